Source: an optimization exercise on an open RTL-to-GDS flow (aim: small area, a short achievable clock period and few clock cycles per item). Production flows keep margins and buffers that such runs may drop. Only simulation tests tie the RTL to the original design; equivalence was not proved. The runs stand in the order in which they began. Some may have run side by side, so a run need not build on the results above it, and the first need not be the original design. Not every run is shown, and edits may drop behaviour that the tests do not exercise. No activity file was given, so power comes from the tool's default toggle rates.

`flow/design.v`:
```
module lc4_core (
    input  wire        clk,
    input  wire        rst,
    output wire [15:0] imem_addr,
    input  wire [15:0] imem_rdata,
    output wire [15:0] dmem_addr,
    input  wire [15:0] dmem_rdata,
    output wire        dmem_we,
    output wire [15:0] dmem_wdata,
    output wire        trace_valid,
    output wire [15:0] trace_pc,
    output wire [15:0] trace_insn,
    output wire        trace_reg_we,
    output wire [2:0]  trace_reg_sel,
    output wire [15:0] trace_reg_in,
    output wire        trace_flag_we,
    output wire [2:0]  trace_flag_out,
    output wire        trace_mem_we,
    output wire [15:0] trace_mem_addr,
    output wire [15:0] trace_mem_val,
    output wire        halted
);
    localparam [15:0] RESET_PC = 16'h8200;
    localparam [15:0] HALT_PC  = 16'h80FF;
    localparam [3:0] OP_BR    = 4'd0,
                     OP_ARITH = 4'd1,
                     OP_CMP   = 4'd2,
                     OP_JSR   = 4'd4,
                     OP_LOGIC = 4'd5,
                     OP_LDR   = 4'd6,
                     OP_STR   = 4'd7,
                     OP_RTI   = 4'd8,
                     OP_CONST = 4'd9,
                     OP_SHIFT = 4'd10,
                     OP_JMP   = 4'd12,
                     OP_HICON = 4'd13,
                     OP_TRAP  = 4'd15;
    reg [15:0] pc;
    reg [15:0] regs [0:7];
    reg [2:0]  nzp;         
    reg        priv;        
    reg        run_halted;
    reg        sig_reg_we;
    reg [2:0]  sig_reg_sel;
    reg [15:0] sig_reg_in;
    reg        sig_flag_we;
    reg [2:0]  sig_flag_out;
    reg        sig_mem_we;
    reg [15:0] sig_mem_addr;
    reg [15:0] sig_mem_val;
    wire        at_halt = (pc == HALT_PC);
    wire        execute = !run_halted && !at_halt;
    wire [15:0] insn = imem_rdata;
    wire [3:0]  op   = insn[15:12];
    wire [2:0]  f_d  = insn[11:9];
    wire [2:0]  f_s  = insn[8:6];
    wire [2:0]  f_t  = insn[2:0];
    wire [2:0]  subA = insn[5:3];
    wire [1:0]  subS = insn[5:4];
    wire [1:0]  subC = insn[8:7];
    wire [2:0]  cond = insn[11:9];
    wire        m11  = insn[11];
    wire [15:0] sext6  = {{10{insn[5]}}, insn[5:0]};
    wire [15:0] zext6  = {10'd0, insn[5:0]};
    wire [15:0] sext9  = {{7{insn[8]}}, insn[8:0]};
    wire [15:0] sext11 = {{5{insn[10]}}, insn[10:0]};
    wire [3:0]  u4     = insn[3:0];
    wire [7:0]  u8     = insn[7:0];
    wire [15:0] pc_plus1 = pc + 16'd1;
    wire [15:0] rs_val = regs[f_s];
    wire [15:0] rt_val = regs[f_t];
    wire [15:0] rd_val = regs[f_d];
    wire [15:0] r7_val = regs[7];
    wire signed [15:0] s_a = rs_val;
    wire signed [15:0] s_b = rt_val;
    wire [15:0] add_res = rs_val + rt_val;
    wire [15:0] sub_res = rs_val - rt_val;
    wire [15:0] mul_res = rs_val * rt_val;
    wire signed [15:0] s_quot = s_a / s_b;
    wire signed [15:0] s_rem  = s_a % s_b;
    wire [15:0] div_res = (rt_val == 16'd0) ? 16'd0 : s_quot;
    wire [15:0] mod_res = (rt_val == 16'd0) ? 16'd0 : s_rem;
    wire [15:0] addi_res = rs_val + sext6;
    wire [15:0] andi_res = rs_val & sext6;
    wire [15:0] sll_res = rs_val << u4;
    wire [15:0] srl_res = rs_val >> u4;
    wire [15:0] sra_res = s_a >>> u4;
    wire [15:0] cmp_b   = subC[1] ? (subC[0] ? zext6 : sext6) : rt_val;
    wire        cmp_uns = subC[0];
    wire        cmp_lt  = cmp_uns ? (rd_val < cmp_b)
                                  : ($signed(rd_val) < $signed(cmp_b));
    wire        cmp_eq  = (rd_val == cmp_b);
    wire [2:0]  cmp_code = cmp_eq ? 3'd2 : (cmp_lt ? 3'd4 : 3'd1);
    wire [15:0] ea = rs_val + sext6;
    function [2:0] flag_code(input [15:0] v);
        flag_code = v[15] ? 3'd4 : ((v == 16'd0) ? 3'd2 : 3'd1);
    endfunction
    reg        n_reg_we;
    reg [2:0]  n_reg_sel;
    reg [15:0] n_reg_in;
    reg        n_flag_we;
    reg [2:0]  n_flag_out;
    reg        n_mem_we;
    reg [15:0] n_mem_addr;
    reg [15:0] n_mem_val;
    reg [15:0] n_pc;
    reg        n_priv_set;
    reg        n_status_clr;
    always @(*) begin
        n_reg_we     = 1'b0;
        n_reg_sel    = 3'd0;
        n_reg_in     = 16'd0;
        n_flag_we    = 1'b0;
        n_flag_out   = 3'd0;
        n_mem_we     = 1'b0;
        n_mem_addr   = 16'd0;
        n_mem_val    = 16'd0;
        n_pc         = pc_plus1;
        n_priv_set   = 1'b0;
        n_status_clr = 1'b0;
        case (op)
            OP_BR: begin
                if (cond == 3'b111 || (cond & nzp) != 3'b000)
                    n_pc = pc_plus1 + sext9;
            end
            OP_ARITH: begin
                n_reg_we  = 1'b1;
                n_reg_sel = f_d;
                if (subA[2])
                    n_reg_in = addi_res;
                else case (subA[1:0])
                    2'd0: n_reg_in = add_res;
                    2'd1: n_reg_in = mul_res;
                    2'd2: n_reg_in = sub_res;
                    default: n_reg_in = div_res;
                endcase
                n_flag_we  = 1'b1;
                n_flag_out = flag_code(n_reg_in);
            end
            OP_CMP: begin
                n_flag_we  = 1'b1;
                n_flag_out = cmp_code;
            end
            OP_JSR: begin
                n_reg_we   = 1'b1;
                n_reg_sel  = 3'd7;
                n_reg_in   = pc_plus1;
                n_flag_we  = 1'b1;
                n_flag_out = flag_code(pc_plus1);
                if (m11)
                    n_pc = pc_plus1 + sext11;
                else if (f_s == 3'd7)
                    n_pc = pc_plus1 + sext6;    
                else
                    n_pc = rs_val + sext6;
            end
            OP_LOGIC: begin
                n_reg_we  = 1'b1;
                n_reg_sel = f_d;
                if (subA[2])
                    n_reg_in = andi_res;
                else case (subA[1:0])
                    2'd0: n_reg_in = rs_val & rt_val;
                    2'd1: n_reg_in = ~rs_val;
                    2'd2: n_reg_in = rs_val | rt_val;
                    default: n_reg_in = rs_val ^ rt_val;
                endcase
                n_flag_we  = 1'b1;
                n_flag_out = flag_code(n_reg_in);
            end
            OP_LDR: begin
                n_reg_we   = 1'b1;
                n_reg_sel  = f_d;
                n_reg_in   = dmem_rdata;
                n_flag_we  = 1'b1;
                n_flag_out = flag_code(dmem_rdata);
                n_mem_addr = ea;
                n_mem_val  = dmem_rdata;
            end
            OP_STR: begin
                n_mem_we   = 1'b1;
                n_mem_addr = ea;
                n_mem_val  = rd_val;
            end
            OP_RTI: begin
                n_pc         = r7_val;
                n_status_clr = 1'b1;
            end
            OP_CONST: begin
                n_reg_we   = 1'b1;
                n_reg_sel  = f_d;
                n_reg_in   = sext9;
                n_flag_we  = 1'b1;
                n_flag_out = flag_code(sext9);
            end
            OP_SHIFT: begin
                n_reg_we  = 1'b1;
                n_reg_sel = f_d;
                case (subS)
                    2'd0: n_reg_in = sll_res;
                    2'd1: n_reg_in = sra_res;
                    2'd2: n_reg_in = srl_res;
                    default: n_reg_in = mod_res;
                endcase
                n_flag_we  = 1'b1;
                n_flag_out = flag_code(n_reg_in);
            end
            OP_JMP: begin
                if (m11)
                    n_pc = pc_plus1 + sext11;
                else
                    n_pc = rs_val + sext6;
            end
            OP_HICON: begin
                n_reg_we   = 1'b1;
                n_reg_sel  = f_d;
                n_reg_in   = {u8, rd_val[7:0]};
                n_flag_we  = 1'b1;
                n_flag_out = flag_code(n_reg_in);
            end
            OP_TRAP: begin
                n_reg_we   = 1'b1;
                n_reg_sel  = 3'd7;
                n_reg_in   = pc_plus1;
                n_flag_we  = 1'b1;
                n_flag_out = flag_code(pc_plus1);
                n_priv_set = 1'b1;
                n_pc       = {8'h80, u8};
            end
            default: ;   
        endcase
    end
    integer i;
    always @(posedge clk) begin
        if (rst) begin
            pc           <= RESET_PC;
            for (i = 0; i < 8; i = i + 1)
                regs[i] <= 16'd0;
            nzp          <= 3'd0;
            priv         <= 1'b0;
            run_halted   <= 1'b0;
            sig_reg_we   <= 1'b0;
            sig_reg_sel  <= 3'd0;
            sig_reg_in   <= 16'd0;
            sig_flag_we  <= 1'b0;
            sig_flag_out <= 3'd0;
            sig_mem_we   <= 1'b0;
            sig_mem_addr <= 16'd0;
            sig_mem_val  <= 16'd0;
        end else if (!run_halted) begin
            if (at_halt) begin
                run_halted <= 1'b1;
            end else begin
                pc <= n_pc;
                if (n_reg_we)
                    regs[n_reg_sel] <= n_reg_in;
                if (n_status_clr) begin
                    nzp  <= 3'd0;
                    priv <= 1'b0;
                end else begin
                    if (n_flag_we)
                        nzp <= n_flag_out;
                    if (n_priv_set)
                        priv <= 1'b1;
                end
                sig_reg_we   <= n_reg_we;
                sig_reg_sel  <= n_reg_sel;
                sig_reg_in   <= n_reg_in;
                sig_flag_we  <= n_flag_we;
                sig_flag_out <= n_flag_out;
                sig_mem_we   <= n_mem_we;
                sig_mem_addr <= n_mem_addr;
                sig_mem_val  <= n_mem_val;
            end
        end
    end
    assign imem_addr  = pc;
    assign dmem_addr  = ea;
    assign dmem_we    = execute && (op == OP_STR);
    assign dmem_wdata = rd_val;
    assign trace_valid    = execute;
    assign trace_pc       = pc;
    assign trace_insn     = insn;
    assign trace_reg_we   = sig_reg_we;
    assign trace_reg_sel  = sig_reg_sel;
    assign trace_reg_in   = sig_reg_in;
    assign trace_flag_we  = sig_flag_we;
    assign trace_flag_out = sig_flag_out;
    assign trace_mem_we   = sig_mem_we;
    assign trace_mem_addr = sig_mem_addr;
    assign trace_mem_val  = sig_mem_val;
    assign halted = run_halted;
endmodule
```
`flow/run.sh`:
```
#!/bin/bash
# synth_recipe.tcl (not shown) runs the flow's synth.tcl, then flattens the netlist and writes it again
# the make line also repeats each setting of config.mk as NAME=value (left out here)
make -C /OpenROAD-flow-scripts/flow DESIGN_CONFIG=/design/flow/config.mk WORK_HOME=/design/flow/orfs CLKGATE_MAP_FILE= SYNTH_SCRIPT=/design/flow/synth_recipe.tcl finish
```
`flow/config.mk`:
```
export PLATFORM = sky130hd
export DESIGN_NAME = lc4_core
export DESIGN_NICKNAME = lc4_core
export VERILOG_FILES = /design/flow/design.v
export SDC_FILE = /design/flow/constraint.sdc
export NUM_CORES = 4
export LEC_CHECK = 0
export CAP_MARGIN = 20
export CORE_MARGIN = 2
export CORE_UTILIZATION = 40
export SLEW_MARGIN = 20
```
`flow/constraint.sdc`:
```
create_clock -name core_clock -period 55.0 [get_ports {clk}]
set_input_delay 11.0000 -clock core_clock [delete_from_list [all_inputs] [get_ports {clk}]]
set_output_delay 11.0000 -clock core_clock [all_outputs]
set_load 0.01 [all_outputs]
```
==> results of run 1 <==
==> state kept, by name (all words and copies together), names as in the netlist, 3 cells and up <==
name,flops
sig_reg_sel,3
sig_flag_out,3
sig_mem_addr,16
nzp,3
pc,16
regs,128
sig_reg_in,16
sig_mem_val,16
==> layer usage <==
metal  part of all wire  track usage
met1               0.39        0.422
met5                  0            0
met3               0.10       0.0517
met4              0.064        0.172
met2               0.44        0.510
==> how the worst max path moves through the flow <==
stage | start | endpoint | cells past startpoint
3_5_place_dp | imem_rdata[0] | regs[6][9] | 153
3_3_place_gp | imem_rdata[0] | regs[2][9] | 155
6_report | imem_rdata[0] | sig_flag_out[1] | 155
2_1_floorplan | imem_rdata[0] | sig_flag_out[0] | 166
5_1_grt | imem_rdata[0] | regs[0][13] | 159
4_1_cts | imem_rdata[0] | regs[6][9] | 153
==> cells by family after synthesis <==
family	share of synthesized area
mux	0.104
xor+xnor	0.0650
compound gates	0.230
flops	0.166
fa+ha+maj	0.168
simple gates	0.200
buf+inv	0.0666
==> worst reg2reg max path: cells and delay by family, from the launching register on <==
family / cells / cell delay [ns]
simple gates: 50 / 12.03
flops: 1 / 0.55
buf+inv: 11 / 3.25
mux: 5 / 2.16
fa+ha+maj: 16 / 5.02
xor+xnor: 1 / 0.43
compound gates: 70 / 17.23
==> cell type report <==
class / count / area share
clock buffer: 28 / 0.0168
timing repair buffer: 276 / 0.0687
multi-input combinational: 3317 / 0.698
sequential: 205 / 0.150
inverter: 253 / 0.0267
clock inverter: 10 / 0.00245
tap: 1060 / 0.0371
==> metrics by stage <==
| stage | util | setup slack [ns] | hold slack (ns) | instance area, µm² |
|---|---|---|---|---|
| finish | 0.445 | 3.37 | 0.440 | 35800 |
| detailed placement | 0.436 | 1.73 | 0.430 | 35000 |
| global placement | 0.436 | 2.38 | 0.425 | 35000 |
| CTS | 0.444 | 2.12 | 0.442 | 35700 |
| global route | 0.445 | 0.0948 | 0.465 | 35800 |
| floorplan | - | 8.96 | 0.437 | 32400 |
==> power by group <==
group          switching, mW  internal, mW
combinational           1.37         0.729
sequential           0.00866         0.172
clock                 0.0674        0.0826
total                   1.44         0.984
==> placed cells by master (no fill, tap or decap), types with 28 or more instances in the layout <==
master	count
ha_1	300
nand2b_1	40
dfxtp_1	77
or3_1	30
mux2i_1	56
nor3_1	76
o211ai_1	29
nand4_1	36
a21boi_0	28
nand3_1	89
inv_1	227
clkdlybuf4s50_1	160
nor2_1	539
buf_4	104
xor2_1	55
a21oi_1	249
mux4_2	104
a31oi_1	44
o21ai_0	200
fa_1	84
o31ai_1	29
o21a_1	61
a22oi_1	30
a211oi_1	48
nor4_1	32
a21o_1	48
edfxtp_1	128
nand2_1	417
nor2b_1	37
xnor2_1	180
==> flow_summary.toml, run 1 <==
[logic_synthesis]
synth.yosys.seq_area_share = 0.166
post_synth_most_frequent_cells = "nor2_1, nand2_1, ha_1"
synth_top_flop_cell = "edfxtp_1"
synth.most_common_cell = "nor2_1"
synth_cells = 4024
syn_area_per_cell_um2 = 8.06
syn_area_um2 = 32400
synth_largest_area_cell = "edfxtp_1"
yosys_register_bits = 205
synth-async-reset-ratio = 0
synth.top_cells.by_area = "edfxtp_1, ha_1, mux4_2, nor2_1, fa_1"
synth_top_area_frac = 0.119
yosysWarnings = 1
syn_nets = 4442
yosys.cell_types.count = 121
synth_edf_count = 128

[timing]
fin_skew_ns = 0.0248
totalNegativeSetupSlack_ns = 0
slew_viol_final = 0
period_minus_slack_ns = 51.63
max_freq_mhz = 19.4
rsz0062_at_grt = "no"
worst_slew_pin_slew_ns = 1.22
setup_viol = 0
final-hold-violation-count = 0
finalCritPeriodShare = 0.939
slew_headroom = 0.166

[cts]
clkTransAtPathRegs_ns = 0.07
clockRootBuffer = "clkbuf_16"
cts_resized = 0
hold_buffers = 0
clk_latency_ns = 0.55
post-cts-setup-buffer-count = 0
cts_tree = "done"
cts_num_sinks = 205
cts_buffer_depth = 3
cts_made_buffers = 21
h-tree-depth = 1

[critical_path]
path_max_fanout = 52
r2r.worst_path.cells = 153
slowest_delay_ns = 0.76
worstSetupPathType = "in2reg"
cp_top_family = "compound AO/OA/AOI/OAI gates"
rrSetupSlack_ns = 14.26
arrival_ns = 52.11
timing.critical_path.buf_inv = 13
regToRegEndpoint = "sig_flag_out[1]"
crit_path_end_kind = "flop"
worstPathRequired_ns = 55.48
slowest_stage = "a211oi_1"
crit_top_cell = "ha_1"
reg2reg_from = "regs[7][6]"
startpoint_type = "input port"

[grt]
antenna_found_initial = 1
grt_pass1_wl_um = 203000
grt_max_degree = 74
grt_pass1_vias = 31100
overflow = 0
groute.usage.overall = 0.322

[min_path]
hold_class = "reg2reg"
hold_end = "sig_mem_val[11]"
min_path_cells = 2
hp-start = "sig_mem_val[11]"

[die]
die_x_um = 289
die_h_um = 289
start_util = 0.403
num_rows = 104
design.core.area_um2 = 80400
io_pins = 174
dieArea_um2 = 83400

[detailed_routing]
wl_per_cell_um = 26.8
num_vias = 33000
vias_per_cell = 6.41
drtIter0Drc = 3844
drcViolationCount = 0
antenna_left = 0
dr.pass1.iters = 7
drt_wl_total_um = 138000

[finish]
area.sequential_um2 = 5390
area_delta_synth_final_pct = 10.4
instances_no_fill = 5149
fin_nets = 4492
fill_cells = 8165
layout-drive-gt1-share = 0.100
n_antenna_cell = 0
multiInputGateArea_um2 = 25000

[power_and_ir_drop]
ir_worst_vdd_v = 0.0000892
power_density_nw_per_um2 = 67.8
p_leak_nw = 14.5
totalPowerFinal_mw = 2.43

[placed_design]
dp.final_hpwl_um = 103000
gp_congestion = 1.01
portBuffers = 173
place_inst = 5109

[run_status]
status = "timing/DRC/antenna clean"

[flow_run]
cap_violations = 0
Testbench counts, summed over its fixed seeds: cycles 51,758, instructions 51,630.
==> inputs of run 2 (changes only) <==
==> flow/design.v (replaced) <==
module lc4_core (
    input  wire        clk,
    input  wire        rst,
    output wire [15:0] imem_addr,
    input  wire [15:0] imem_rdata,
    output wire [15:0] dmem_addr,
    input  wire [15:0] dmem_rdata,
    output wire        dmem_we,
    output wire [15:0] dmem_wdata,
    output wire        trace_valid,
    output wire [15:0] trace_pc,
    output wire [15:0] trace_insn,
    output wire        trace_reg_we,
    output wire [2:0]  trace_reg_sel,
    output wire [15:0] trace_reg_in,
    output wire        trace_flag_we,
    output wire [2:0]  trace_flag_out,
    output wire        trace_mem_we,
    output wire [15:0] trace_mem_addr,
    output wire [15:0] trace_mem_val,
    output wire        halted
);
    localparam [15:0] RESET_PC = 16'h8200;
    localparam [15:0] HALT_PC  = 16'h80FF;
    localparam [3:0] OP_BR    = 4'd0,
                     OP_ARITH = 4'd1,
                     OP_CMP   = 4'd2,
                     OP_JSR   = 4'd4,
                     OP_LOGIC = 4'd5,
                     OP_LDR   = 4'd6,
                     OP_STR   = 4'd7,
                     OP_RTI   = 4'd8,
                     OP_CONST = 4'd9,
                     OP_SHIFT = 4'd10,
                     OP_JMP   = 4'd12,
                     OP_HICON = 4'd13,
                     OP_TRAP  = 4'd15;
    reg [15:0] pcf;         
    reg [15:0] pce;         
    reg [15:0] ir;          
    reg        ev;          
    reg        ld_ph;       
    reg        dv_busy;     
    reg [3:0]  dv_cnt;
    reg [15:0] dv_r;
    reg [15:0] dv_q;
    reg        hlt;
    reg [15:0] regs [0:7];
    reg [2:0]  nzp;
    reg        priv;
    reg [15:0] da;          
    reg [15:0] rv;          
    reg        st_we;       
    reg        s_rwe;
    reg [2:0]  s_rsel;
    reg        s_fwe;
    reg        s_mwe;
    reg        s_mem;       
    wire [3:0]  op   = ir[15:12];
    wire [2:0]  f_d  = ir[11:9];
    wire [2:0]  f_s  = ir[8:6];
    wire [2:0]  f_t  = ir[2:0];
    wire [2:0]  subA = ir[5:3];
    wire [1:0]  subS = ir[5:4];
    wire [1:0]  subC = ir[8:7];
    wire        m11  = ir[11];
    wire [15:0] sext6  = {{10{ir[5]}}, ir[5:0]};
    wire [15:0] zext6  = {10'd0, ir[5:0]};
    wire [15:0] sext9  = {{7{ir[8]}}, ir[8:0]};
    wire [15:0] sext11 = {{5{ir[10]}}, ir[10:0]};
    wire [3:0]  u4     = ir[3:0];
    wire [7:0]  u8     = ir[7:0];
    wire is_arith = (op == OP_ARITH);
    wire is_cmp   = (op == OP_CMP);
    wire is_jsr   = (op == OP_JSR);
    wire is_logic = (op == OP_LOGIC);
    wire is_ldr   = (op == OP_LDR);
    wire is_str   = (op == OP_STR);
    wire is_rti   = (op == OP_RTI);
    wire is_const = (op == OP_CONST);
    wire is_shift = (op == OP_SHIFT);
    wire is_jmp   = (op == OP_JMP);
    wire is_hicon = (op == OP_HICON);
    wire is_trap  = (op == OP_TRAP);
    wire is_br    = (op == OP_BR);
    wire is_div = is_arith && subA == 3'b011;
    wire is_mod = is_shift && subS == 2'b11;
    wire is_dm  = is_div || is_mod;
    wire [2:0]  ra = (is_cmp || is_hicon) ? f_d : (is_rti ? 3'd7 : f_s);
    wire [2:0]  rb = is_str ? f_d : f_t;
    wire [15:0] va = regs[ra];
    wire [15:0] vb = regs[rb];
    wire        use_b  = ((is_arith && !subA[2]) || (is_cmp && !subC[1]));
    wire [15:0] add_y  = use_b ? vb : ((is_cmp && subC[0]) ? zext6 : sext6);
    wire        add_sub = is_cmp || (is_arith && subA == 3'b010);
    wire [16:0] add_r  = {1'b0, va} + {1'b0, add_y ^ {16{add_sub}}} + {16'd0, add_sub};
    wire [15:0] add_o  = add_r[15:0];
    wire        cmp_eq = (add_o == 16'd0);
    wire        cmp_lt = subC[0] ? !add_r[16]
                                 : ((va[15] != add_y[15]) ? va[15] : add_o[15]);
    wire [2:0]  cmp_code = cmp_eq ? 3'd2 : (cmp_lt ? 3'd4 : 3'd1);
    wire [15:0] pc_off = is_br ? sext9 : (m11 ? sext11 : sext6);
    wire [15:0] pc_tgt = pcf + pc_off;
    wire [15:0] pcf_inc = pcf + 16'd1;
    function [15:0] cneg(input [15:0] x, input c);
        cneg = (x ^ {16{c}}) + {15'd0, c};
    endfunction
    function [4:0] lzc(input [15:0] x);
        integer k;
        begin
            lzc = 5'd16;
            for (k = 0; k < 16; k = k + 1)
                if (x[k]) lzc = 5'd15 - k[4:0];
        end
    endfunction
    wire        sgn_a = va[15];
    wire        sgn_b = vb[15];
    wire [15:0] abs_b = cneg(vb, sgn_b);
    wire [15:0] shl_in  = dv_busy ? abs_b : va;
    wire [3:0]  shl_amt = dv_busy ? dv_cnt : u4;
    wire [15:0] shl_o   = shl_in << shl_amt;
    wire [16:0] dv_diff = {1'b0, dv_r} - {1'b0, shl_o};
    wire        dv_ge   = !dv_diff[16];
    wire [15:0] dv_rn   = dv_ge ? dv_diff[15:0] : dv_r;
    wire [15:0] dv_qn   = {dv_q[14:0], dv_ge};
    wire        dv_last = (dv_cnt == 4'd0);
    wire [15:0] neg_in  = dv_busy ? (is_div ? dv_qn : dv_rn) : va;
    wire        neg_c   = dv_busy ? (is_div ? (sgn_a ^ sgn_b) : sgn_a) : sgn_a;
    wire [15:0] neg_o   = cneg(neg_in, neg_c);
    wire [15:0] abs_a   = neg_o;
    wire [4:0]  lz_a    = lzc(abs_a);
    wire [4:0]  lz_b    = lzc(abs_b);
    wire        b_zero  = (vb == 16'd0);
    wire        dv_now  = b_zero || (lz_a > lz_b);
    wire [15:0] dv_now_res = (b_zero || is_div) ? 16'd0 : va;
    wire [4:0]  dv_k    = lz_b - lz_a;
    wire [15:0] mul_o = va * vb;
    wire [15:0] srl_o = va >> u4;
    wire [15:0] sra_o = $signed(va) >>> u4;
    function [2:0] flag_code(input [15:0] v);
        flag_code = v[15] ? 3'd4 : ((v == 16'd0) ? 3'd2 : 3'd1);
    endfunction
    reg [15:0] ex_res;
    always @(*) begin
        ex_res = 16'd0;
        case (op)
            OP_ARITH: begin
                if (subA[2] || subA[1:0] == 2'd0 || subA[1:0] == 2'd2)
                    ex_res = add_o;
                else if (subA[1:0] == 2'd1)
                    ex_res = mul_o;
                else
                    ex_res = dv_busy ? neg_o : dv_now_res;
            end
            OP_LOGIC: begin
                if (subA[2])
                    ex_res = va & sext6;
                else case (subA[1:0])
                    2'd0: ex_res = va & vb;
                    2'd1: ex_res = ~va;
                    2'd2: ex_res = va | vb;
                    default: ex_res = va ^ vb;
                endcase
            end
            OP_SHIFT: begin
                case (subS)
                    2'd0: ex_res = shl_o;
                    2'd1: ex_res = sra_o;
                    2'd2: ex_res = srl_o;
                    default: ex_res = dv_busy ? neg_o : dv_now_res;
                endcase
            end
            OP_CONST: ex_res = sext9;
            OP_HICON: ex_res = {u8, va[7:0]};
            default:  ex_res = pcf;         
        endcase
    end
    wire wr_op  = is_arith || is_logic || is_shift || is_const || is_hicon
               || is_jsr || is_trap;        
    wire w7     = is_jsr || is_trap;
    wire br_take = (f_d == 3'b111) || ((f_d & nzp) != 3'b000);
    wire redirect = is_rti || is_trap || is_jsr || is_jmp || (is_br && br_take);
    wire [15:0] tgt = is_rti ? va :
                      is_trap ? {8'h80, u8} :
                      ((is_jsr || is_jmp) && !m11 && !(is_jsr && f_s == 3'd7)) ? add_o :
                      pc_tgt;
    wire e_first  = ev;
    wire e_goes_dv = e_first && is_dm && !dv_now;
    wire e_dv_fin  = dv_busy && dv_last;
    wire        wr_en   = ld_ph || e_dv_fin || (e_first && wr_op && !e_goes_dv);
    wire [2:0]  wr_sel  = (w7 && !ld_ph) ? 3'd7 : f_d;
    wire [15:0] wr_data = ld_ph ? dmem_rdata : ex_res;
    wire [15:0] wr_d    = rst ? 16'd0 : wr_data;
    wire ex_st_hit  = e_first && is_str && (add_o == pcf);
    wire mem_st_hit = st_we && (da == pcf);
    wire halt_wait  = (pcf == HALT_PC) && e_first && is_str;
    wire e_block    = (e_first && (redirect || is_ldr || e_goes_dv))
                   || (dv_busy && !dv_last);
    wire cap        = !hlt && !e_block && !ex_st_hit && !mem_st_hit && !halt_wait;
    integer i;
    always @(posedge clk) begin
        for (i = 0; i < 8; i = i + 1)
            if (rst || (wr_en && wr_sel == i[2:0]))
                regs[i] <= wr_d;
    end
    always @(posedge clk) begin
        if (rst) begin
            pcf     <= RESET_PC;
            ev      <= 1'b0;
            ld_ph   <= 1'b0;
            dv_busy <= 1'b0;
            hlt     <= 1'b0;
            nzp     <= 3'd0;
            priv    <= 1'b0;
            st_we   <= 1'b0;
            s_rwe   <= 1'b0;
            s_rsel  <= 3'd0;
            s_fwe   <= 1'b0;
            s_mwe   <= 1'b0;
            s_mem   <= 1'b0;
        end else begin
            if (cap) begin
                ir  <= imem_rdata;
                pce <= pcf;
                pcf <= pcf_inc;
                ev  <= (pcf != HALT_PC);
                hlt <= (pcf == HALT_PC);
            end else begin
                ev <= 1'b0;
                if (e_first && redirect) begin
                    pcf <= tgt;
                    hlt <= (tgt == HALT_PC);
                end
            end
            ld_ph <= e_first && is_ldr;
            st_we <= e_first && is_str;
            if (e_goes_dv) begin
                dv_busy <= 1'b1;
                dv_cnt  <= dv_k[3:0];
                dv_r    <= abs_a;
                dv_q    <= 16'd0;
            end else if (dv_busy) begin
                dv_busy <= !dv_last;
                dv_cnt  <= dv_cnt - 4'd1;
                dv_r    <= dv_rn;
                dv_q    <= dv_qn;
            end
            if (wr_en)
                nzp <= flag_code(wr_data);
            if (e_first && is_cmp)
                nzp <= cmp_code;
            if (e_first && is_rti) begin
                nzp  <= 3'd0;
                priv <= 1'b0;
            end
            if (e_first && is_trap)
                priv <= 1'b1;
            if (e_first) begin
                s_rwe  <= wr_op || is_ldr;
                s_rsel <= (wr_op || is_ldr) ? (w7 ? 3'd7 : f_d) : 3'd0;
                s_fwe  <= wr_op || is_ldr || is_cmp;
                s_mwe  <= is_str;
                s_mem  <= is_str || is_ldr;
                if (is_str || is_ldr)
                    da <= add_o;
                if (is_str)
                    rv <= vb;
            end
            if (wr_en)
                rv <= wr_data;
        end
    end
    assign imem_addr  = pcf;
    assign dmem_addr  = da;
    assign dmem_we    = st_we;
    assign dmem_wdata = rv;
    assign trace_valid    = ev;
    assign trace_pc       = pce;
    assign trace_insn     = ir;
    assign trace_reg_we   = s_rwe;
    assign trace_reg_sel  = s_rsel;
    assign trace_reg_in   = rv & {16{s_rwe}};
    assign trace_flag_we  = s_fwe;
    assign trace_flag_out = nzp & {3{s_fwe}};
    assign trace_mem_we   = s_mwe;
    assign trace_mem_addr = da & {16{s_mem}};
    assign trace_mem_val  = rv & {16{s_mem}};
    assign halted = hlt;
endmodule
==> flow_summary.toml, run 2 <==
[placed_design]
dp.final_hpwl_um = 104000
gp_congestion = 1.08
portBuffers = 173
post-place-ws_ns = 39.87

[logic_synthesis]
syn_area_um2 = 28400
synth_largest_area_cell = "edfxtp_1"
yosys.cell_types.count = 113
yosysWarnings = 2
post_synth_most_frequent_cells = "nor2_1, nand2_1, o21ai_0"
synth_comb_area_leader = "compound AO/OA/AOI/OAI gates"
synth.most_common_cell = "nor2_1"
synth-async-reset-ratio = 0
muxShareOfSynthArea = 0.0545
synth_xor_area_frac = 0.0511
synth.yosys.seq_area_share = 0.262
synth_cells = 3439
syn_area_per_cell_um2 = 8.26
synth_top_flop_cell = "edfxtp_1"
synth_top_area_frac = 0.240
yosys_register_bits = 258
synth.top_cells.by_area = "edfxtp_1, ha_1, fa_1, nor2_1, xnor2_1"
synth_compound_area_frac = 0.237
synthAdderAreaFrac = 0.121
syn_nets = 3698
synthSimpleGateAreaFrac = 0.211
synth_edf_count = 227

[die]
io_pins = 174
start_util = 0.405
die_h_um = 270
design.core.area_um2 = 70100
dieArea_um2 = 73100
die_x_um = 270
num_rows = 97

[critical_path]
timing.critical_path.buf_inv = 3
startpoint_type = "flop"
cp_top_family = "compound AO/OA/AOI/OAI gates"
path_max_fanout = 47
arrival_ns = 16.09
slowest_stage = "a221oi_1"
crit_path_end_kind = "flop"
worstSetupPathType = "reg2reg"
worstPathRequired_ns = 55.28
slowest_delay_ns = 0.91
cp-startpoint = "ir[15]"
reg2reg_from = "ir[15]"

[finish]
area_delta_synth_final_pct = 14.0
largest_reg_flops = 128
layout-drive-gt1-share = 0.0886
area.sequential_um2 = 7440
fin_nets = 3801
final_cell_mix = "nor2_1, nand2_1, edfxtp_1"
multiInputGateArea_um2 = 19200
final_common_cell = "nor2_1"
fill_cells = 7034
largest_register = "regs"

[detailed_routing]
drcViolationCount = 0
drt_wl_total_um = 139000
route.met2.wl_um = 58300
vias_per_cell = 6.69
antenna_left = 0
routedLengthMet1_um = 53900
met3_length_um = 17400
top_layer_used = "met5"
dr.pass1.iters = 9
drtIter0Drc = 4545
num_vias = 30100
wl_per_cell_um = 30.7

[timing]
max_freq_mhz = 63.3
fin_ws_ns = 39.20
setup_viol = 0
finalCritPeriodShare = 0.287
totalNegativeSetupSlack_ns = 0
holdWs_ns = 0.464
rsz0062_at_grt = "no"
final-hold-violation-count = 0
worst_slew_pin_slew_ns = 1.22
fin_skew_ns = 0.0483
slew_viol_final = 0
slew_headroom = 0.172
period_minus_slack_ns = 15.80

[min_path]
hp-start = "s_rsel[2]"
hold_class = "reg2reg"

[grt]
grt_pass1_vias = 27800
groute.usage.overall = 0.367
grt_pass1_wl_um = 199000
overflow = 0
grt_max_degree = 54
antenna_found_initial = 9

[flow_run]
cap_violations = 0

[cts]
cts_tree = "done"
post-cts-setup-buffer-count = 0
h-tree-depth = 1
clk_latency_ns = 0.66
cts_buffer_depth = 3
cts_num_sinks = 258
cts_resized = 0
hold_buffers = 0
cts_made_buffers = 30
clkTransAtPathRegs_ns = 0.07
clockRootBuffer = "clkbuf_16"

[power_and_ir_drop]
ir_worst_vdd_v = 0.0000508
power_density_nw_per_um2 = 44.2
p_leak_nw = 12.3

[run_status]
status = "timing/DRC/antenna clean"
## run 2: per-layer routing
metal / GRT usage / vias up
li1: - / 12800
met1: 0.488 / 14400
met2: 0.547 / 2398
met3: 0.0949 / 499
met4: 0.191 / 10
met5: 0 / -
## run 2: layout make-up
| type | count | area share |
|---|---|---|
| clock buffer | 40 | 0.0247 |
| antenna | 4 | 0.000309 |
| inverter | 227 | 0.0263 |
| multi-input combinational | 2721 | 0.594 |
| timing repair buffer | 304 | 0.0836 |
| clock inverter | 15 | 0.00452 |
| sequential | 258 | 0.230 |
| tap | 940 | 0.0363 |
## run 2: path summary, 6_finish.rpt
path                to  slack [ns]  depth (start not counted)
min reg2reg  s_rsel[2]        0.46                          2
min          s_rsel[2]        0.46                          2
max reg2reg     ir[14]       39.20                         44
max             ir[14]       39.20                         44
## run 2: logic make-up after synthesis
logic type,after synthesis
AND/OR/NAND/NOR,1218
AO/OA/AOI/OAI,999
buffers and inverters,460
flip-flops,258
adder cells (fa/ha/maj),225
XOR/XNOR,164
multiplexers,115
## run 2: worst min-delay path, delay by kind of cell (launching register included)
kind,cells,cell delay (ns)
flip-flops,1,0.31
AND/OR/NAND/NOR,1,0.06
AO/OA/AOI/OAI,1,0.05
## run 2: stage by stage
step,power (mW),area (µm²),util,cells
2_1_floorplan,0.896,28400,-,3439
3_3_place_gp,1.20,31400,0.448,4449
3_5_place_dp,1.21,31400,0.448,4449
4_1_cts,1.41,32400,0.461,4504
5_1_grt,1.52,32400,0.461,4505
6_report,1.43,32400,0.461,4509
## run 2: report_power, final
part	internal [mW]	total, mW	switching, mW
clock	0.107	0.197	0.0902
combinational	0.367	0.979	0.613
sequential	0.236	0.254	0.0178
Testbench counts for the RTL of run 2, summed over its fixed seeds: cycles 69,208, instructions 51,630.
==> inputs of run 3 (changes only) <==
--- a/flow/design.v
+++ b/flow/design.v
@@ -37,2 +37,69 @@
                      OP_TRAP  = 4'd15;
+    function [16:0] radd16(input [15:0] a, input [15:0] b, input ci);
+        integer k;
+        reg c;
+        begin
+            c = ci;
+            for (k = 0; k < 16; k = k + 1) begin
+                radd16[k] = a[k] ^ b[k] ^ c;
+                c = (a[k] & b[k]) | (a[k] & c) | (b[k] & c);
+            end
+            radd16[16] = c;
+        end
+    endfunction
+    function [8:0] radd8(input [7:0] a, input [7:0] b, input ci);
+        integer k;
+        reg c;
+        begin
+            c = ci;
+            for (k = 0; k < 8; k = k + 1) begin
+                radd8[k] = a[k] ^ b[k] ^ c;
+                c = (a[k] & b[k]) | (a[k] & c) | (b[k] & c);
+            end
+            radd8[8] = c;
+        end
+    endfunction
+    function [15:0] csadd16(input [15:0] a, input [15:0] b);
+        reg [8:0] lo, h0, h1;
+        begin
+            lo = radd8(a[7:0], b[7:0], 1'b0);
+            h0 = radd8(a[15:8], b[15:8], 1'b0);
+            h1 = radd8(a[15:8], b[15:8], 1'b1);
+            csadd16 = {(lo[8] ? h1[7:0] : h0[7:0]), lo[7:0]};
+        end
+    endfunction
+    function [15:0] inc16(input [15:0] x, input ci);
+        integer k;
+        reg c;
+        begin
+            c = ci;
+            for (k = 0; k < 16; k = k + 1) begin
+                inc16[k] = x[k] ^ c;
+                c = x[k] & c;
+            end
+        end
+    endfunction
+    function [15:0] cneg(input [15:0] x, input c);
+        cneg = inc16(x ^ {16{c}}, c);
+    endfunction
+    function [4:0] lzc(input [15:0] x);
+        integer k;
+        begin
+            lzc = 5'd16;
+            for (k = 0; k < 16; k = k + 1)
+                if (x[k]) lzc = 5'd15 - k[4:0];
+        end
+    endfunction
+    function [15:0] therm(input [15:0] x);
+        integer k;
+        begin
+            therm[15] = x[15];
+            for (k = 14; k >= 0; k = k - 1)
+                therm[k] = therm[k+1] | x[k];
+        end
+    endfunction
+    function [2:0] flag_code(input [15:0] v);
+        flag_code = v[15] ? 3'd4 : ((v == 16'd0) ? 3'd2 : 3'd1);
+    endfunction
+    reg        rst_q;
     reg [15:0] pcf;         
@@ -43,5 +110,4 @@
     reg        dv_busy;     
+    reg        dv_fix;      
     reg [3:0]  dv_cnt;
-    reg [15:0] dv_r;
-    reg [15:0] dv_q;
     reg        hlt;
@@ -58,2 +124,3 @@
     reg        s_mem;       
+    wire rst_any = rst || rst_q;
     wire [3:0]  op   = ir[15:12];
@@ -88,12 +155,23 @@
     wire is_dm  = is_div || is_mod;
-    wire [2:0]  ra = (is_cmp || is_hicon) ? f_d : (is_rti ? 3'd7 : f_s);
-    wire [2:0]  rb = is_str ? f_d : f_t;
-    wire [15:0] va = regs[ra];
-    wire [15:0] vb = regs[rb];
-    wire        use_b  = ((is_arith && !subA[2]) || (is_cmp && !subC[1]));
-    wire [15:0] add_y  = use_b ? vb : ((is_cmp && subC[0]) ? zext6 : sext6);
+    reg  [7:0]  sel_a, sel_b;
+    reg  [15:0] va, vb;
+    integer r;
+    always @(*) begin
+        va = 16'd0;
+        vb = 16'd0;
+        for (r = 0; r < 8; r = r + 1) begin
+            va = va | (regs[r] & {16{sel_a[r]}});
+            vb = vb | (regs[r] & {16{sel_b[r]}});
+        end
+    end
+    wire [3:0]  f_op = imem_rdata[15:12];
+    wire [2:0]  f_ra = (f_op == OP_CMP || f_op == OP_HICON) ? imem_rdata[11:9] :
+                       (f_op == OP_RTI) ? 3'd7 : imem_rdata[8:6];
+    wire [2:0]  f_rb = (f_op == OP_STR) ? imem_rdata[11:9] : imem_rdata[2:0];
+    wire        use_b   = ((is_arith && !subA[2]) || (is_cmp && !subC[1]));
+    wire [15:0] add_y   = use_b ? vb : ((is_cmp && subC[0]) ? zext6 : sext6);
     wire        add_sub = is_cmp || (is_arith && subA == 3'b010);
-    wire [16:0] add_r  = {1'b0, va} + {1'b0, add_y ^ {16{add_sub}}} + {16'd0, add_sub};
-    wire [15:0] add_o  = add_r[15:0];
-    wire        cmp_eq = (add_o == 16'd0);
+    wire [16:0] add_r   = radd16(va, add_y ^ {16{add_sub}}, add_sub);
+    wire [15:0] add_o   = add_r[15:0];
+    wire        cmp_eq = (va == add_y);
     wire        cmp_lt = subC[0] ? !add_r[16]
@@ -101,16 +179,219 @@
     wire [2:0]  cmp_code = cmp_eq ? 3'd2 : (cmp_lt ? 3'd4 : 3'd1);
-    wire [15:0] pc_off = is_br ? sext9 : (m11 ? sext11 : sext6);
-    wire [15:0] pc_tgt = pcf + pc_off;
-    wire [15:0] pcf_inc = pcf + 16'd1;
-    function [15:0] cneg(input [15:0] x, input c);
-        cneg = (x ^ {16{c}}) + {15'd0, c};
-    endfunction
-    function [4:0] lzc(input [15:0] x);
-        integer k;
-        begin
-            lzc = 5'd16;
-            for (k = 0; k < 16; k = k + 1)
-                if (x[k]) lzc = 5'd15 - k[4:0];
-        end
-    endfunction
+    wire [15:0] pc_off  = is_br ? sext9 : (m11 ? sext11 : sext6);
+    wire [16:0] pc_sum  = radd16(pcf, pc_off, 1'b0);
+    wire [15:0] pc_tgt  = pc_sum[15:0];
+    wire [15:0] pcf_inc = inc16(pcf, 1'b1);
+    wire s1 = (va[13] & vb[0]) ^ (va[12] & vb[1]);
+    wire c2 = (va[13] & vb[0]) & (va[12] & vb[1]);
+    wire s3 = (va[14] & vb[0]) ^ (va[13] & vb[1]) ^ (va[12] & vb[2]);
+    wire c4 = ((va[14] & vb[0]) & (va[13] & vb[1])) | ((va[14] & vb[0]) & (va[12] & vb[2])) | ((va[13] & vb[1]) & (va[12] & vb[2]));
+    wire s5 = (va[11] & vb[3]) ^ (va[10] & vb[4]);
+    wire c6 = (va[11] & vb[3]) & (va[10] & vb[4]);
+    wire s7 = (va[15] & vb[0]) ^ (va[14] & vb[1]) ^ (va[13] & vb[2]);
+    wire c8 = ((va[15] & vb[0]) & (va[14] & vb[1])) | ((va[15] & vb[0]) & (va[13] & vb[2])) | ((va[14] & vb[1]) & (va[13] & vb[2]));
+    wire s9 = (va[12] & vb[3]) ^ (va[11] & vb[4]) ^ (va[10] & vb[5]);
+    wire c10 = ((va[12] & vb[3]) & (va[11] & vb[4])) | ((va[12] & vb[3]) & (va[10] & vb[5])) | ((va[11] & vb[4]) & (va[10] & vb[5]));
+    wire s11 = (va[9] & vb[6]) ^ (va[8] & vb[7]);
+    wire c12 = (va[9] & vb[6]) & (va[8] & vb[7]);
+    wire s13 = (va[9] & vb[0]) ^ (va[8] & vb[1]);
+    wire c14 = (va[9] & vb[0]) & (va[8] & vb[1]);
+    wire s15 = (va[10] & vb[0]) ^ (va[9] & vb[1]) ^ (va[8] & vb[2]);
+    wire c16 = ((va[10] & vb[0]) & (va[9] & vb[1])) | ((va[10] & vb[0]) & (va[8] & vb[2])) | ((va[9] & vb[1]) & (va[8] & vb[2]));
+    wire s17 = (va[7] & vb[3]) ^ (va[6] & vb[4]);
+    wire c18 = (va[7] & vb[3]) & (va[6] & vb[4]);
+    wire s19 = (va[11] & vb[0]) ^ (va[10] & vb[1]) ^ (va[9] & vb[2]);
+    wire c20 = ((va[11] & vb[0]) & (va[10] & vb[1])) | ((va[11] & vb[0]) & (va[9] & vb[2])) | ((va[10] & vb[1]) & (va[9] & vb[2]));
+    wire s21 = (va[8] & vb[3]) ^ (va[7] & vb[4]) ^ (va[6] & vb[5]);
+    wire c22 = ((va[8] & vb[3]) & (va[7] & vb[4])) | ((va[8] & vb[3]) & (va[6] & vb[5])) | ((va[7] & vb[4]) & (va[6] & vb[5]));
+    wire s23 = (va[5] & vb[6]) ^ (va[4] & vb[7]);
+    wire c24 = (va[5] & vb[6]) & (va[4] & vb[7]);
+    wire s25 = (va[12] & vb[0]) ^ (va[11] & vb[1]) ^ (va[10] & vb[2]);
+    wire c26 = ((va[12] & vb[0]) & (va[11] & vb[1])) | ((va[12] & vb[0]) & (va[10] & vb[2])) | ((va[11] & vb[1]) & (va[10] & vb[2]));
+    wire s27 = (va[9] & vb[3]) ^ (va[8] & vb[4]) ^ (va[7] & vb[5]);
+    wire c28 = ((va[9] & vb[3]) & (va[8] & vb[4])) | ((va[9] & vb[3]) & (va[7] & vb[5])) | ((va[8] & vb[4]) & (va[7] & vb[5]));
+    wire s29 = (va[6] & vb[6]) ^ (va[5] & vb[7]) ^ (va[4] & vb[8]);
+    wire c30 = ((va[6] & vb[6]) & (va[5] & vb[7])) | ((va[6] & vb[6]) & (va[4] & vb[8])) | ((va[5] & vb[7]) & (va[4] & vb[8]));
+    wire s31 = (va[3] & vb[9]) ^ (va[2] & vb[10]);
+    wire c32 = (va[3] & vb[9]) & (va[2] & vb[10]);
+    wire s33 = s1 ^ (va[11] & vb[2]) ^ (va[10] & vb[3]);
+    wire c34 = (s1 & (va[11] & vb[2])) | (s1 & (va[10] & vb[3])) | ((va[11] & vb[2]) & (va[10] & vb[3]));
+    wire s35 = (va[9] & vb[4]) ^ (va[8] & vb[5]) ^ (va[7] & vb[6]);
+    wire c36 = ((va[9] & vb[4]) & (va[8] & vb[5])) | ((va[9] & vb[4]) & (va[7] & vb[6])) | ((va[8] & vb[5]) & (va[7] & vb[6]));
+    wire s37 = (va[6] & vb[7]) ^ (va[5] & vb[8]) ^ (va[4] & vb[9]);
+    wire c38 = ((va[6] & vb[7]) & (va[5] & vb[8])) | ((va[6] & vb[7]) & (va[4] & vb[9])) | ((va[5] & vb[8]) & (va[4] & vb[9]));
+    wire s39 = (va[3] & vb[10]) ^ (va[2] & vb[11]) ^ (va[1] & vb[12]);
+    wire c40 = ((va[3] & vb[10]) & (va[2] & vb[11])) | ((va[3] & vb[10]) & (va[1] & vb[12])) | ((va[2] & vb[11]) & (va[1] & vb[12]));
+    wire s41 = c2 ^ s3 ^ s5;
+    wire c42 = (c2 & s3) | (c2 & s5) | (s3 & s5);
+    wire s43 = (va[9] & vb[5]) ^ (va[8] & vb[6]) ^ (va[7] & vb[7]);
+    wire c44 = ((va[9] & vb[5]) & (va[8] & vb[6])) | ((va[9] & vb[5]) & (va[7] & vb[7])) | ((va[8] & vb[6]) & (va[7] & vb[7]));
+    wire s45 = (va[6] & vb[8]) ^ (va[5] & vb[9]) ^ (va[4] & vb[10]);
+    wire c46 = ((va[6] & vb[8]) & (va[5] & vb[9])) | ((va[6] & vb[8]) & (va[4] & vb[10])) | ((va[5] & vb[9]) & (va[4] & vb[10]));
+    wire s47 = (va[3] & vb[11]) ^ (va[2] & vb[12]) ^ (va[1] & vb[13]);
+    wire c48 = ((va[3] & vb[11]) & (va[2] & vb[12])) | ((va[3] & vb[11]) & (va[1] & vb[13])) | ((va[2] & vb[12]) & (va[1] & vb[13]));
+    wire s49 = c4 ^ c6 ^ s7;
+    wire c50 = (c4 & c6) | (c4 & s7) | (c6 & s7);
+    wire s51 = s9 ^ s11 ^ (va[7] & vb[8]);
+    wire c52 = (s9 & s11) | (s9 & (va[7] & vb[8])) | (s11 & (va[7] & vb[8]));
+    wire s53 = (va[6] & vb[9]) ^ (va[5] & vb[10]) ^ (va[4] & vb[11]);
+    wire c54 = ((va[6] & vb[9]) & (va[5] & vb[10])) | ((va[6] & vb[9]) & (va[4] & vb[11])) | ((va[5] & vb[10]) & (va[4] & vb[11]));
+    wire s55 = (va[3] & vb[12]) ^ (va[2] & vb[13]) ^ (va[1] & vb[14]);
+    wire c56 = ((va[3] & vb[12]) & (va[2] & vb[13])) | ((va[3] & vb[12]) & (va[1] & vb[14])) | ((va[2] & vb[13]) & (va[1] & vb[14]));
+    wire s57 = (va[6] & vb[0]) ^ (va[5] & vb[1]);
+    wire c58 = (va[6] & vb[0]) & (va[5] & vb[1]);
+    wire s59 = (va[7] & vb[0]) ^ (va[6] & vb[1]) ^ (va[5] & vb[2]);
+    wire c60 = ((va[7] & vb[0]) & (va[6] & vb[1])) | ((va[7] & vb[0]) & (va[5] & vb[2])) | ((va[6] & vb[1]) & (va[5] & vb[2]));
+    wire s61 = (va[4] & vb[3]) ^ (va[3] & vb[4]);
+    wire c62 = (va[4] & vb[3]) & (va[3] & vb[4]);
+    wire s63 = (va[8] & vb[0]) ^ (va[7] & vb[1]) ^ (va[6] & vb[2]);
+    wire c64 = ((va[8] & vb[0]) & (va[7] & vb[1])) | ((va[8] & vb[0]) & (va[6] & vb[2])) | ((va[7] & vb[1]) & (va[6] & vb[2]));
+    wire s65 = (va[5] & vb[3]) ^ (va[4] & vb[4]) ^ (va[3] & vb[5]);
+    wire c66 = ((va[5] & vb[3]) & (va[4] & vb[4])) | ((va[5] & vb[3]) & (va[3] & vb[5])) | ((va[4] & vb[4]) & (va[3] & vb[5]));
+    wire s67 = (va[2] & vb[6]) ^ (va[1] & vb[7]);
+    wire c68 = (va[2] & vb[6]) & (va[1] & vb[7]);
+    wire s69 = s13 ^ (va[7] & vb[2]) ^ (va[6] & vb[3]);
+    wire c70 = (s13 & (va[7] & vb[2])) | (s13 & (va[6] & vb[3])) | ((va[7] & vb[2]) & (va[6] & vb[3]));
+    wire s71 = (va[5] & vb[4]) ^ (va[4] & vb[5]) ^ (va[3] & vb[6]);
+    wire c72 = ((va[5] & vb[4]) & (va[4] & vb[5])) | ((va[5] & vb[4]) & (va[3] & vb[6])) | ((va[4] & vb[5]) & (va[3] & vb[6]));
+    wire s73 = (va[2] & vb[7]) ^ (va[1] & vb[8]) ^ (va[0] & vb[9]);
+    wire c74 = ((va[2] & vb[7]) & (va[1] & vb[8])) | ((va[2] & vb[7]) & (va[0] & vb[9])) | ((va[1] & vb[8]) & (va[0] & vb[9]));
+    wire s75 = c14 ^ s15 ^ s17;
+    wire c76 = (c14 & s15) | (c14 & s17) | (s15 & s17);
+    wire s77 = (va[5] & vb[5]) ^ (va[4] & vb[6]) ^ (va[3] & vb[7]);
+    wire c78 = ((va[5] & vb[5]) & (va[4] & vb[6])) | ((va[5] & vb[5]) & (va[3] & vb[7])) | ((va[4] & vb[6]) & (va[3] & vb[7]));
+    wire s79 = (va[2] & vb[8]) ^ (va[1] & vb[9]) ^ (va[0] & vb[10]);
+    wire c80 = ((va[2] & vb[8]) & (va[1] & vb[9])) | ((va[2] & vb[8]) & (va[0] & vb[10])) | ((va[1] & vb[9]) & (va[0] & vb[10]));
+    wire s81 = c16 ^ c18 ^ s19;
+    wire c82 = (c16 & c18) | (c16 & s19) | (c18 & s19);
+    wire s83 = s21 ^ s23 ^ (va[3] & vb[8]);
+    wire c84 = (s21 & s23) | (s21 & (va[3] & vb[8])) | (s23 & (va[3] & vb[8]));
+    wire s85 = (va[2] & vb[9]) ^ (va[1] & vb[10]) ^ (va[0] & vb[11]);
+    wire c86 = ((va[2] & vb[9]) & (va[1] & vb[10])) | ((va[2] & vb[9]) & (va[0] & vb[11])) | ((va[1] & vb[10]) & (va[0] & vb[11]));
+    wire s87 = c20 ^ c22 ^ c24;
+    wire c88 = (c20 & c22) | (c20 & c24) | (c22 & c24);
+    wire s89 = s25 ^ s27 ^ s29;
+    wire c90 = (s25 & s27) | (s25 & s29) | (s27 & s29);
+    wire s91 = s31 ^ (va[1] & vb[11]) ^ (va[0] & vb[12]);
+    wire c92 = (s31 & (va[1] & vb[11])) | (s31 & (va[0] & vb[12])) | ((va[1] & vb[11]) & (va[0] & vb[12]));
+    wire s93 = c26 ^ c28 ^ c30;
+    wire c94 = (c26 & c28) | (c26 & c30) | (c28 & c30);
+    wire s95 = c32 ^ s33 ^ s35;
+    wire c96 = (c32 & s33) | (c32 & s35) | (s33 & s35);
+    wire s97 = s37 ^ s39 ^ (va[0] & vb[13]);
+    wire c98 = (s37 & s39) | (s37 & (va[0] & vb[13])) | (s39 & (va[0] & vb[13]));
+    wire s99 = c34 ^ c36 ^ c38;
+    wire c100 = (c34 & c36) | (c34 & c38) | (c36 & c38);
+    wire s101 = c40 ^ s41 ^ s43;
+    wire c102 = (c40 & s41) | (c40 & s43) | (s41 & s43);
+    wire s103 = s45 ^ s47 ^ (va[0] & vb[14]);
+    wire c104 = (s45 & s47) | (s45 & (va[0] & vb[14])) | (s47 & (va[0] & vb[14]));
+    wire s105 = c42 ^ c44 ^ c46;
+    wire c106 = (c42 & c44) | (c42 & c46) | (c44 & c46);
+    wire s107 = c48 ^ s49 ^ s51;
+    wire c108 = (c48 & s49) | (c48 & s51) | (s49 & s51);
+    wire s109 = s53 ^ s55 ^ (va[0] & vb[15]);
+    wire c110 = (s53 & s55) | (s53 & (va[0] & vb[15])) | (s55 & (va[0] & vb[15]));
+    wire s111 = (va[4] & vb[0]) ^ (va[3] & vb[1]);
+    wire c112 = (va[4] & vb[0]) & (va[3] & vb[1]);
+    wire s113 = (va[5] & vb[0]) ^ (va[4] & vb[1]) ^ (va[3] & vb[2]);
+    wire c114 = ((va[5] & vb[0]) & (va[4] & vb[1])) | ((va[5] & vb[0]) & (va[3] & vb[2])) | ((va[4] & vb[1]) & (va[3] & vb[2]));
+    wire s115 = (va[2] & vb[3]) ^ (va[1] & vb[4]);
+    wire c116 = (va[2] & vb[3]) & (va[1] & vb[4]);
+    wire s117 = s57 ^ (va[4] & vb[2]) ^ (va[3] & vb[3]);
+    wire c118 = (s57 & (va[4] & vb[2])) | (s57 & (va[3] & vb[3])) | ((va[4] & vb[2]) & (va[3] & vb[3]));
+    wire s119 = (va[2] & vb[4]) ^ (va[1] & vb[5]) ^ (va[0] & vb[6]);
+    wire c120 = ((va[2] & vb[4]) & (va[1] & vb[5])) | ((va[2] & vb[4]) & (va[0] & vb[6])) | ((va[1] & vb[5]) & (va[0] & vb[6]));
+    wire s121 = c58 ^ s59 ^ s61;
+    wire c122 = (c58 & s59) | (c58 & s61) | (s59 & s61);
+    wire s123 = (va[2] & vb[5]) ^ (va[1] & vb[6]) ^ (va[0] & vb[7]);
+    wire c124 = ((va[2] & vb[5]) & (va[1] & vb[6])) | ((va[2] & vb[5]) & (va[0] & vb[7])) | ((va[1] & vb[6]) & (va[0] & vb[7]));
+    wire s125 = c60 ^ c62 ^ s63;
+    wire c126 = (c60 & c62) | (c60 & s63) | (c62 & s63);
+    wire s127 = s65 ^ s67 ^ (va[0] & vb[8]);
+    wire c128 = (s65 & s67) | (s65 & (va[0] & vb[8])) | (s67 & (va[0] & vb[8]));
+    wire s129 = c64 ^ c66 ^ c68;
+    wire c130 = (c64 & c66) | (c64 & c68) | (c66 & c68);
+    wire s131 = s69 ^ s71 ^ s73;
+    wire c132 = (s69 & s71) | (s69 & s73) | (s71 & s73);
+    wire s133 = c70 ^ c72 ^ c74;
+    wire c134 = (c70 & c72) | (c70 & c74) | (c72 & c74);
+    wire s135 = s75 ^ s77 ^ s79;
+    wire c136 = (s75 & s77) | (s75 & s79) | (s77 & s79);
+    wire s137 = c76 ^ c78 ^ c80;
+    wire c138 = (c76 & c78) | (c76 & c80) | (c78 & c80);
+    wire s139 = s81 ^ s83 ^ s85;
+    wire c140 = (s81 & s83) | (s81 & s85) | (s83 & s85);
+    wire s141 = c82 ^ c84 ^ c86;
+    wire c142 = (c82 & c84) | (c82 & c86) | (c84 & c86);
+    wire s143 = s87 ^ s89 ^ s91;
+    wire c144 = (s87 & s89) | (s87 & s91) | (s89 & s91);
+    wire s145 = c88 ^ c90 ^ c92;
+    wire c146 = (c88 & c90) | (c88 & c92) | (c90 & c92);
+    wire s147 = s93 ^ s95 ^ s97;
+    wire c148 = (s93 & s95) | (s93 & s97) | (s95 & s97);
+    wire s149 = c94 ^ c96 ^ c98;
+    wire c150 = (c94 & c96) | (c94 & c98) | (c96 & c98);
+    wire s151 = s99 ^ s101 ^ s103;
+    wire c152 = (s99 & s101) | (s99 & s103) | (s101 & s103);
+    wire s153 = c100 ^ c102 ^ c104;
+    wire c154 = (c100 & c102) | (c100 & c104) | (c102 & c104);
+    wire s155 = s105 ^ s107 ^ s109;
+    wire c156 = (s105 & s107) | (s105 & s109) | (s107 & s109);
+    wire s157 = (va[3] & vb[0]) ^ (va[2] & vb[1]);
+    wire c158 = (va[3] & vb[0]) & (va[2] & vb[1]);
+    wire s159 = s111 ^ (va[2] & vb[2]) ^ (va[1] & vb[3]);
+    wire c160 = (s111 & (va[2] & vb[2])) | (s111 & (va[1] & vb[3])) | ((va[2] & vb[2]) & (va[1] & vb[3]));
+    wire s161 = c112 ^ s113 ^ s115;
+    wire c162 = (c112 & s113) | (c112 & s115) | (s113 & s115);
+    wire s163 = c114 ^ c116 ^ s117;
+    wire c164 = (c114 & c116) | (c114 & s117) | (c116 & s117);
+    wire s165 = c118 ^ c120 ^ s121;
+    wire c166 = (c118 & c120) | (c118 & s121) | (c120 & s121);
+    wire s167 = c122 ^ c124 ^ s125;
+    wire c168 = (c122 & c124) | (c122 & s125) | (c124 & s125);
+    wire s169 = c126 ^ c128 ^ s129;
+    wire c170 = (c126 & c128) | (c126 & s129) | (c128 & s129);
+    wire s171 = c130 ^ c132 ^ s133;
+    wire c172 = (c130 & c132) | (c130 & s133) | (c132 & s133);
+    wire s173 = c134 ^ c136 ^ s137;
+    wire c174 = (c134 & c136) | (c134 & s137) | (c136 & s137);
+    wire s175 = c138 ^ c140 ^ s141;
+    wire c176 = (c138 & c140) | (c138 & s141) | (c140 & s141);
+    wire s177 = c142 ^ c144 ^ s145;
+    wire c178 = (c142 & c144) | (c142 & s145) | (c144 & s145);
+    wire s179 = c146 ^ c148 ^ s149;
+    wire c180 = (c146 & c148) | (c146 & s149) | (c148 & s149);
+    wire s181 = c150 ^ c152 ^ s153;
+    wire c182 = (c150 & c152) | (c150 & s153) | (c152 & s153);
+    wire s183 = (va[2] & vb[0]) ^ (va[1] & vb[1]);
+    wire c184 = (va[2] & vb[0]) & (va[1] & vb[1]);
+    wire s185 = s157 ^ (va[1] & vb[2]) ^ (va[0] & vb[3]);
+    wire c186 = (s157 & (va[1] & vb[2])) | (s157 & (va[0] & vb[3])) | ((va[1] & vb[2]) & (va[0] & vb[3]));
+    wire s187 = c158 ^ s159 ^ (va[0] & vb[4]);
+    wire c188 = (c158 & s159) | (c158 & (va[0] & vb[4])) | (s159 & (va[0] & vb[4]));
+    wire s189 = c160 ^ s161 ^ (va[0] & vb[5]);
+    wire c190 = (c160 & s161) | (c160 & (va[0] & vb[5])) | (s161 & (va[0] & vb[5]));
+    wire s191 = c162 ^ s163 ^ s119;
+    wire c192 = (c162 & s163) | (c162 & s119) | (s163 & s119);
+    wire s193 = c164 ^ s165 ^ s123;
+    wire c194 = (c164 & s165) | (c164 & s123) | (s165 & s123);
+    wire s195 = c166 ^ s167 ^ s127;
+    wire c196 = (c166 & s167) | (c166 & s127) | (s167 & s127);
+    wire s197 = c168 ^ s169 ^ s131;
+    wire c198 = (c168 & s169) | (c168 & s131) | (s169 & s131);
+    wire s199 = c170 ^ s171 ^ s135;
+    wire c200 = (c170 & s171) | (c170 & s135) | (s171 & s135);
+    wire s201 = c172 ^ s173 ^ s139;
+    wire c202 = (c172 & s173) | (c172 & s139) | (s173 & s139);
+    wire s203 = c174 ^ s175 ^ s143;
+    wire c204 = (c174 & s175) | (c174 & s143) | (s175 & s143);
+    wire s205 = c176 ^ s177 ^ s147;
+    wire c206 = (c176 & s177) | (c176 & s147) | (s177 & s147);
+    wire s207 = c178 ^ s179 ^ s151;
+    wire c208 = (c178 & s179) | (c178 & s151) | (s179 & s151);
+    wire s209 = c180 ^ s181 ^ s155;
+    wire c210 = (c180 & s181) | (c180 & s155) | (s181 & s155);
+    wire [15:0] mul_ra = {c208, c206, c204, c202, c200, c198, c196, c194, c192, c190, c188, c186, c184, s183, (va[1] & vb[0]), (va[0] & vb[0])};
+    wire [15:0] mul_rb = {s209, s207, s205, s203, s201, s199, s197, s195, s193, s191, s189, s187, s185, (va[0] & vb[2]), (va[0] & vb[1]), 1'b0};
+    wire [15:0] mul_o = csadd16(mul_ra, mul_rb);
     wire        sgn_a = va[15];
@@ -118,12 +399,18 @@
     wire [15:0] abs_b = cneg(vb, sgn_b);
-    wire [15:0] shl_in  = dv_busy ? abs_b : va;
+    wire [15:0] ub_a   = sgn_a ? {~va[14:0], 1'b1} : va;
+    wire [15:0] lb_b   = sgn_b ? ~vb : vb;
+    wire        b_zero = (vb == 16'd0);
+    wire        dv_now = b_zero || ((therm(lb_b) & ~therm(ub_a)) != 16'd0);
+    wire [15:0] dv_now_res = (b_zero || is_div) ? 16'd0 : va;
+    wire [15:0] shl_in  = dv_busy ? pce : va;
     wire [3:0]  shl_amt = dv_busy ? dv_cnt : u4;
     wire [15:0] shl_o   = shl_in << shl_amt;
-    wire [16:0] dv_diff = {1'b0, dv_r} - {1'b0, shl_o};
-    wire        dv_ge   = !dv_diff[16];
-    wire [15:0] dv_rn   = dv_ge ? dv_diff[15:0] : dv_r;
-    wire [15:0] dv_qn   = {dv_q[14:0], dv_ge};
+    wire [16:0] dv_diff = radd16(da, ~shl_o, 1'b1);
+    wire        dv_ge   = dv_diff[16];
+    wire [15:0] dv_rn   = dv_ge ? dv_diff[15:0] : da;
+    wire [15:0] dv_qn   = {rv[14:0], dv_ge};
     wire        dv_last = (dv_cnt == 4'd0);
-    wire [15:0] neg_in  = dv_busy ? (is_div ? dv_qn : dv_rn) : va;
-    wire        neg_c   = dv_busy ? (is_div ? (sgn_a ^ sgn_b) : sgn_a) : sgn_a;
+    wire        dv_neg  = is_div ? (sgn_a ^ sgn_b) : sgn_a;
+    wire [15:0] neg_in  = dv_fix ? (is_div ? rv : da) : va;
+    wire        neg_c   = dv_fix || sgn_a;
     wire [15:0] neg_o   = cneg(neg_in, neg_c);
@@ -132,12 +419,9 @@
     wire [4:0]  lz_b    = lzc(abs_b);
-    wire        b_zero  = (vb == 16'd0);
-    wire        dv_now  = b_zero || (lz_a > lz_b);
-    wire [15:0] dv_now_res = (b_zero || is_div) ? 16'd0 : va;
     wire [4:0]  dv_k    = lz_b - lz_a;
-    wire [15:0] mul_o = va * vb;
+    wire [3:0]  dv_k0   = (lz_a > lz_b) ? 4'd0 : dv_k[3:0];
+    wire [15:0] dm_res = dv_fix  ? neg_o :
+                         dv_busy ? (is_div ? dv_qn : dv_rn) :
+                                   dv_now_res;
     wire [15:0] srl_o = va >> u4;
     wire [15:0] sra_o = $signed(va) >>> u4;
-    function [2:0] flag_code(input [15:0] v);
-        flag_code = v[15] ? 3'd4 : ((v == 16'd0) ? 3'd2 : 3'd1);
-    endfunction
     reg [15:0] ex_res;
@@ -152,3 +436,3 @@
                 else
-                    ex_res = dv_busy ? neg_o : dv_now_res;
+                    ex_res = dm_res;
             end
@@ -169,3 +453,3 @@
                     2'd2: ex_res = srl_o;
-                    default: ex_res = dv_busy ? neg_o : dv_now_res;
+                    default: ex_res = dm_res;
                 endcase
@@ -180,3 +464,3 @@
     wire w7     = is_jsr || is_trap;
-    wire br_take = (f_d == 3'b111) || ((f_d & nzp) != 3'b000);
+    wire br_take  = (f_d == 3'b111) || ((f_d & nzp) != 3'b000);
     wire redirect = is_rti || is_trap || is_jsr || is_jmp || (is_br && br_take);
@@ -186,9 +470,10 @@
                       pc_tgt;
-    wire e_first  = ev;
+    wire e_first   = ev;
     wire e_goes_dv = e_first && is_dm && !dv_now;
-    wire e_dv_fin  = dv_busy && dv_last;
-    wire        wr_en   = ld_ph || e_dv_fin || (e_first && wr_op && !e_goes_dv);
+    wire dv_end    = dv_busy && dv_last;
+    wire dv_wr     = (dv_end && !dv_neg) || dv_fix;
+    wire        wr_en   = ld_ph || dv_wr || (e_first && wr_op && !e_goes_dv);
     wire [2:0]  wr_sel  = (w7 && !ld_ph) ? 3'd7 : f_d;
     wire [15:0] wr_data = ld_ph ? dmem_rdata : ex_res;
-    wire [15:0] wr_d    = rst ? 16'd0 : wr_data;
+    wire [15:0] wr_d    = rst_q ? 16'd0 : wr_data;
     wire ex_st_hit  = e_first && is_str && (add_o == pcf);
@@ -197,4 +482,5 @@
     wire e_block    = (e_first && (redirect || is_ldr || e_goes_dv))
-                   || (dv_busy && !dv_last);
-    wire cap        = !hlt && !e_block && !ex_st_hit && !mem_st_hit && !halt_wait;
+                   || (dv_busy && !(dv_last && !dv_neg));
+    wire cap_fast   = !hlt && !e_block && !mem_st_hit && !halt_wait;
+    wire cap        = cap_fast && !ex_st_hit;
     integer i;
@@ -202,3 +488,3 @@
         for (i = 0; i < 8; i = i + 1)
-            if (rst || (wr_en && wr_sel == i[2:0]))
+            if (rst_q || (wr_en && wr_sel == i[2:0]))
                 regs[i] <= wr_d;
@@ -206,11 +492,29 @@
     always @(posedge clk) begin
-        if (rst) begin
+        rst_q <= rst;
+    end
+    always @(posedge clk) begin
+        if (rst_any) begin
+            ev    <= 1'b0;
+            hlt   <= 1'b0;
+            st_we <= 1'b0;
+        end else begin
+            st_we <= e_first && is_str;
+            if (cap) begin
+                ev  <= (pcf != HALT_PC);
+                hlt <= (pcf == HALT_PC);
+            end else begin
+                ev <= 1'b0;
+                if (e_first && redirect)
+                    hlt <= (tgt == HALT_PC);
+            end
+        end
+    end
+    always @(posedge clk) begin
+        if (rst_q) begin
             pcf     <= RESET_PC;
-            ev      <= 1'b0;
             ld_ph   <= 1'b0;
             dv_busy <= 1'b0;
-            hlt     <= 1'b0;
+            dv_fix  <= 1'b0;
             nzp     <= 3'd0;
             priv    <= 1'b0;
-            st_we   <= 1'b0;
             s_rwe   <= 1'b0;
@@ -221,36 +525,35 @@
         end else begin
+            if (cap_fast) begin
+                ir    <= imem_rdata;
+                sel_a <= 8'd1 << f_ra;
+                sel_b <= 8'd1 << f_rb;
+                pce   <= pcf;
+            end
             if (cap) begin
-                ir  <= imem_rdata;
-                pce <= pcf;
-                pcf <= pcf_inc;
-                ev  <= (pcf != HALT_PC);
-                hlt <= (pcf == HALT_PC);
-            end else begin
-                ev <= 1'b0;
-                if (e_first && redirect) begin
-                    pcf <= tgt;
-                    hlt <= (tgt == HALT_PC);
-                end
+                pcf   <= pcf_inc;
+            end else if (e_first && redirect) begin
+                pcf <= tgt;
             end
             ld_ph <= e_first && is_ldr;
-            st_we <= e_first && is_str;
             if (e_goes_dv) begin
                 dv_busy <= 1'b1;
-                dv_cnt  <= dv_k[3:0];
-                dv_r    <= abs_a;
-                dv_q    <= 16'd0;
+                dv_cnt  <= dv_k0;
+                pce     <= abs_b;
             end else if (dv_busy) begin
                 dv_busy <= !dv_last;
+                dv_fix  <= dv_last && dv_neg;
                 dv_cnt  <= dv_cnt - 4'd1;
-                dv_r    <= dv_rn;
-                dv_q    <= dv_qn;
+            end else begin
+                dv_fix  <= 1'b0;
             end
-            if (wr_en)
-                nzp <= flag_code(wr_data);
-            if (e_first && is_cmp)
+            if (ld_ph)
+                nzp <= flag_code(dmem_rdata);
+            else if (wr_en)
+                nzp <= flag_code(ex_res);
+            else if (e_first && is_cmp)
                 nzp <= cmp_code;
-            if (e_first && is_rti) begin
-                nzp  <= 3'd0;
+            else if (e_first && is_rti)
+                nzp <= 3'd0;
+            if (e_first && is_rti)
                 priv <= 1'b0;
-            end
             if (e_first && is_trap)
@@ -263,6 +566,11 @@
                 s_mem  <= is_str || is_ldr;
-                if (is_str || is_ldr)
-                    da <= add_o;
-                if (is_str)
-                    rv <= vb;
+            end
+            if (e_goes_dv) begin
+                da <= abs_a;
+                rv <= 16'd0;
+            end else if (dv_busy) begin
+                da <= dv_rn;
+                rv <= dv_qn;
+            end else if (e_first && (is_str || is_ldr)) begin
+                da <= add_o;
             end
@@ -270,2 +578,4 @@
                 rv <= wr_data;
+            else if (e_first && is_str)
+                rv <= vb;
         end
==> flow/flow/run.sh (new file) <==
#!/bin/bash
# The standard layout (standard.sh, unchanged synthesis, floorplan,
# placement, CTS and routing), with ORFS's repair_timing asked to leave 43 ns
# of setup slack at the design's 55 ns clock: it then works towards a 12 ns
# period instead of stopping at 55 ns. The SDC and every other setting are
# the standard flow's.
set -euo pipefail
export SETUP_SLACK_MARGIN=43
bash standard.sh > standard.log 2>&1
==> flow/standard.sh (new file) <==
#!/bin/bash
# synth_recipe.tcl (not shown) runs the flow's synth.tcl, then flattens the netlist and writes it again
# the make line also repeats each setting of config.mk as NAME=value (left out here)
make -C /OpenROAD-flow-scripts/flow DESIGN_CONFIG=/design/flow/config.mk WORK_HOME=/design/flow/orfs CLKGATE_MAP_FILE= SYNTH_SCRIPT=/design/flow/synth_recipe.tcl "${@:-finish}"
--- a/flow/config.mk
+++ b/flow/config.mk
@@ -9,3 +9,3 @@
 export CORE_MARGIN = 2
-export CORE_UTILIZATION = 40
+export CORE_UTILIZATION = 60
 export SLEW_MARGIN = 20
removed: flow/run.sh
==> flow_summary.toml, run 3 <==
[run_status]
status = "stopped before the end"
stop_stage = "global routing (5_1_grt)"
firstError = "[ERROR GRT-0232] Routing congestion too high. Check the congestion heatmap in the GUI."

[logic_synthesis]
synthAdderAreaFrac = 0.160
synth.most_common_cell = "nor2_1"
yosys_register_bits = 245
synth_top_flop_cell = "edfxtp_1"
synth.top_cells.by_area = "edfxtp_1, fa_1, ha_1, nor2_1, a22oi_1"
synthSimpleGateAreaFrac = 0.173
syn_nets = 3131
synth_largest_area_cell = "edfxtp_1"
synth_top_area_frac = 0.256
synth-async-reset-ratio = 0
synth_comb_area_leader = "compound AO/OA/AOI/OAI gates"
syn_area_um2 = 24900
post_synth_most_frequent_cells = "nor2_1, nand2_1, edfxtp_1"
synth_compound_area_frac = 0.214
muxShareOfSynthArea = 0.0551
syn_area_per_cell_um2 = 8.70
synth_edf_count = 212
yosys.cell_types.count = 90
synth_xor_area_frac = 0.0469
yosysWarnings = 2
synth_cells = 2858
synth.yosys.seq_area_share = 0.283

[die]
io_pins = 174
die_x_um = 208
num_rows = 74
start_util = 0.609
die_h_um = 208

[timing]
worstEpCategory = "top-level output"
crit_endpoint = "trace_mem_val[7]"

[placed_design]
dp.final_hpwl_um = 90500
placed_area_um2 = 27100
post-place-ws_ns = 42.12
portBuffers = 173
place_inst = 3445
gp_congestion = 1.10

[grt]
grt_max_degree = 62
antenna_found_initial = 32
overflow = 10
groute.usage.overall = 0.791

[cts]
clockRootBuffer = "clkbuf_16"
hold_buffers = 0
cts_num_sinks = 245
cts_buffer_depth = 3
cts_made_buffers = 27
h-tree-depth = 1
[run 3: power by group through the flow]
stage               sequential (mW)  clock, mW  combinational [mW]
floorplan                     0.233          0               0.780
global placement              0.235          0                1.15
detailed placement            0.237          0                1.22
CTS                           0.232      0.185                1.27
[run 3: how the worst max path moves through the flow]
stage                               from                to  depth (start not counted)
after floorplan           imem_rdata[15]          sel_b[6]                          4
after global placement    imem_rdata[13]          sel_b[6]                          5
after detailed placement  imem_rdata[12]          sel_b[0]                          5
after CTS                          s_mem  trace_mem_val[6]                          4
[run 3: timing repair]
| action | CTS |
|---|---|
| setup endpoints to repair | 158 |
| cloned | 4 |
| resized for setup | 767 |
| pin swaps | 38 |
| setup buffers | 137 |
[run 3: routing by layer]
layer	GRT usage	GRT overflow
met1	0.796	0
met4	0.760	4
met3	0.693	2
met5	0.442	1
met2	0.912	3
[run 3: cell families after synthesis]
| group | after synthesis |
|---|---|
| simple gates | 905 |
| compound gates | 805 |
| buf+inv | 420 |
| flops | 245 |
| fa+ha+maj | 240 |
| xor+xnor | 130 |
| mux | 113 |
Testbench counts for the RTL of run 3, summed over its fixed seeds: cycles 69,974, instructions 51,630.
==> inputs of run 4 (changes only) <==
--- a/flow/design.v
+++ b/flow/design.v
@@ -175,3 +175,3 @@
     wire [15:0] add_o   = add_r[15:0];
-    wire        cmp_eq = (va == add_y);
+    wire        cmp_eq = (add_o == 16'd0);
     wire        cmp_lt = subC[0] ? !add_r[16]
@@ -424,4 +424,4 @@
                                    dv_now_res;
-    wire [15:0] srl_o = va >> u4;
-    wire [15:0] sra_o = $signed(va) >>> u4;
+    wire [31:0] sr_w  = {{16{subS[0] & va[15]}}, va} >> u4;
+    wire [15:0] sr_o  = sr_w[15:0];
     reg [15:0] ex_res;
@@ -451,4 +451,4 @@
                     2'd0: ex_res = shl_o;
-                    2'd1: ex_res = sra_o;
-                    2'd2: ex_res = srl_o;
+                    2'd1: ex_res = sr_o;
+                    2'd2: ex_res = sr_o;
                     default: ex_res = dm_res;
==> flow/flow/run.sh (replaced) <==
#!/bin/bash
set -euo pipefail
export BUFFER_PORTS_ARGS="-buffer_cell sky130_fd_sc_hd__buf_2"
export SETUP_SLACK_MARGIN=42.45
bash standard.sh > standard.log 2>&1
--- a/flow/config.mk
+++ b/flow/config.mk
@@ -9,3 +9,3 @@
 export CORE_MARGIN = 2
-export CORE_UTILIZATION = 60
+export CORE_UTILIZATION = 55
 export SLEW_MARGIN = 20
==> flow_summary.toml, run 4 <==
[critical_path]
arrival_ns = 1.60
crit_path_end_kind = "primary output"
reg2reg_from = "ir[15]"
r2r.worst_path.cells = 27
worstSetupPathType = "reg2out"
rrSetupSlack_ns = 42.96
regToRegEndpoint = "nzp[0]"
worstPathRequired_ns = 44.00
startpoint_type = "flop"
path_max_fanout = 5

[finish]
area_delta_synth_final_pct = 10.8
final_cell_area_um2 = 26700
final_common_cell = "nor2_1"
largest_reg_flops = 128
largest_register = "regs"
final_util = 0.619
final_cell_mix = "nor2_1, nand2_1, edfxtp_1"
fin_nets = 3138
instances_no_fill = 3469
layout-drive-gt1-share = 0.150

[timing]
max_freq_mhz = 79.4
rsz0062_at_grt = "no"
finalCritPeriodShare = 0.229
setup_viol = 0
totalNegativeSetupSlack_ns = 0
period_minus_slack_ns = 12.60
worst_slew_pin_slew_ns = 1.22
fin_skew_ns = 0.0445
final-hold-violation-count = 0
slew_headroom = 0.189
slew_viol_final = 0

[placed_design]
placed_area_um2 = 25700
portBuffers = 173
place_inst = 3410
dp.final_hpwl_um = 82100
gp_congestion = 1.09

[cts]
cts_made_buffers = 26
clockRootBuffer = "clkbuf_16"
cts_tree = "done"
cts_num_sinks = 245
clkTransAtPathRegs_ns = 0.07
cts_buffer_depth = 3
clk_latency_ns = 0.58
h-tree-depth = 1

[logic_synthesis]
synth.yosys.seq_area_share = 0.291
synth_edf_count = 212
syn_area_per_cell_um2 = 8.71
syn_nets = 3049
yosys.cell_types.count = 90
synth_top_flop_cell = "edfxtp_1"
synth-async-reset-ratio = 0
post_synth_most_frequent_cells = "nor2_1, nand2_1, edfxtp_1"
synth_top_area_frac = 0.264
synth.top_cells.by_area = "edfxtp_1, fa_1, ha_1, nor2_1, a22oi_1"
synth_largest_area_cell = "edfxtp_1"
synth.most_common_cell = "nor2_1"
syn_area_um2 = 24100
synth_cells = 2773
yosys_register_bits = 245
yosysWarnings = 2

[power_and_ir_drop]
p_leak_nw = 11.0
power_density_nw_per_um2 = 59.5
ir_worst_vdd_v = 0.000166
totalPowerFinal_mw = 1.59

[run_status]
status = "timing/DRC/antenna clean"

[grt]
grt_pass1_wl_um = 163000
grt_max_degree = 77
grt_pass1_vias = 24000
antenna_found_initial = 4
groute.usage.overall = 0.501
overflow = 0

[detailed_routing]
wl_per_cell_um = 33.4
dr.pass1.iters = 10
drtIter0Drc = 4762
vias_per_cell = 7.27
drcViolationCount = 0
antenna_left = 0
num_vias = 25200
drt_wl_total_um = 116000

[die]
design.core.area_um2 = 43200
io_pins = 174
die_h_um = 214
die_x_um = 214
dieArea_um2 = 45600
start_util = 0.559
num_rows = 76

[flow_run]
cap_violations = 0

[min_path]
hold_class = "reg2reg"
min_path_cells = 2
hold_end = "s_rsel[1]"
hp-start = "s_rsel[1]"
-- run 4: cell types whose count changed after synthesis, moves of 17 or more --
| cell | change |
|---|---|
| nand3_1 | -20 |
| o21ai_0 | -38 |
| nor2_1 | -21 |
| and3_1 | -18 |
| a21oi_1 | -17 |
| o211ai_1 | -17 |
-- run 4: metrics by stage --
step	setup slack, ns	hold slack, ns
6_report	42.40	0.470
5_1_grt	42.45	0.486
4_1_cts	42.45	0.474
3_5_place_dp	42.56	0.462
3_3_place_gp	42.64	0.455
2_1_floorplan	42.90	0.488
-- run 4: logic make-up after synthesis --
| kind of cell | count (synthesis) | share of synthesized area |
|---|---|---|
| flops | 245 | 0.291 |
| compound gates | 748 | 0.208 |
| xor+xnor | 116 | 0.0426 |
| simple gates | 896 | 0.174 |
| mux | 111 | 0.0517 |
| fa+ha+maj | 242 | 0.166 |
| buf+inv | 415 | 0.0665 |
-- run 4: worst max-delay path by stage --
stage | start | end | slack [ns] | depth (start not counted)
3_5_place_dp | imem_rdata[15] | sel_b[6] | 42.56 | 5
2_1_floorplan | imem_rdata[15] | sel_b[6] | 42.90 | 4
6_report | rv[10] | trace_reg_in[10] | 42.40 | 2
5_1_grt | rv[10] | trace_reg_in[10] | 42.45 | 2
4_1_cts | rv[1] | trace_mem_val[1] | 42.45 | 2
3_3_place_gp | imem_rdata[15] | sel_b[6] | 42.64 | 5
-- run 4: worst max-delay path, cell delays in order (launching register included) --
cell      delay, ns
edfxtp_1       0.64
and2_1         0.28
buf_2          0.13
-- run 4: cell type report --
cell class	instances	area, µm²
Fill cell	3752	16400
Multi-Input combinational cell	2113	15600
Sequential cell	245	7050
Timing Repair Buffer	286	1730
Tap cell	585	732
Inverter	190	716
Clock buffer	31	691
Clock inverter	17	204
Antenna cell	2	5.00
-- run 4: routing by layer --
metal / vias to the layer above / part of all wire / wire (µm) / global-route usage
met5: - / 0.00025 / 29 / 0
met4: 4 / 0.097 / 11300 / 0.366
met3: 661 / 0.15 / 17300 / 0.181
met2: 2388 / 0.41 / 47500 / 0.734
met1: 11900 / 0.34 / 39700 / 0.610
li1: 10200 / - / - / -
-- run 4: power by group --
part | total, mW | leakage, nW | switching [mW] | internal [mW]
Combinational | 1.17 | 8.22 | 0.733 | 0.439
Clock | 0.187 | 0.438 | 0.0783 | 0.109
Sequential | 0.231 | 2.39 | 0.0110 | 0.220
-- run 4: timing repair --
item / 4_1_cts / 5_1_grt
gates resized for setup: 10 / 5
setup buffers: 3 / 6
endpoints found under the setup margin: 56 / 15
hold buffers: 0 / 0
Testbench counts for the RTL of run 4, summed over its fixed seeds: cycles 69,974, instructions 51,630.
==> inputs of run 5 (changes only) <==
--- a/flow/config.mk
+++ b/flow/config.mk
@@ -10,2 +10,4 @@
 export CORE_UTILIZATION = 55
+export CTS_CLUSTER_DIAMETER = 80
+export CTS_CLUSTER_SIZE = 25
 export SLEW_MARGIN = 20
==> flow_summary.toml, run 5 <==
[run_status]
status = "timing/DRC/antenna clean"

[die]
dieArea_um2 = 45600
start_util = 0.559
design.core.area_um2 = 43200
io_pins = 174
die_x_um = 214
die_h_um = 214
num_rows = 76

[cts]
cts_buffer_depth = 3
clk_latency_ns = 0.52
cts_tree = "done"
cts_made_buffers = 15
h-tree-depth = 1
clockRootBuffer = "clkbuf_16"
clkTransAtPathRegs_ns = 0.10
cts_num_sinks = 245

[finish]
fill_cells = 3816
fin_nets = 3125
layout-drive-gt1-share = 0.143
area_delta_synth_final_pct = 8.88
final_cell_mix = "nor2_1, nand2_1, edfxtp_1"
n_antenna_cell = 0
final_common_cell = "nor2_1"
largest_register = "regs"
largest_reg_flops = 128
final_cell_area_um2 = 26300
final_util = 0.609

[timing]
final-hold-violation-count = 0
max_freq_mhz = 79.5
worst_slew_pin_slew_ns = 1.24
rsz0062_at_grt = "no"
fin_skew_ns = 0.0279
holdWs_ns = 0.473
period_minus_slack_ns = 12.58
totalNegativeSetupSlack_ns = 0
setup_viol = 0
slew_headroom = 0.167
slew_viol_final = 0
finalCritPeriodShare = 0.229

[grt]
overflow = 0
grt_max_degree = 77
grt_pass1_vias = 23800
groute.usage.overall = 0.500
grt_pass1_wl_um = 162000
antenna_found_initial = 8

[power_and_ir_drop]
power_density_nw_per_um2 = 57.8
p_leak_nw = 10.8
ir_worst_vdd_v = 0.000163

[detailed_routing]
drcViolationCount = 0
num_vias = 24900
wl_per_cell_um = 33.5
vias_per_cell = 7.24
antenna_left = 0
drtIter0Drc = 4758
dr.pass1.iters = 8
drt_wl_total_um = 115000

[placed_design]
placed_area_um2 = 25700
portBuffers = 173
dp.final_hpwl_um = 82100
gp_congestion = 1.09

[logic_synthesis]
yosysWarnings = 2
post_synth_most_frequent_cells = "nor2_1, nand2_1, edfxtp_1"
synth_xor_area_frac = 0.0426
yosys.cell_types.count = 90
synth_cells = 2773
synth.yosys.seq_area_share = 0.291
syn_area_per_cell_um2 = 8.71
synth_largest_area_cell = "edfxtp_1"
synth_top_area_frac = 0.264
synthSimpleGateAreaFrac = 0.174
synthAdderAreaFrac = 0.166
synth_comb_area_leader = "compound AO/OA/AOI/OAI gates"
synth.most_common_cell = "nor2_1"
synth_top_flop_cell = "edfxtp_1"
muxShareOfSynthArea = 0.0517
synth-async-reset-ratio = 0
synth_compound_area_frac = 0.208
syn_nets = 3049
yosys_register_bits = 245
synth.top_cells.by_area = "edfxtp_1, fa_1, ha_1, nor2_1, a22oi_1"
syn_area_um2 = 24100
synth_edf_count = 212

[min_path]
hold_class = "reg2reg"

[critical_path]
path_max_fanout = 5
startpoint_type = "flop"
arrival_ns = 1.58
worstSetupPathType = "reg2out"
crit_path_end_kind = "primary output"
worstPathRequired_ns = 44.00

[flow_run]
cap_violations = 0
-- run 5: cell counts after synthesis --
No cell type changed its count.
-- run 5: what timing repair did --
action / CTS / global route
gates cloned: 0 / 0
hold buffers: 0 / 0
setup buffers: 1 / 4
resized for setup: 4 / 6
endpoints found under the setup margin: 36 / 23
pin swaps: 0 / 0
-- run 5: kinds of logic (layout without fill, tap and decap cells) --
logic type      after synthesis  in the layout
xor+xnor                    116            116
simple gates                896            896
compound gates              748            748
buf+inv                     415            496
fa+ha+maj                   242            242
flops                       245            245
mux                         111            111
-- run 5: per-layer routing --
layer	wire length, µm	vias to the layer above	share of wire	GRT usage
li1	-	10200	-	-
met1	39000	11700	0.34	0.606
met2	47300	2326	0.41	0.726
met3	17800	661	0.15	0.188
met4	11100	12	0.097	0.372
met5	85	-	0.00074	0
-- run 5: worst max-delay path, stage by stage, from the launching register on --
cell	delay (ns)
edfxtp_1	0.66
and2_1	0.27
buf_2	0.13
-- run 5: final timing paths --
check | startpoint | end | slack [ns] | cells after the start
min | s_rsel[0] | s_rsel[0] | 0.47 | 2
max | rv[4] | trace_mem_val[4] | 42.42 | 2
max reg2reg | ir[13] | nzp[0] | 42.96 | 27
min reg2reg | s_rsel[0] | s_rsel[0] | 0.47 | 2
-- run 5: layout make-up --
cell class,instances,area (µm²),area share
Sequential cell,245,7040,0.268
Tap cell,585,732,0.0278
Clock inverter,7,95.1,0.00362
Multi-Input combinational cell,2113,15600,0.595
Clock buffer,15,375,0.0143
Timing Repair Buffer,284,1690,0.0644
Inverter,190,716,0.0272
-- run 5: stage by stage --
stage	worst slack [ns]	total power, mW	instances
CTS	42.45	1.48	3433
floorplan	42.90	0.955	2773
finish	42.42	1.52	3439
detailed placement	42.56	1.35	3410
global placement	42.64	1.31	3410
global route	42.46	1.61	3439
-- run 5: report_power, final --
part | switching, mW | total, mW | internal (mW)
logic | 0.728 | 1.17 | 0.438
clock network | 0.0663 | 0.123 | 0.0566
registers | 0.0113 | 0.231 | 0.220
total | 0.806 | 1.52 | 0.715
==> inputs of run 6 (changes only) <==
--- a/flow/design.v
+++ b/flow/design.v
@@ -108,2 +108,3 @@
     reg        ev;          
+    reg        ir_pre;      
     reg        ld_ph;       
@@ -170,2 +171,5 @@
     wire [2:0]  f_rb = (f_op == OP_STR) ? imem_rdata[11:9] : imem_rdata[2:0];
+    wire        f_r7   = (f_op == OP_RTI) ||
+                         (imem_rdata[15:11] == 5'b11000 && imem_rdata[8:6] == 3'd7 &&
+                          imem_rdata[5:0] == 6'd0);
     wire        use_b   = ((is_arith && !subA[2]) || (is_cmp && !subC[1]));
@@ -465,3 +469,3 @@
     wire br_take  = (f_d == 3'b111) || ((f_d & nzp) != 3'b000);
-    wire redirect = is_rti || is_trap || is_jsr || is_jmp || (is_br && br_take);
+    wire redirect = !ir_pre && (is_rti || is_trap || is_jsr || is_jmp || (is_br && br_take));
     wire [15:0] tgt = is_rti ? va :
@@ -476,2 +480,3 @@
     wire [2:0]  wr_sel  = (w7 && !ld_ph) ? 3'd7 : f_d;
+    wire        f_r7_go = f_r7 && !(wr_en && wr_sel == 3'd7);
     wire [15:0] wr_data = ld_ph ? dmem_rdata : ex_res;
@@ -494,2 +499,10 @@
     end
+    wire [15:0] pcf_base = cap ? pcf_inc : ((e_first && redirect) ? tgt : pcf);
+    wire        pcf_r7   = cap && f_r7_go;
+    always @(posedge clk) begin
+        if (rst_q)
+            pcf <= RESET_PC;
+        else
+            pcf <= pcf_r7 ? regs[7] : pcf_base;
+    end
     always @(posedge clk) begin
@@ -513,3 +526,2 @@
         if (rst_q) begin
-            pcf     <= RESET_PC;
             ld_ph   <= 1'b0;
@@ -526,3 +538,4 @@
             if (cap_fast) begin
-                ir    <= imem_rdata;
+                ir     <= imem_rdata;
+                ir_pre <= f_r7_go;
                 sel_a <= 8'd1 << f_ra;
@@ -531,7 +544,2 @@
             end
-            if (cap) begin
-                pcf   <= pcf_inc;
-            end else if (e_first && redirect) begin
-                pcf <= tgt;
-            end
             ld_ph <= e_first && is_ldr;
==> flow_summary.toml, run 6 <==
[run_status]
status = "timing/DRC/antenna clean"

[detailed_routing]
drtIter0Drc = 5112
num_vias = 27000
drt_wl_total_um = 129000
dr.pass1.iters = 10
drcViolationCount = 0
route.met2.wl_um = 52500
wl_per_cell_um = 36.9
vias_per_cell = 7.68
antenna_left = 0
met3_length_um = 21100
top_layer_used = "met5"
routedLengthMet1_um = 41400

[logic_synthesis]
synth.yosys.seq_area_share = 0.283
synth_top_area_frac = 0.257
syn_nets = 3101
synth_cells = 2825
synth.most_common_cell = "nor2_1"
synth.top_cells.by_area = "edfxtp_1, fa_1, ha_1, nor2_1, a22oi_1"
syn_area_per_cell_um2 = 8.82
yosys_register_bits = 246
syn_area_um2 = 24900
post_synth_most_frequent_cells = "nor2_1, edfxtp_1, nand2_1"
yosys.cell_types.count = 100
synth_edf_count = 213
synth-async-reset-ratio = 0
yosysWarnings = 2
synth_top_flop_cell = "edfxtp_1"
synth_largest_area_cell = "edfxtp_1"

[cts]
cts_tree = "done"
hold_buffers = 0
clk_latency_ns = 0.56
cts_made_buffers = 17
cts_num_sinks = 246
cts_buffer_depth = 3
clkTransAtPathRegs_ns = 0.09
h-tree-depth = 1
clockRootBuffer = "clkbuf_16"

[die]
io_pins = 174
num_rows = 77
design.core.area_um2 = 44500
start_util = 0.560
dieArea_um2 = 47000
die_x_um = 217
die_h_um = 217

[finish]
largest_reg_flops = 128
final_cell_area_um2 = 27100
final_cell_mix = "nor2_1, edfxtp_1, nand2_1"
fin_nets = 3176
final_util = 0.608
instances_no_fill = 3509
area_delta_synth_final_pct = 8.68
layout-drive-gt1-share = 0.149
largest_register = "regs"
final_common_cell = "nor2_1"

[grt]
antenna_found_initial = 12
overflow = 0
grt_pass1_wl_um = 183000
groute.usage.overall = 0.541
grt_pass1_vias = 26100
grt_max_degree = 58

[power_and_ir_drop]
totalPowerFinal_mw = 1.72
p_leak_nw = 10.9
ir_worst_vdd_v = 0.000209
power_density_nw_per_um2 = 63.6

[critical_path]
slowest_stage = "edfxtp_1"
crit_chain = "and2_1 > buf_2"
crit_path_end_kind = "primary output"
worstPathRequired_ns = 44.00
cp.depth = 2
timing.critical_path.buf_inv = 1
worstSetupPathType = "reg2out"
slowest_delay_ns = 0.62
cp_top_family = "flip-flops"
startpoint_type = "flop"
r2r.worst_path.cells = 31
path_max_fanout = 6
arrival_ns = 1.56

[flow_run]
cap_violations = 0

[placed_design]
placed_area_um2 = 26400
dp.final_hpwl_um = 93300
place_inst = 3472
post-place-ws_ns = 41.94
gp_congestion = 1.12
portBuffers = 173

[timing]
fin_ws_ns = 42.44
fin_skew_ns = 0.0279
totalNegativeSetupSlack_ns = 0
slew_headroom = 0.244
setup_viol = 0
slew_viol_final = 0
worst_slew_pin_slew_ns = 1.13
rsz0062_at_grt = "yes"
max_freq_mhz = 79.6
finalCritPeriodShare = 0.228
period_minus_slack_ns = 12.56
holdWs_ns = 0.465
final-hold-violation-count = 0

[min_path]
min_path_cells = 2
hold_class = "reg2reg"
run 6: changes by cell type in the layout (fill, tap and decap cells not counted), moves of 9 or more:
cell,change
o21ai_0,+12
nand2_1,-40
a21oi_1,+17
a311oi_1,+9
nor3_1,-14
nor2_1,+16
nand2b_1,-9
o211ai_1,+12
nand3_1,+10
run 6: per-layer routing:
| layer | GRT usage | up-vias |
|---|---|---|
| met1 | 0.620 | 12600 |
| met2 | 0.781 | 2886 |
| met4 | 0.443 | 2 |
| met5 | 0.0240 | - |
| li1 | - | 10500 |
| met3 | 0.236 | 984 |
run 6: cell families after synthesis:
group / count (synthesis) / synth area share
flops: 246 / 0.283
compound gates: 814 / 0.221
simple gates: 867 / 0.167
buf+inv: 416 / 0.0675
xor+xnor: 118 / 0.0434
fa+ha+maj: 242 / 0.160
mux: 122 / 0.0579
run 6: power breakdown:
group / switching, mW / leakage [nW] / total [mW] / internal (mW)
registers: 0.0162 / 2.40 / 0.239 / 0.223
clock network: 0.0736 / 0.276 / 0.138 / 0.0646
logic: 0.833 / 8.26 / 1.35 / 0.513
total: 0.923 / 10.9 / 1.72 / 0.800
run 6: final cells by class:
type	count	area (µm²)
multi-input cells	2163	16300
fillers	3731	17400
inverters	190	718
repair buffers	282	1710
flip-flops and latches	246	7070
clock buffers	22	475
clock inverters	8	95.1
diodes	6	15.0
well taps	592	741
run 6: timing repair:
action	CTS	global route
setup buffers	0	1
pin swaps	0	1
endpoints found under the setup margin	36	50
gates resized for setup	5	7
run 6: final timing paths:
check / from / endpoint / slack [ns]
setup / recovery: rv[1] / trace_mem_val[1] / 42.44
hold / removal: s_rsel[2] / s_rsel[2] / 0.46
setup reg to reg: dv_busy / regs[0][5] / 42.61
hold reg to reg: s_rsel[2] / s_rsel[2] / 0.46
run 6: worst min-delay path, stage by stage, from the launching register on:
cell	delay (ns)
dfxtp_1	0.32
nand2_1	0.06
a21oi_1	0.05
Testbench counts for the RTL of run 6, summed over its fixed seeds: cycles 67,280, instructions 51,630.

-- re-timing with driven ports --
In the flow no input, the clock included, has a driving cell. The finished layouts below were timed again as built, in two steps. Step 1: set_driving_cell puts a clkbuf_16 on clk and a buf_2 on each other input, an assumption about the parent block. Step 2 also shifts input and output timing later by t, the mid clock arrival at the registers, as if the neighbouring blocks saw the same clock. Slacks: no drivers / after step 1 / after step 2; pairs: no drivers / after step 1.
run | t, ns | slack for setup (ns) | worst hold slack (ns) | worst setup path after step 2 | worst data-port slew with drivers (ns)
run 1 | 0.585 | 3.366 / 3.393 / 2.808 | 0.440 / 0.440 / 0.440 | input to register | 0.04
run 2 | 0.704 | 39.197 / 39.197 / 39.197 | 0.464 / 0.464 / 0.464 | register to register | 0.07
run 4 | 0.625 | 42.404 / 42.340 / 42.566 | 0.470 / 0.470 / 0.470 | input to register | 0.04
run 5 | 0.574 | 42.422 / 42.356 / 42.548 | 0.473 / 0.473 / 0.473 | input to register | 0.04
run 6 | 0.606 | 42.437 / 42.373 / 41.946 | 0.465 / 0.465 / 0.465 | input to register | 0.05
After both steps setup and hold are still met in every run listed. The setup slack of run 1, which loses most, moves by +0.027 ns with the drivers and by -0.558 ns with both steps.
